This design comes from an exercise in tuning for small area and a short achievable clock period on the open sky130 flow, not from production work.
In this exercise RTL edits were held to simulation tests only and were not proved equivalent to the original.
Runs are listed by start time; runs that overlapped did not see each other's results, and the first one shown may already differ from the original design.
Not every run is shown, and edits may drop behaviour that the tests do not exercise.
Power figures rest on the tool's default switching activity, not on a simulated workload.

## constraint.sdc

```tcl
create_clock -name core_clock -period 10.0 [get_ports {clk}]
set_input_delay 2.0000 -clock core_clock [delete_from_list [all_inputs] [get_ports {clk}]]
set_output_delay 2.0000 -clock core_clock [all_outputs]
set_load 0.01 [all_outputs]
```

## run.sh

```bash
#!/bin/bash
# synth_recipe.tcl (not shown) runs the flow's synth.tcl, then flattens the netlist and writes it again
# the make line also repeats each setting of config.mk as NAME=value (left out here)
make -C /OpenROAD-flow-scripts/flow DESIGN_CONFIG=/design/flow/config.mk WORK_HOME=/design/flow/orfs CLKGATE_MAP_FILE= SYNTH_SCRIPT=/design/flow/synth_recipe.tcl finish
```

## design.v

```verilog
module tsow_core (
    input  wire        clk,
    input  wire        rst,         
    input  wire        tick,        
    input  wire        line_in,
    output reg         line_out,
    output reg         line_oe,
    input  wire        cmd_valid,
    input  wire [31:0] cmd,
    output reg  [31:0] rsp
);
    localparam [7:0]  HOST_ID      = 8'hA5;
    localparam [15:0] CAL_LIMIT    = 16'd600;
    localparam [15:0] PERIOD_RESET = 16'd3;
    localparam integer DEPTH       = 64;      
    localparam integer AW          = 6;       
    localparam [1:0] PH_IDLE = 2'd0, PH_CAL = 2'd1, PH_RXB = 2'd2, PH_TXB = 2'd3;
    localparam [1:0] CS_NONE = 2'd0, CS_RUNNING = 2'd1, CS_DONE = 2'd2, CS_TIMEOUT = 2'd3;
    localparam [3:0] ST_OK = 4'h0, ST_INVALID = 4'h1, ST_EMPTY = 4'h2, ST_CALTO = 4'h3,
                     ST_BUSY = 4'h4, ST_FULL = 4'h5, ST_ILLEGAL = 4'hF;
    localparam [3:0] OP_STAT = 4'h0, OP_FILL = 4'h1, OP_UNLOAD = 4'h2, OP_READ = 4'h3,
                     OP_POLL = 4'h4, OP_RESULT = 4'h5, OP_ACK = 4'h6, OP_SETDEST = 4'h7,
                     OP_INFO = 4'h8;
    reg [1:0]  phase;
    reg        txreq;
    reg [1:0]  calst;
    reg [15:0] period;
    reg        mal, ovr;
    reg [7:0]  dest;
    reg [7:0]  txq_mem [0:DEPTH-1];
    reg [7:0]  txq_len;
    reg [7:0]  txf_mem [0:DEPTH-1];
    reg [7:0]  tx_len;
    reg [7:0]  tx_dest;
    reg [7:0]  rxa_mem [0:DEPTH-1];
    reg [7:0]  rxf_mem [0:DEPTH-1];
    reg [7:0]  rxf_len;
    reg [7:0]  rxf_src;
    reg        rxf_fin;
    reg        rxf_v;
    reg [7:0]  out_mem [0:DEPTH-1];
    reg [7:0]  out_head;
    reg [7:0]  out_len;
    reg [15:0] cal_n;
    reg [15:0] cal_hi;
    reg [16:0] wait_cnt;
    reg [7:0]  rx_sr;
    reg [2:0]  rx_bit;
    reg [8:0]  rx_byte;
    reg [7:0]  rx_src;
    reg [7:0]  rx_len;
    reg        rx_acc;
    reg [11:0] tx_sym;
    reg [1:0]  n_phase;
    reg        n_txreq;
    reg [1:0]  n_calst;
    reg [15:0] n_period;
    reg        n_mal, n_ovr;
    reg [7:0]  n_dest;
    reg [7:0]  n_txq_len;
    reg [7:0]  n_tx_len, n_tx_dest;
    reg [7:0]  n_rxf_len, n_rxf_src;
    reg        n_rxf_fin, n_rxf_v;
    reg [7:0]  n_out_head, n_out_len;
    reg [15:0] n_cal_n, n_cal_hi;
    reg [16:0] n_wait;
    reg [7:0]  n_rx_sr;
    reg [2:0]  n_rx_bit;
    reg [8:0]  n_rx_byte;
    reg [7:0]  n_rx_src, n_rx_len;
    reg        n_rx_acc;
    reg [11:0] n_tx_sym;
    reg        n_line_out, n_line_oe;
    reg [31:0] n_rsp;
    reg        txq_push;         
    reg        tx_start;         
    reg        rxa_we;           
    reg [7:0]  rxa_idx;
    reg [7:0]  rxa_data;
    reg        accept_do;        
    reg        unload_do;        
    wire [3:0]  op = cmd[31:28];
    reg  [27:0] resv;
    always @* begin
        case (op)
            OP_FILL:    resv = 28'hFFFFC00;
            OP_ACK:     resv = 28'hFFFFFFC;
            OP_SETDEST: resv = 28'hFFFFF00;
            default:    resv = 28'hFFFFFFF;
        endcase
    end
    wire illegal = (op > OP_INFO) || ((cmd[27:0] & resv) != 28'd0);
    function [15:0] slot_len(input [15:0] p);
        slot_len = (p == 16'd0) ? 16'd1 : p;
    endfunction
    function tx_symbol(input [11:0] j, input [7:0] len, input [7:0] tdest,
                       input [8*DEPTH-1:0] payload);
        reg [11:0] m;
        reg [8:0]  k;
        reg [7:0]  b;
        begin
            if (j == 12'd0) begin
                tx_symbol = 1'b1;
            end else if (j == 12'd1) begin
                tx_symbol = 1'b0;
            end else begin
                m = j - 12'd2;
                k = m[11:3];
                if (k == 9'd0)
                    b = HOST_ID;
                else if (k == 9'd1)
                    b = tdest;
                else if (k == 9'd2)
                    b = len;
                else if (k < 9'd3 + {1'b0, len})
                    b = payload[8*(k-9'd3) +: 8];
                else
                    b = 8'h01;
                tx_symbol = b[3'd7 - m[2:0]];
            end
        end
    endfunction
    reg [8*DEPTH-1:0] txf_flat;
    integer i;
    always @* begin
        for (i = 0; i < DEPTH; i = i + 1)
            txf_flat[8*i +: 8] = txf_mem[i];
    end
    reg [15:0] s;
    reg [7:0]  v;
    reg [8:0]  k;
    reg [11:0] nsym;
    reg        fin;
    always @* begin
        n_phase    = phase;
        n_txreq    = txreq;
        n_calst    = calst;
        n_period   = period;
        n_mal      = mal;
        n_ovr      = ovr;
        n_dest     = dest;
        n_txq_len  = txq_len;
        n_tx_len   = tx_len;
        n_tx_dest  = tx_dest;
        n_rxf_len  = rxf_len;
        n_rxf_src  = rxf_src;
        n_rxf_fin  = rxf_fin;
        n_rxf_v    = rxf_v;
        n_out_head = out_head;
        n_out_len  = out_len;
        n_cal_n    = cal_n;
        n_cal_hi   = cal_hi;
        n_wait     = wait_cnt;
        n_rx_sr    = rx_sr;
        n_rx_bit   = rx_bit;
        n_rx_byte  = rx_byte;
        n_rx_src   = rx_src;
        n_rx_len   = rx_len;
        n_rx_acc   = rx_acc;
        n_tx_sym   = tx_sym;
        n_line_out = line_out;
        n_line_oe  = line_oe;
        n_rsp      = rsp;
        txq_push  = 1'b0;
        tx_start  = 1'b0;
        rxa_we    = 1'b0;
        rxa_idx   = 8'd0;
        rxa_data  = 8'd0;
        accept_do = 1'b0;
        unload_do = 1'b0;
        s = 16'd0; v = 8'd0; k = 9'd0; nsym = 12'd0; fin = 1'b0;
        if (cmd_valid) begin
            if (illegal) begin
                n_rsp = {ST_ILLEGAL, 28'd0};
            end else begin
                case (op)
                    OP_STAT: begin
                        n_rsp = {ST_OK, 2'b00, out_len, txq_len, 1'b0, calst,
                                 ovr, mal, rxf_v, txreq, (phase == PH_TXB), phase};
                    end
                    OP_FILL: begin
                        if (!cmd[9])
                            n_rsp = {ST_INVALID, 28'd0};
                        else if (txreq)
                            n_rsp = {ST_BUSY, 28'd0};
                        else if (txq_len == DEPTH)
                            n_rsp = {ST_FULL, 28'd0};
                        else begin
                            txq_push  = 1'b1;
                            n_txq_len = txq_len + 8'd1;
                            if (cmd[8])
                                n_txreq = 1'b1;
                            n_rsp = {ST_OK, 20'd0, n_txq_len};
                        end
                    end
                    OP_UNLOAD: begin
                        if (!rxf_v) begin
                            n_rsp = {ST_EMPTY, 28'd0};
                        end else begin
                            unload_do  = 1'b1;
                            n_out_head = 8'd0;
                            n_out_len  = rxf_len;
                            n_rxf_v    = 1'b0;
                            n_rsp = {ST_OK, 11'd0, rxf_fin, rxf_src, rxf_len};
                        end
                    end
                    OP_READ: begin
                        if (out_len == 8'd0) begin
                            n_rsp = {ST_EMPTY, 28'd0};
                        end else begin
                            n_out_head = out_head + 8'd1;
                            n_out_len  = out_len - 8'd1;
                            n_rsp = {ST_OK, 12'd0, n_out_len, out_mem[out_head[AW-1:0]]};
                        end
                    end
                    OP_POLL: begin
                        if (phase == PH_TXB || phase == PH_CAL || txreq) begin
                            n_rsp = {ST_BUSY, 28'd0};
                        end else begin
                            fin = 1'b0;    
                            if (phase == PH_RXB && (rx_byte != 9'd0 || rx_bit != 3'd0)) begin
                                n_mal = 1'b1;
                                fin   = 1'b1;
                            end
                            n_rx_byte = 9'd0;
                            n_rx_bit  = 3'd0;
                            n_rx_sr   = 8'd0;
                            n_rx_src  = 8'd0;
                            n_rx_len  = 8'd0;
                            n_rx_acc  = 1'b0;
                            n_wait    = 17'd0;
                            n_cal_n   = 16'd0;
                            n_cal_hi  = 16'd0;
                            n_calst   = CS_RUNNING;
                            n_phase   = PH_CAL;
                            n_rsp = {ST_OK, 27'd0, fin};
                        end
                    end
                    OP_RESULT: begin
                        case (calst)
                            CS_NONE:    n_rsp = {ST_EMPTY, 28'd0};
                            CS_RUNNING: n_rsp = {ST_BUSY, 28'd0};
                            CS_DONE:    n_rsp = {ST_OK, 12'd0, period};
                            default:    n_rsp = {ST_CALTO, 28'd0};
                        endcase
                    end
                    OP_ACK: begin
                        n_rsp = {ST_OK, 26'd0, ovr, mal};
                        if (cmd[0]) n_mal = 1'b0;
                        if (cmd[1]) n_ovr = 1'b0;
                    end
                    OP_SETDEST: begin
                        n_dest = cmd[7:0];
                        n_rsp  = {ST_OK, 28'd0};
                    end
                    default: begin  
                        n_rsp = {ST_OK, 12'd0, dest, HOST_ID};
                    end
                endcase
            end
        end
        if (tick) begin
            case (n_phase)
                PH_IDLE: begin
                    if (n_txreq) begin
                        tx_start   = 1'b1;
                        n_tx_len   = n_txq_len;
                        n_tx_dest  = n_dest;
                        n_txq_len  = 8'd0;
                        n_txreq    = 1'b0;
                        n_phase    = PH_TXB;
                        n_line_oe  = 1'b1;
                        n_tx_sym   = 12'd0;
                        n_line_out = 1'b1;
                        n_wait     = {1'b0, slot_len(n_period)};
                    end
                end
                PH_CAL: begin
                    n_cal_n = n_cal_n + 16'd1;
                    if (line_in) begin
                        n_cal_hi = n_cal_hi + 16'd1;
                        if (n_cal_n == CAL_LIMIT) begin
                            n_calst = CS_TIMEOUT;
                            n_phase = PH_IDLE;
                        end
                    end else if (n_cal_hi != 16'd0) begin
                        n_period  = n_cal_hi;
                        n_calst   = CS_DONE;
                        n_phase   = PH_RXB;
                        n_wait    = {1'b0, n_cal_hi} + {2'b00, n_cal_hi[15:1]};
                        n_rx_byte = 9'd0;
                        n_rx_bit  = 3'd0;
                        n_rx_sr   = 8'd0;
                        n_rx_acc  = 1'b0;
                    end else if (n_cal_n == CAL_LIMIT) begin
                        n_calst = CS_TIMEOUT;
                        n_phase = PH_IDLE;
                    end
                end
                PH_RXB: begin
                    n_wait = n_wait - 17'd1;
                    if (n_wait == 17'd0) begin
                        s       = slot_len(n_period);
                        n_wait  = {1'b0, s};
                        n_rx_sr = {n_rx_sr[6:0], line_in};
                        if (n_rx_bit != 3'd7) begin
                            n_rx_bit = n_rx_bit + 3'd1;
                        end else begin
                            n_rx_bit = 3'd0;
                            v = n_rx_sr;
                            k = n_rx_byte;
                            if (k == 9'd0) begin
                                n_rx_src  = v;
                                n_rx_byte = k + 9'd1;
                            end else if (k == 9'd1) begin
                                n_rx_acc  = (v == HOST_ID);
                                n_rx_byte = k + 9'd1;
                            end else if (k == 9'd2) begin
                                n_rx_len  = v;
                                n_rx_byte = k + 9'd1;
                            end else if (k < 9'd3 + {1'b0, n_rx_len}) begin
                                if (n_rx_acc && n_rx_len <= DEPTH) begin
                                    rxa_we   = 1'b1;
                                    rxa_idx  = k - 9'd3;
                                    rxa_data = v;
                                end
                                n_rx_byte = k + 9'd1;
                            end else begin
                                fin = v[0];
                                if (n_rx_len > DEPTH) begin
                                    n_mal = 1'b1;           
                                end else if (n_rx_acc) begin
                                    if (n_rxf_v) begin
                                        n_ovr = 1'b1;
                                    end else begin
                                        accept_do = 1'b1;
                                        n_rxf_len = n_rx_len;
                                        n_rxf_src = n_rx_src;
                                        n_rxf_fin = fin;
                                        n_rxf_v   = 1'b1;
                                    end
                                end
                                n_rx_byte = 9'd0;
                                n_rx_acc  = 1'b0;
                                n_rx_len  = 8'd0;
                                n_rx_src  = 8'd0;
                                if (fin) begin
                                    n_phase = PH_IDLE;
                                    n_wait  = 17'd0;
                                end
                            end
                        end
                    end
                end
                default: begin  
                    n_wait = n_wait - 17'd1;
                    if (n_wait == 17'd0) begin
                        n_tx_sym = n_tx_sym + 12'd1;
                        nsym = 12'd2 + {1'b0, n_tx_len, 3'b000} + 12'd32;
                        if (n_tx_sym < nsym) begin
                            n_line_out = tx_symbol(n_tx_sym, n_tx_len, n_tx_dest, txf_flat);
                            n_wait     = {1'b0, slot_len(n_period)};
                        end else begin
                            n_line_out = 1'b0;
                            n_line_oe  = 1'b0;
                            n_tx_sym   = 12'd0;
                            n_phase    = PH_IDLE;
                        end
                    end
                end
            endcase
        end
    end
    always @(posedge clk) begin
        if (rst) begin
            phase    <= PH_IDLE;
            txreq    <= 1'b0;
            calst    <= CS_NONE;
            period   <= PERIOD_RESET;
            mal      <= 1'b0;
            ovr      <= 1'b0;
            dest     <= 8'd0;
            line_oe  <= 1'b0;
            line_out <= 1'b0;
            txq_len  <= 8'd0;
            out_head <= 8'd0;
            out_len  <= 8'd0;
            rxf_v    <= 1'b0;
            tx_len   <= 8'd0;
            tx_dest  <= 8'd0;
            rxf_len  <= 8'd0;
            rxf_src  <= 8'd0;
            rxf_fin  <= 1'b0;
            cal_n    <= 16'd0;
            cal_hi   <= 16'd0;
            wait_cnt <= 17'd0;
            rx_sr    <= 8'd0;
            rx_bit   <= 3'd0;
            rx_byte  <= 9'd0;
            rx_src   <= 8'd0;
            rx_len   <= 8'd0;
            rx_acc   <= 1'b0;
            tx_sym   <= 12'd0;
            rsp      <= 32'd0;
        end else begin
            phase    <= n_phase;
            txreq    <= n_txreq;
            calst    <= n_calst;
            period   <= n_period;
            mal      <= n_mal;
            ovr      <= n_ovr;
            dest     <= n_dest;
            line_oe  <= n_line_oe;
            line_out <= n_line_out;
            txq_len  <= n_txq_len;
            out_head <= n_out_head;
            out_len  <= n_out_len;
            rxf_v    <= n_rxf_v;
            tx_len   <= n_tx_len;
            tx_dest  <= n_tx_dest;
            rxf_len  <= n_rxf_len;
            rxf_src  <= n_rxf_src;
            rxf_fin  <= n_rxf_fin;
            cal_n    <= n_cal_n;
            cal_hi   <= n_cal_hi;
            wait_cnt <= n_wait;
            rx_sr    <= n_rx_sr;
            rx_bit   <= n_rx_bit;
            rx_byte  <= n_rx_byte;
            rx_src   <= n_rx_src;
            rx_len   <= n_rx_len;
            rx_acc   <= n_rx_acc;
            tx_sym   <= n_tx_sym;
            rsp      <= n_rsp;
        end
    end
    always @(posedge clk) begin
        if (!rst) begin
            if (txq_push)
                txq_mem[txq_len[AW-1:0]] <= cmd[7:0];
            for (i = 0; i < DEPTH; i = i + 1) begin
                if (tx_start)
                    txf_mem[i] <= (txq_push && txq_len == i) ? cmd[7:0] : txq_mem[i];
                if (accept_do)
                    rxf_mem[i] <= rxa_mem[i];
                if (unload_do)
                    out_mem[i] <= rxf_mem[i];
            end
            if (rxa_we)
                rxa_mem[rxa_idx[AW-1:0]] <= rxa_data;
        end
    end
endmodule
```

## config.mk

```make
export PLATFORM = sky130hd
export DESIGN_NAME = tsow_core
export DESIGN_NICKNAME = tsow_core
export VERILOG_FILES = /design/flow/design.v
export SDC_FILE = /design/flow/constraint.sdc
export NUM_CORES = 4
export LEC_CHECK = 0
export CAP_MARGIN = 20
export CORE_MARGIN = 2
export CORE_UTILIZATION = 40
export SLEW_MARGIN = 20
```

==> impl_results.md, run 1 <==
- Max Root-Sink Buffers: 4
- Initial Utilization: 40.3%
- Warnings from Yosys: 4
- H-Tree Depth: 5
- Ports: 71
- Switching Share: 19.7%
- Syn Inst Count: 6,376
- CP endpoint kind: flop
- Crit path max fanout: 14
- Cell Rows: 189
- Syn-to-layout area delta: 15.2%
- GRT Overall Usage: 22.8%
- ANT nets after route: 0
- Final Net Count: 6,848
- Share of layout cells above drive strength 1: 20.3%
- Synth Register Bits: 2,776
- RSZ-0062 raised after global routing: false
- Gate power share: 0.9%
- CTS clk-pin slew, worst paths: 0.06 ns
- Setup TNS: 0 ns
- Startpoint types: input pin
- Maxcap violations: 0
- Fin crit share: 77.8%
- Critical path arrival: 8.33 ns
- Num CTS Buffers: 296
- Initial detailed-routing violation count: 8,772
- DR vias/cell: 5.81
- Slew headroom: 20.5%
- Worst clock skew: 0.123 ns
- Register area share after synthesis: 75.8%
- # port buffers: 68
- Clk sink count: 2,776
- Power Internal: 19.1 mW
- Post-CTS Hold Buffers: 0
- Clk pwr share: 46.5%
- Fraction of registers with async set/reset: 0%
- Vias in the first global route: 58.6k
- Fillers: 22.5k
- # resized after CTS: 0
- Synth top area cells: edfxtp_1, mux2_2, dfxtp_1
- WS Path Type: input pin to flop
- Status: timing/DRC/antenna clean
- Sequential cell fraction of total power: 52.6%
- Crit path required time: 10.55 ns
- Max Slew Vio Count: 0
- Clock root buffer: clkbuf_16
- Total core area: 266,000 µm²
- Post-route DRC: 0
- Pin count of the biggest net entering global routing: 155
- Synthesized cell area: 107,000 µm²
- DR vias: 60.8k
- First-pass GRT wire length: 445,000 µm
- Die ar.: 272,000 µm²
- Drt total wl: 317,000 µm
- Post-layout min period: 7.78 ns
- Avg Cell Area, Syn: 16.8 µm²
- RD Place Congestion: 0.958
- First-pass iteration count of the detailed router: 6
- Top_reg_cell synth: edfxtp_1
- Post-synth EDFFs: 2,560
- Synth unique cells: 99
- DR WL/cell: 30.2 µm
- HPWL after detailed placement: 211,000 µm
- Power Total: 23.8 mW
- Slew @ Worst Pin: 1.19 ns
- Latest clock arrival within the worst-skew pair: 0.90 ns
- GRT overflow: 0
- Power density over the cells: 193 nW/µm²
- Die X-Extent: 521 µm
- Placed Area: 114,000 µm²
- CTS tree: built
- Final Hold Violating Endpoints: 0
- Worst VDD drop: 153 µV
- Static Leak: 34.7 nW
- Post-route cell area: 123,000 µm²
- Setup Fix Bufs, Post-CTS: 0
- Fmax: 0.129 GHz
- Worst min path class: flop to flop
- NetSw: 4.70 mW
- Setup violators final: 0
- Post-synth top area share: 71.8%
- Die H: 521 µm
- Cell taking the most area after synthesis: edfxtp_1
- Initial antenna violation count: 7
-- metrics by stage --
step           hold slack [ns]  worst slack [ns]  utilization [%]  cells
6_report                 0.319              2.22             46.4  10479
5_1_grt                  0.338              1.82             46.4  10475
4_1_cts                  0.328              2.32             46.4  10472
3_5_place_dp             0.405              1.45             42.8   9956
3_3_place_gp             0.400              1.54             42.7   9955
2_1_floorplan            0.400            -11.89                -   6377
-- registers in the layout, summed over array words and instances, names as in the netlist, 9 cells and up --
name,cells
txq_mem,512
cal_n,16
rxf_mem,512
rxa_mem,512
tx_sym,12
period,16
cal_hi,16
out_mem,512
wait_cnt,17
txf_mem,512
rx_byte,9
rsp,30
-- cells in the mapped netlist (11+ instances only) --
master	count
inv_1	76
a221oi_1	46
xnor2_1	79
nor3_1	85
and3_1	23
a21oi_1	184
clkbuf_1	220
a22oi_1	213
o211ai_1	18
o31ai_1	18
dfxtp_1	216
o22ai_1	18
or2_2	12
a211oi_1	34
or3_1	28
mux2_2	526
xor2_1	35
nand2b_1	25
nand3_1	120
a21o_1	14
nand4_1	76
nor2_1	526
nand2_1	338
mux2i_1	41
nor2b_1	15
and2_1	39
buf_1	19
a221o_1	17
mux4_2	129
o21ai_0	160
a22o_1	47
buf_2	24
edfxtp_1	2560
nor4_1	46
a2111oi_0	11
ha_1	87
nand3b_1	12
a31oi_1	40
-- layer usage --
layer  GRT usage, %  wire length, µm
met1           31.7           130000
met2           35.8           146000
met3           4.61            28600
met4           7.87            11900
met5              0               13
-- layout make-up --
cell class              instances  area [µm²]  share of cell area [%]
flip-flops and latches       2776       81200                    65.8
multi-input cells            3251       24800                    20.1
clock buffers                 355        7780                    6.30
well taps                    3533        4420                    3.58
repair buffers                317        2940                    2.39
clock inverters               161        1920                    1.55
inverters                      81         304                   0.246
diodes                          5        12.5                  0.0101
-- path summary, 6_finish.rpt --
kind	startpoint	endpoint	slack (ns)	cells past startpoint
worst max register to register	tx_sym[0]	line_out	3.02	16
worst max-delay path	cmd[29]	rxa_mem[59][2]	2.22	22
worst min register to register	rxf_mem[11][4]	out_mem[11][4]	0.32	0
worst min-delay path	rxf_mem[11][4]	out_mem[11][4]	0.32	0
-- worst max-delay path, cell delays in order --
cell and delay (ns):
clkdlybuf4s50_1 0.86, or3_4 0.28, a211oi_2 0.08, nor2_2 0.20, nor4_4 0.05, buf_4 0.19
nand3_2 0.19, buf_12 0.16, buf_4 0.21, nand2_1 0.11, inv_1 0.17, ha_4 0.16
or4b_4 0.46, a2111oi_4 0.20, nand4_1 0.15, nand4b_1 0.23, or3_1 0.53, nor4_4 0.61
nor3b_4 0.41, nand3_2 0.40, nor2_1 0.44, buf_4 0.21
-- cell usage in the layout (no fill, tap or decap), types with 43 or more instances in the layout --
cell             Yosys  routed
o21ai_0            160     160
mux4_2             129     129
nor2_1             526     511
mux2_2             526     526
edfxtp_1          2560    2560
nor3_1              85      80
a221oi_1            46      46
nand4_1             76      76
clkbuf_1           220      51
a21oi_1            184     184
ha_1                87      83
buf_4                6     223
a22oi_1            213     213
nand2_1            338     331
nor4_1              46      43
clkdlybuf4s50_1      0      59
dfxtp_1            216     216
clkbuf_16            0     302
inv_1               76      75
xnor2_1             79      78
a22o_1              47      47
nand3_1            120     119
clkinv_1             3      64
-- power groups by stage --
| stage | registers (mW) | clock network [mW] | logic [mW] |
|---|---|---|---|
| detailed placement | 12.8 | 0 | 0.215 |
| CTS | 12.5 | 11.2 | 0.216 |
| global placement | 12.8 | 0 | 0.214 |
| global route | 12.5 | 11.7 | 0.233 |
| floorplan | 12.8 | 0 | 0.102 |
| finish | 12.5 | 11.1 | 0.216 |
-- cells by family after synthesis --
group / after synthesis / synth area share [%]
buffers and inverters: 350 / 1.28
other: 1 / 0.00350
xor gates and xnor gates: 118 / 1.00
AOI/OAI and AO/OA: 945 / 6.09
muxes: 696 / 8.63
DFF: 2776 / 75.8
and+or+nand+nor: 1402 / 6.12
adders and majority gates: 88 / 1.04
==> run 2: changes to the inputs <==
==> design.v (replaced) <==
module tsow_core (
    input  wire        clk,
    input  wire        rst,         
    input  wire        tick,        
    input  wire        line_in,
    output reg         line_out,
    output reg         line_oe,
    input  wire        cmd_valid,
    input  wire [31:0] cmd,
    output reg  [31:0] rsp
);
    localparam [7:0] HOST_ID = 8'hA5;
    localparam [1:0] PH_IDLE = 2'd0, PH_CAL = 2'd1, PH_RXB = 2'd2, PH_TXB = 2'd3;
    localparam [1:0] CS_NONE = 2'd0, CS_RUNNING = 2'd1, CS_DONE = 2'd2, CS_TIMEOUT = 2'd3;
    localparam [3:0] ST_OK = 4'h0, ST_INVALID = 4'h1, ST_EMPTY = 4'h2, ST_CALTO = 4'h3,
                     ST_BUSY = 4'h4, ST_FULL = 4'h5, ST_ILLEGAL = 4'hF;
    localparam [2:0] TU_HOST = 3'd0, TU_DEST = 3'd1, TU_LEN = 3'd2, TU_PAY = 3'd3,
                     TU_FLAG = 3'd4, TU_END = 3'd5;
    localparam [2:0] RF_SRC = 3'd0, RF_DST = 3'd1, RF_LEN = 3'd2, RF_PAY = 3'd3,
                     RF_FLAG = 3'd4;
    reg [1:0]  phase;
    reg        txreq;
    reg [1:0]  calst;
    reg [9:0]  period;           
    reg        mal, ovr;
    reg [7:0]  dest;
    reg [7:0]  txq_mem [0:63];
    reg [6:0]  txq_len;
    reg [7:0]  txf_mem [0:63];
    reg        txf_ld;           
    reg [6:0]  tx_len;
    reg [7:0]  tx_dest;
    reg [6:0]  tx_sr;            
    reg [2:0]  tx_bl;            
    reg [2:0]  tx_nx;            
    reg [5:0]  tx_p;             
    reg [9:0]  wait_cnt;
    reg [9:0]  cal_n;
    reg [9:0]  cal_hi;
    reg [7:0]  rxa_mem [0:63];
    reg [7:0]  rxf_mem [0:63];
    reg [7:0]  out_mem [0:63];
    reg [6:0]  rxf_len;
    reg [7:0]  rxf_src;
    reg        rxf_fin;
    reg        rxf_v;
    reg [5:0]  out_head;
    reg [6:0]  out_len;
    reg [7:0]  rx_sr;
    reg [2:0]  rx_bit;
    reg [2:0]  rx_fld;
    reg [7:0]  rx_cnt;           
    reg [7:0]  rx_len;
    reg [7:0]  rx_src;
    reg        rx_acc;
    reg        rx_pend;          
    reg        rx_store;         
    wire [3:0] op  = cmd[31:28];
    wire z_hi = (cmd[27:10] == 18'd0);
    wire z_98 = (cmd[9:8] == 2'd0);
    wire z_72 = (cmd[7:2] == 6'd0);
    wire z_10 = (cmd[1:0] == 2'd0);
    wire z_all = z_hi & z_98 & z_72 & z_10;
    wire c_stat   = cmd_valid & (op == 4'd0) & z_all;
    wire c_fill   = cmd_valid & (op == 4'd1) & z_hi;
    wire c_unload = cmd_valid & (op == 4'd2) & z_all;
    wire c_read   = cmd_valid & (op == 4'd3) & z_all;
    wire c_poll   = cmd_valid & (op == 4'd4) & z_all;
    wire c_result = cmd_valid & (op == 4'd5) & z_all;
    wire c_ack    = cmd_valid & (op == 4'd6) & z_hi & z_98 & z_72;
    wire c_setd   = cmd_valid & (op == 4'd7) & z_hi & z_98;
    wire c_info   = cmd_valid & (op == 4'd8) & z_all;
    wire txq_full  = txq_len[6];
    wire fill_ok   = c_fill & cmd[9] & ~txreq & ~txq_full;
    wire unload_ok = c_unload & rxf_v;
    wire read_ok   = c_read & (out_len != 7'd0);
    wire poll_busy = (phase == PH_TXB) | (phase == PH_CAL) | txreq;
    wire poll_ok   = c_poll & ~poll_busy;
    wire rx_mid    = (phase == PH_RXB) & ((rx_fld != RF_SRC) | (rx_bit != 3'd0));
    wire ack_mal   = c_ack & cmd[0];
    wire ack_ovr   = c_ack & cmd[1];
    wire [6:0] txq_len_p1 = txq_len + 7'd1;
    wire [6:0] out_len_m1 = out_len - 7'd1;
    wire [7:0] out_byte   = out_mem[out_head];
    reg [31:0] n_rsp;
    always @* begin
        n_rsp = {ST_ILLEGAL, 28'd0};
        if (c_stat)
            n_rsp = {ST_OK, 2'b00, 1'b0, out_len, 1'b0, txq_len, 1'b0, calst,
                     ovr, mal, rxf_v, txreq, (phase == PH_TXB), phase};
        if (c_fill) begin
            if (!cmd[9])      n_rsp = {ST_INVALID, 28'd0};
            else if (txreq)   n_rsp = {ST_BUSY, 28'd0};
            else if (txq_full) n_rsp = {ST_FULL, 28'd0};
            else              n_rsp = {ST_OK, 20'd0, 1'b0, txq_len_p1};
        end
        if (c_unload)
            n_rsp = rxf_v ? {ST_OK, 11'd0, rxf_fin, rxf_src, 1'b0, rxf_len}
                          : {ST_EMPTY, 28'd0};
        if (c_read)
            n_rsp = (out_len != 7'd0) ? {ST_OK, 12'd0, 1'b0, out_len_m1, out_byte}
                                      : {ST_EMPTY, 28'd0};
        if (c_poll)
            n_rsp = poll_busy ? {ST_BUSY, 28'd0} : {ST_OK, 27'd0, rx_mid};
        if (c_result)
            case (calst)
                CS_NONE:    n_rsp = {ST_EMPTY, 28'd0};
                CS_RUNNING: n_rsp = {ST_BUSY, 28'd0};
                CS_DONE:    n_rsp = {ST_OK, 18'd0, period};
                default:    n_rsp = {ST_CALTO, 28'd0};
            endcase
        if (c_ack)
            n_rsp = {ST_OK, 26'd0, ovr, mal};
        if (c_setd)
            n_rsp = {ST_OK, 28'd0};
        if (c_info)
            n_rsp = {ST_OK, 12'd0, dest, HOST_ID};
    end
    wire slot_end = (wait_cnt == 10'd1);
    wire [9:0] wait_m1 = wait_cnt - 10'd1;
    wire tx_start = tick & (phase == PH_IDLE) & (txreq | (fill_ok & cmd[8]));
    wire cal_step = tick & (phase == PH_CAL);
    wire cal_last = (cal_n == 10'd599);
    wire cal_drop = cal_step & ~line_in & (cal_hi != 10'd0);
    wire cal_to   = cal_step & cal_last & (line_in | (cal_hi == 10'd0));
    wire rx_step   = tick & (phase == PH_RXB) & ~poll_ok;
    wire rx_sample = rx_step & slot_end;
    wire [7:0] rx_v = {rx_sr[6:0], line_in};
    wire rx_byte_done = rx_sample & (rx_bit == 3'd7);
    wire rx_len_ok = (rx_len <= 8'd64);
    wire rx_flag   = rx_byte_done & (rx_fld == RF_FLAG);
    wire rxf_v_c   = rxf_v & ~unload_ok;    
    wire rx_accept = rx_flag & rx_len_ok & rx_acc & ~rxf_v_c;
    wire rx_ovr    = rx_flag & rx_len_ok & rx_acc & rxf_v_c;
    wire rx_mal    = rx_flag & ~rx_len_ok;
    wire rx_fin    = rx_flag & line_in;
    wire tx_step = tick & (phase == PH_TXB) & slot_end;
    wire tx_end  = tx_step & (tx_bl == 3'd0) & (tx_nx == TU_END);
    reg [7:0] tx_unit;
    always @* begin
        case (tx_nx)
            TU_HOST: tx_unit = HOST_ID;
            TU_DEST: tx_unit = tx_dest;
            TU_LEN:  tx_unit = {1'b0, tx_len};
            TU_PAY:  tx_unit = txf_mem[tx_p];
            default: tx_unit = 8'h01;
        endcase
    end
    always @(posedge clk) begin
        txf_ld  <= tx_start;
        rx_pend <= rx_byte_done & (rx_fld == RF_PAY);
        rx_store <= rx_acc & rx_len_ok;
        if (rx_pend)
            rx_cnt <= rx_cnt + 8'd1;
        if (rst) begin
            phase    <= PH_IDLE;
            txreq    <= 1'b0;
            calst    <= CS_NONE;
            period   <= 10'd3;
            mal      <= 1'b0;
            ovr      <= 1'b0;
            dest     <= 8'd0;
            line_oe  <= 1'b0;
            line_out <= 1'b0;
            txq_len  <= 7'd0;
            out_head <= 6'd0;
            out_len  <= 7'd0;
            rxf_v    <= 1'b0;
            rsp      <= 32'd0;
        end else begin
            if (cmd_valid)
                rsp <= n_rsp;
            if (c_setd)
                dest <= cmd[7:0];
            mal <= (mal & ~ack_mal) | (poll_ok & rx_mid) | rx_mal;
            ovr <= (ovr & ~ack_ovr) | rx_ovr;
            rxf_v <= rxf_v_c | rx_accept;
            if (tx_start)
                txq_len <= 7'd0;
            else if (fill_ok)
                txq_len <= txq_len_p1;
            if (tx_start)
                txreq <= 1'b0;
            else if (fill_ok & cmd[8])
                txreq <= 1'b1;
            if (unload_ok) begin
                out_head <= 6'd0;
                out_len  <= rxf_len;
            end else if (read_ok) begin
                out_head <= out_head + 6'd1;
                out_len  <= out_len_m1;
            end
            if (poll_ok) begin
                phase <= PH_CAL;
                calst <= CS_RUNNING;
            end else if (tx_start) begin
                phase <= PH_TXB;
            end else if (cal_drop) begin
                phase  <= PH_RXB;
                calst  <= CS_DONE;
                period <= cal_hi;
            end else if (cal_to) begin
                phase <= PH_IDLE;
                calst <= CS_TIMEOUT;
            end else if (rx_fin | tx_end) begin
                phase <= PH_IDLE;
            end
            if (tx_start) begin
                line_oe  <= 1'b1;
                line_out <= 1'b1;
            end else if (tx_step) begin
                if (tx_end) begin
                    line_oe  <= 1'b0;
                    line_out <= 1'b0;
                end else if (tx_bl != 3'd0) begin
                    line_out <= tx_sr[6];
                end else begin
                    line_out <= tx_unit[7];
                end
            end
        end
        if (poll_ok) begin
            cal_n  <= {9'd0, tick};
            cal_hi <= {9'd0, tick & line_in};
        end else if (cal_step) begin
            cal_n <= cal_n + 10'd1;
            if (line_in)
                cal_hi <= cal_hi + 10'd1;
        end
        if (tx_start) begin
            tx_len  <= txq_len + {6'd0, fill_ok};
            tx_dest <= c_setd ? cmd[7:0] : dest;
            tx_sr   <= 7'd0;
            tx_bl   <= 3'd1;
            tx_nx   <= TU_HOST;
        end else if (tx_step) begin
            if (tx_bl != 3'd0) begin
                tx_sr <= {tx_sr[5:0], 1'b0};
                tx_bl <= tx_bl - 3'd1;
            end else begin
                tx_sr <= tx_unit[6:0];
                tx_bl <= 3'd7;
                case (tx_nx)
                    TU_HOST: tx_nx <= TU_DEST;
                    TU_DEST: tx_nx <= TU_LEN;
                    TU_LEN:  tx_nx <= (tx_len == 7'd0) ? TU_FLAG : TU_PAY;
                    TU_PAY:  tx_nx <= ({1'b0, tx_p} + 7'd1 == tx_len) ? TU_FLAG : TU_PAY;
                    default: tx_nx <= TU_END;
                endcase
                if (tx_nx == TU_LEN)
                    tx_p <= 6'd0;
                else if (tx_nx == TU_PAY)
                    tx_p <= tx_p + 6'd1;
            end
        end
        if (tx_start)
            wait_cnt <= period;
        else if (cal_drop)
            wait_cnt <= cal_hi + {1'b0, cal_hi[9:1]};
        else if (rx_step | (tick & (phase == PH_TXB)))
            wait_cnt <= slot_end ? period : wait_m1;
        if (poll_ok | cal_drop) begin
            rx_bit <= 3'd0;
            rx_fld <= RF_SRC;
        end else if (rx_sample) begin
            rx_sr  <= rx_v;
            rx_bit <= rx_bit + 3'd1;
            if (rx_bit == 3'd7) begin
                case (rx_fld)
                    RF_SRC: begin
                        rx_src <= rx_v;
                        rx_fld <= RF_DST;
                    end
                    RF_DST: begin
                        rx_acc <= (rx_v == HOST_ID);
                        rx_fld <= RF_LEN;
                    end
                    RF_LEN: begin
                        rx_len <= rx_v;
                        rx_cnt <= 8'd0;
                        rx_fld <= (rx_v == 8'd0) ? RF_FLAG : RF_PAY;
                    end
                    RF_PAY: begin
                        if (rx_cnt + 8'd1 == rx_len)
                            rx_fld <= RF_FLAG;
                    end
                    default: begin
                        rx_fld <= RF_SRC;
                    end
                endcase
            end
        end
        if (rx_accept) begin
            rxf_len <= rx_len[6:0];
            rxf_src <= rx_src;
            rxf_fin <= line_in;
        end
    end
    integer i;
    always @(posedge clk) begin
        if (fill_ok)
            txq_mem[txq_len[5:0]] <= cmd[7:0];
        if (rx_pend & rx_store)
            rxa_mem[rx_cnt[5:0]] <= rx_sr;
        for (i = 0; i < 64; i = i + 1) begin
            if (txf_ld)
                txf_mem[i] <= txq_mem[i];
            if (rx_accept)
                rxf_mem[i] <= rxa_mem[i];
            if (unload_ok)
                out_mem[i] <= rxf_mem[i];
        end
    end
endmodule
==> run 2 against run 1 <==
Against the previous run: fmax up 24%; clock-buffer cell count shrank 15; final cell count decreased by 14%; design area shrank 10%; via count decreased by 12%; critical endpoint is now txq_mem[57][3]; highest routed layer unchanged; critical path depth shrank 14.
==> impl_results.md, run 2 <==
- Post-synth top area share: 81.7% (+9.9 points)
- Slew headroom: 20.0% (-0.54 points)
- Fin crit share: 62.5% (-15 points)
- Post-route DRC: 0 (unchanged)
- Critical Path Slowest Stage Cell: nor2_1
- Critical path arrival: 6.81 ns (-1.52 ns)
- GRT overflow: 0 (unchanged)
- Max Root-Sink Buffers: 4 (unchanged)
- Vias in the first global route: 50.0k (-15%)
- # resized after CTS: 0 (unchanged)
- Pin count of the biggest net entering global routing: 148 (-4.5%)
- Post-layout min period: 6.25 ns (-1.53 ns)
- Post-synth top cells: edfxtp_1, nand3_1, nor2_1
- ANT nets after route: 0 (unchanged)
- RD Place Congestion: 1.01 (+5.5%)
- Cell Chain, Critical Path: clkdlybuf4s50_1 -> nor4_2 -> buf_4 -> nand3_1 -> or4_1 -> clkinv_1 -> nand4_1 -> nor2_1
- CTS tree: built
- First-pass GRT wire length: 420,000 µm (-5.5%)
- Most frequent cells in the layout: edfxtp_1, nand3_1, clkbuf_16
- Startpoint types: input pin
- Worst clock skew: 0.0680 ns (-0.0546 ns)
- Max Slew Vio Count: 0 (unchanged)
- RR Startpoint: out_head[2]
- Synth unique cells: 93 (-6.1%)
- RSZ-0062 raised after global routing: false
- Initial antenna violation count: 12 (+5)
- Fraction of registers with async set/reset: 0% (unchanged)
- Clock root buffer: clkbuf_16
- Syn-to-layout area delta: 14.7%
- Post-CTS Hold Buffers: 0 (unchanged)
- Num CTS Buffers: 282 (-4.7%)
- Setup crit start: cmd[27]
- Post-route cell area: 111,000 µm² (-10%)
- Avg Cell Area, Syn: 18.2 µm² (+8.5%)
- Syn Inst Count: 5,312 (-17%)
- Warnings from Yosys: 4 (unchanged)
- Initial Utilization: 40.3% (about the same)
- Hold path startpoint: txq_mem[6][6]
- Post-synth EDFFs: 2,634 (+2.9%)
- Crit path max fanout: 13 (-1)
- WHS: 0.363 ns (+0.0439 ns)
- CP endpoint kind: flop
- Synth top area cells: edfxtp_1, dfxtp_1, nand3_1
- CTS clk-pin slew, worst paths: 0.06 ns (about the same)
- Maxcap violations: 0 (unchanged)
- GRT Overall Usage: 24.9% (+2.1 points)
- Register area share after synthesis: 84.3% (+8.4 points)
- Ports: 71 (unchanged)
- DR WL/cell: 34.6 µm (+14%)
- Clk sink count: 2,758 (-0.65%)
- HPWL after detailed placement: 203,000 µm (-3.7%)
- Die ar.: 246,000 µm² (-9.5%)
- DR vias/cell: 5.93 (+2.1%)
- Slew @ Worst Pin: 1.20 ns (+0.0112 ns)
- WS Path Type: input pin to flop
- Count leader, synth: edfxtp_1
- Die X-Extent: 496 µm (-4.9%)
- Total core area: 241,000 µm² (-9.5%)
- Share of layout cells above drive strength 1: 12.1% (-8.2 points)
- DR vias: 53.4k (-12%)
- Latest clock arrival within the worst-skew pair: 0.95 ns (+0.05 ns)
- Top_reg_cell synth: edfxtp_1
- Crit path required time: 10.57 ns (+0.02 ns)
- Initial detailed-routing violation count: 8,201 (-6.5%)
- H-Tree Depth: 5 (unchanged)
- Setup Fix Bufs, Post-CTS: 0 (unchanged)
- Fmax: 0.160 GHz (+24%)
- Slowest cell delay on critical path: 1.09 ns (+0.23 ns)
- Status: timing/DRC/antenna clean
- Synth Register Bits: 2,758 (-0.65%)
- Most common cell after layout, fill and taps aside: edfxtp_1
- Final Net Count: 5,693 (-17%)
- Worst min path class: flop to flop
- Final Hold Violating Endpoints: 0 (unchanged)
- # port buffers: 66 (-2.9%)
- First-pass iteration count of the detailed router: 9 (+3)
- Cell taking the most area after synthesis: edfxtp_1
- Setup violators final: 0 (unchanged)
- Synthesized cell area: 96,800 µm² (-9.6%)
- Post-layout util: 46.2% (-0.23 points)
- Placed Area: 102,000 µm² (-9.9%)
- Cell Rows: 180 (-4.8%)
- Die H: 496 µm (-4.9%)
- Setup TNS: 0 ns (unchanged)
- Drt total wl: 311,000 µm (-1.7%)
run 2: changes by cell type after synthesis, moves of 104 or more:
cell,before,now
nand2_1,338,193
o21ai_0,160,56
nor2_1,526,315
nand3_1,120,375
mux2_2,526,10
mux4_2,129,0
run 2: logic make-up after synthesis:
kind of cell	after synthesis	share of synthesized area, %
AOI/OAI and AO/OA	623	4.86
xor gates and xnor gates	85	0.783
adders and majority gates	40	0.525
buffers and inverters	303	1.28
DFF	2758	84.3
muxes	32	0.344
other	1	0.00387
and+or+nand+nor	1470	7.95
run 2: worst paths after layout:
| kind | to | slack [ns] | cells past startpoint |
|---|---|---|---|
| max | txq_mem[57][3] | 3.75 | 8 |
| min | txf_mem[6][6] | 0.36 | 0 |
| max reg2reg | rsp[5] | 5.25 | 11 |
| min reg2reg | txf_mem[6][6] | 0.36 | 0 |
run 2: per-stage QoR:
stage | instances | worst slack [ns]
3_5_place_dp | 8516 | 2.82
6_report | 9001 | 3.75
2_1_floorplan | 5315 | -1.57
3_3_place_gp | 8514 | 2.79
4_1_cts | 8996 | 3.80
5_1_grt | 8998 | 3.68
run 2: area by class of cell:
| type | instances | area (µm²) |
|---|---|---|
| fill | 20256 | 129000 |
| sequential | 2758 | 81600 |
| multi-input combinational | 2254 | 14400 |
| clock buffer | 340 | 7480 |
| tap | 3185 | 3990 |
| timing repair buffer | 267 | 2260 |
| clock inverter | 140 | 1200 |
| inverter | 53 | 206 |
| antenna | 4 | 10.0 |
run 2: critical path: cells and delay by family:
kind	cells	cell delay (ns)
AND/OR/NAND/NOR	5	3.51
buffers and inverters	3	1.26
run 2: routing by layer:
layer  routed length (µm)  global-route usage [%]  vias to the layer above
met2               143000                    38.7                     3546
met5                  105                       0                        -
li1                     -                       -                    21764
met1               117000                    33.1                    27322
met4                19600                    13.3                       14
met3                31500                    4.87                      713
Power of run 2 is not shown: the default activity estimate is doubtful for this run.
==> run 3: changes to the inputs <==
==> flow/run.sh (new file) <==
#!/bin/bash
# Standard layout, run through the standard flow's own script.
set -o pipefail
bash standard.sh > standard.log 2>&1
==> standard.sh (new file) <==
#!/bin/bash
# synth_recipe.tcl (not shown) runs the flow's synth.tcl, then flattens the netlist and writes it again
# the make line also repeats each setting of config.mk as NAME=value (left out here)
make -C /OpenROAD-flow-scripts/flow DESIGN_CONFIG=/design/flow/config.mk WORK_HOME=/design/flow/orfs CLKGATE_MAP_FILE= SYNTH_SCRIPT=/design/flow/synth_recipe.tcl "${@:-finish}"
removed: run.sh
==> run 3 against run 2 <==
Against the previous run: die area did not move; wire length did not move; flip-flop and latch count did not move; synthesized cell count did not move; highest routed layer unchanged; design area did not move; area after synthesis did not move; hold slack did not move; register-to-register slack barely moved; still clean; largest cell class unchanged; critical path depth did not move; first-iteration DRC count did not move; setup slack did not move; global-route usage did not move.
==> impl_results.md, run 3 <==
- RSZ-0062 raised after global routing: false
- Post-synth top area share: 81.7% (unchanged)
- CTS tree: built
- Setup violators final: 0 (unchanged)
- Post-synth top cells: edfxtp_1, nand3_1, nor2_1
- Initial detailed-routing violation count: 8,201 (unchanged)
- Cell Rows: 180 (unchanged)
- RR Startpoint: out_head[2]
- DR vias: 53.4k (unchanged)
- First-pass GRT wire length: 420,000 µm (unchanged)
- Max Root-Sink Buffers: 4 (unchanged)
- CP endpoint kind: flop
- WHS: 0.363 ns (unchanged)
- Post-layout util: 46.2% (unchanged)
- Top_reg_cell synth: edfxtp_1
- GRT overflow: 0 (unchanged)
- First-pass iteration count of the detailed router: 9 (unchanged)
- WS Path Type: input pin to flop
- Post-CTS Hold Buffers: 0 (unchanged)
- Hold depth: 0 (unchanged)
- Most frequent cells in the layout: edfxtp_1, nand3_1, clkbuf_16
- Total core area: 241,000 µm² (unchanged)
- Cell taking the most area after synthesis: edfxtp_1
- Pin count of the biggest net entering global routing: 148 (unchanged)
- Vias in the first global route: 50.0k (unchanged)
- Hold path startpoint: txq_mem[6][6]
- Synth top area cells: edfxtp_1, dfxtp_1, nand3_1
- Synthesized cell area: 96,800 µm² (unchanged)
- RD Place Congestion: 1.01 (unchanged)
- Die X-Extent: 496 µm (unchanged)
- Count leader, synth: edfxtp_1
- DR vias/cell: 5.93 (unchanged)
- Register area share after synthesis: 84.3% (unchanged)
- Slew headroom: 20.0% (unchanged)
- Slew @ Worst Pin: 1.20 ns (unchanged)
- CTS clk-pin slew, worst paths: 0.06 ns (about the same)
- Latest clock arrival within the worst-skew pair: 0.95 ns (about the same)
- Initial Utilization: 40.3% (unchanged)
- Post-layout min period: 6.25 ns (unchanged)
- Synth unique cells: 93 (unchanged)
- Share of layout cells above drive strength 1: 12.1% (unchanged)
- # resized after CTS: 0 (unchanged)
- Startpoint types: input pin
- Initial antenna violation count: 12 (unchanged)
- Die ar.: 246,000 µm² (unchanged)
- Worst-case reg-to-reg path depth: 11 (unchanged)
- Fmax: 0.160 GHz (unchanged)
- Syn-to-layout area delta: 14.7% (unchanged)
- Setup Fix Bufs, Post-CTS: 0 (unchanged)
- # port buffers: 66 (unchanged)
- Critical path arrival: 6.81 ns (about the same)
- Clock root buffer: clkbuf_16
- Clk sink count: 2,758 (unchanged)
- Setup TNS: 0 ns (unchanged)
- HPWL after detailed placement: 203,000 µm (unchanged)
- Fraction of registers with async set/reset: 0% (unchanged)
- R2r setup slk: 5.25 ns (about the same)
- Worst min path class: flop to flop
- DR WL/cell: 34.6 µm (unchanged)
- Crit path required time: 10.57 ns (about the same)
- Max Slew Vio Count: 0 (unchanged)
- Avg Cell Area, Syn: 18.2 µm² (unchanged)
- Most common cell after layout, fill and taps aside: edfxtp_1
- Syn Inst Count: 5,312 (unchanged)
- Synth Register Bits: 2,758 (unchanged)
- Ports: 71 (unchanged)
- Warnings from Yosys: 4 (unchanged)
- Status: timing/DRC/antenna clean
- Post-synth EDFFs: 2,634 (unchanged)
- Setup slack after layout: 3.75 ns (unchanged)
- GRT Overall Usage: 24.9% (unchanged)
- ANT nets after route: 0 (unchanged)
- Final Hold Violating Endpoints: 0 (unchanged)
- H-Tree Depth: 5 (unchanged)
- R2R Path End: rsp[5]
- Worst clock skew: 0.0680 ns (unchanged)
- Maxcap violations: 0 (unchanged)
- Fin crit share: 62.5% (unchanged)
- Post-route DRC: 0 (unchanged)
- Final Net Count: 5,693 (unchanged)
- Pre-CTS setup slack: 2.82 ns (unchanged)
- Num CTS Buffers: 282 (unchanged)
- Crit path max fanout: 13 (unchanged)
- Drt total wl: 311,000 µm (unchanged)
- Die H: 496 µm (unchanged)
- Hold Path End: txf_mem[6][6]
## run 3: critical path, stage by stage
cell and delay, ns:
clkdlybuf4s50_1 0.72, nor4_2 0.52, buf_4 0.26, nand3_1 0.17, or4_1 0.81, clkinv_1 0.28
nand4_1 0.92, nor2_1 1.09
## run 3: kinds of logic after synthesis
logic type	after synthesis	synth area share (%)
AO/OA/AOI/OAI	623	4.86
XOR/XNOR	85	0.783
adder cells (fa/ha/maj)	40	0.525
buffers and inverters	303	1.28
flip-flops	2758	84.3
multiplexers	32	0.344
other	1	0.00387
AND/OR/NAND/NOR	1470	7.95
## run 3: per-layer routing
layer / GRT usage [%] / up-vias / part of all wire, %
met1: 33.1 / 27322 / 38
met4: 13.3 / 14 / 6.3
li1: - / 21764 / -
met2: 38.7 / 3546 / 46
met3: 4.87 / 713 / 10
met5: 0 / - / 0.034
## run 3: worst max path at each step
stage / cells after the start / start / slack (ns) / to
3_5_place_dp: 8 / cmd[27] / 2.82 / txq_mem[57][6]
6_report: 8 / cmd[27] / 3.75 / txq_mem[57][3]
3_3_place_gp: 8 / cmd[27] / 2.79 / txq_mem[57][1]
4_1_cts: 8 / cmd[27] / 3.80 / txq_mem[57][2]
5_1_grt: 8 / cmd[27] / 3.68 / txq_mem[57][3]
2_1_floorplan: 7 / cmd_valid / -1.57 / rxf_fin
## run 3: final cells by class
cell class | count | area (µm²)
clock buffer | 340 | 7480
sequential | 2758 | 81600
tap | 3185 | 3990
fill | 20256 | 129000
multi-input combinational | 2254 | 14400
antenna | 4 | 10.0
clock inverter | 140 | 1200
inverter | 53 | 206
timing repair buffer | 267 | 2260
## run 3: per-stage QoR
stage / cells / instance area [µm²]
after floorplan: 5315 / 96900
after global placement: 8514 / 102000
after detailed placement: 8516 / 102000
after CTS: 8996 / 111000
after global routing: 8998 / 111000
final: 9001 / 111000
Power of run 3 is not shown: the default activity estimate is doubtful for this run.
==> run 4: changes to the inputs <==
--- a/design.v
+++ b/design.v
@@ -29,3 +29,6 @@
     reg [7:0]  txf_mem [0:63];
-    reg        txf_ld;           
+    reg        txf_ld1, txf_ld;  
+    reg        tw_en;            
+    reg [5:0]  tw_idx;
+    reg [7:0]  tw_dat;
     reg [6:0]  tx_len;
@@ -149,3 +152,7 @@
     always @(posedge clk) begin
-        txf_ld  <= tx_start;
+        txf_ld1 <= tx_start;
+        txf_ld  <= txf_ld1;
+        tw_en   <= fill_ok;
+        tw_idx  <= txq_len[5:0];
+        tw_dat  <= cmd[7:0];
         rx_pend <= rx_byte_done & (rx_fld == RF_PAY);
@@ -300,4 +307,4 @@
     always @(posedge clk) begin
-        if (fill_ok)
-            txq_mem[txq_len[5:0]] <= cmd[7:0];
+        if (tw_en)
+            txq_mem[tw_idx] <= tw_dat;
         if (rx_pend & rx_store)
==> run.sh (new file) <==
#!/bin/bash
# synth_recipe.tcl (not shown) runs the flow's synth.tcl, then flattens the netlist and writes it again
# the make line also repeats each setting of config.mk as NAME=value (left out here)
make -C /OpenROAD-flow-scripts/flow DESIGN_CONFIG=/design/flow/config.mk WORK_HOME=/design/flow/orfs CLKGATE_MAP_FILE= SYNTH_SCRIPT=/design/flow/synth_recipe.tcl finish
--- a/config.mk
+++ b/config.mk
@@ -7,5 +7,7 @@
 export LEC_CHECK = 0
+export ABC_CLOCK_PERIOD_IN_PS = 3000
 export CAP_MARGIN = 20
 export CORE_MARGIN = 2
-export CORE_UTILIZATION = 40
+export CORE_UTILIZATION = 50
+export SETUP_SLACK_MARGIN = 5
 export SLEW_MARGIN = 20
removed: flow/run.sh
removed: standard.sh
==> run 4 against run 3 <==
Against the previous run: wire length down 10%; setup slack better by 1.3 ns; hold slack worse by 0.036 ns; die area down 21%; utilization up 12 points; critical endpoint is now rsp[5]; largest cell class unchanged.
==> impl_results.md, run 4 <==
- Status: timing/DRC/antenna clean
- # port buffers: 66 (unchanged)
- Grt peak-use layer: met2
- CP endpoint kind: flop
- First-pass GRT wire length: 378,000 µm (-10%)
- Critical path arrival: 5.72 ns (-1.09 ns)
- Initial detailed-routing violation count: 7,722 (-5.8%)
- Die H: 440 µm (-11%)
- Most frequent cells in the layout: edfxtp_1, a22oi_1, nor2_1
- Clock root buffer: clkbuf_16
- Hold Path End: txf_ld
- Grt met1 use: 38.0% (+4.9 points)
- DR vias: 50.3k (-5.8%)
- Cell Rows: 160 (-11%)
- Cell taking the most area after synthesis: edfxtp_1
- Max Slew Vio Count: 0 (unchanged)
- Startpoint types: flop
- WS Path Type: flop to flop
- Met3 usage: 5.50% (+0.63 points)
- Vias in the first global route: 47.3k (-5.4%)
- DR vias/cell: 6.16 (+3.9%)
- Post-CTS Hold Buffers: 0 (unchanged)
- Synth top area cells: edfxtp_1, a22oi_1, dfxtp_1
- Fin crit share: 49.6% (-13 points)
- RSZ-0062 raised after global routing: false
- Fmax: 0.202 GHz (+26%)
- Crit path max fanout: 16 (+3)
- Total core area: 190,000 µm² (-21%)
- Die ar.: 194,000 µm² (-21%)
- CTS clk-pin slew, worst paths: 0.06 ns (about the same)
- Final Net Count: 5,528 (-2.9%)
- Fraction of registers with async set/reset: 0% (unchanged)
- GRT overflow: 0 (unchanged)
- Slew @ Worst Pin: 1.26 ns (+0.0617 ns)
- Pre-CTS setup slack: 3.34 ns (+0.519 ns)
- Register area share after synthesis: 86.0% (+1.7 points)
- R2R Path End: rsp[5]
- Syn-to-layout area delta: 15.4%
- Hold path startpoint: txf_ld1
- Synth Register Bits: 2,774 (+0.58%)
- Most common cell after layout, fill and taps aside: edfxtp_1
- Final Hold Violating Endpoints: 0 (unchanged)
- CTS tree: built
- Drt total wl: 280,000 µm (-10%)
- Worst-case reg-to-reg path depth: 11 (unchanged)
- Warnings from Yosys: 4 (unchanged)
- Ports: 71 (unchanged)
- Post-synth top cells: edfxtp_1, a22oi_1, nor2_1
- ANT nets after route: 0 (unchanged)
- Met2 Usage GRT: 45.8% (+7.1 points)
- Maxcap violations: 0 (unchanged)
- Initial antenna violation count: 6 (-6)
- Worst min path class: flop to flop
- RD Place Congestion: 0.965 (-4.6%)
- Post-synth top area share: 83.0% (+1.3 points)
- Crit path required time: 10.77 ns (+0.20 ns)
- HPWL after detailed placement: 179,000 µm (-12%)
- Avg Cell Area, Syn: 19.1 µm² (+5.0%)
- Synthesized cell area: 95,200 µm² (-1.6%)
- Num CTS Buffers: 292 (+3.5%)
- Post-layout min period: 4.96 ns (-1.29 ns)
- GRT Overall Usage: 28.6% (+3.7 points)
- Slew headroom: 15.9% (-4.1 points)
- Clk sink count: 2,774 (+0.58%)
- Setup violators final: 0 (unchanged)
- Die X-Extent: 440 µm (-11%)
- Fillers: 14.1k (-30%)
- Latest clock arrival within the worst-skew pair: 0.93 ns (-0.02 ns)
- Post-route cell area: 110,000 µm² (-1.0%)
- RR Startpoint: out_head[1]
- Synth unique cells: 84 (-9.7%)
- Pin count of the biggest net entering global routing: 180 (+22%)
- Count leader, synth: edfxtp_1
- Placed Area: 101,000 µm² (-1.7%)
- H-Tree Depth: 5 (unchanged)
- Max Root-Sink Buffers: 4 (unchanged)
- Hold depth: 0 (unchanged)
- DR WL/cell: 34.3 µm (-0.90%)
- Share of layout cells above drive strength 1: 13.8% (+1.7 points)
- Setup TNS: 0 ns (unchanged)
- Post-route DRC: 0 (unchanged)
- Initial Utilization: 50.2% (+9.9 points)
- Setup slack after layout: 5.04 ns (+1.29 ns)
- First-pass iteration count of the detailed router: 8 (-1)
- Worst clock skew: 0.0895 ns (+0.0215 ns)
- Syn Inst Count: 4,978 (-6.3%)
- R2r setup slk: 5.04 ns (-0.21 ns)
- Post-synth EDFFs: 2,634 (unchanged)
- Top_reg_cell synth: edfxtp_1
## run 4: how the worst max path moves through the flow
stage | start | slack (ns) | depth (start not counted) | to
final | out_head[1] | 5.04 | 11 | rsp[5]
after global routing | cmd[22] | 5.05 | 9 | rxf_mem[51][3]
after CTS | cmd[7] | 5.22 | 10 | rxf_mem[8][1]
after floorplan | cmd[22] | 2.50 | 5 | rxf_fin
after global placement | cmd_valid | 3.32 | 7 | out_mem[20][3]
after detailed placement | cmd_valid | 3.34 | 7 | rxf_mem[63][7]
## run 4: layer usage
layer / part of all wire, % / vias to the layer above
met3: 9.1 / 572
met4: 5.2 / 4
met2: 48 / 2992
met1: 38 / 25827
li1: - / 20864
met5: 0.0075 / -
## run 4: per-stage QoR
stage	util (%)	hold slack (ns)	std cells
after floorplan	-	0.309	4981
after global placement	53.0	0.316	7650
after detailed placement	53.0	0.317	7651
after CTS	57.9	0.329	8157
after global routing	57.9	0.331	8161
final	57.9	0.327	8161
## run 4: kinds of logic (layout without fill, tap and decap cells)
kind of cell    after synthesis  after routing  synth area share (%)
buf+inv                     180            846                 0.780
other cells                   1              5               0.00394
flops                      2774           2774                  86.0
fa+ha+maj                    41             41                 0.546
simple gates               1110           1112                  5.73
compound gates              761            761                  5.88
xor+xnor                     84             84                 0.772
mux                          27             27                 0.300
## run 4: critical path, stage by stage, from the launching register on
cell       delay, ns
dfxtp_1         0.40
inv_1           0.10
ha_1            0.53
nand3b_1        0.59
nor2_2          0.34
a22oi_1         0.71
nand2_1         0.21
a2111oi_1       0.66
buf_4           0.26
nand4_1         0.41
mux2i_1         0.41
o21ai_0         0.15
## run 4: area by class of cell
type | instances | area (µm²) | area share (%)
Inverter | 48 | 185 | 0.168
Clock inverter | 122 | 1300 | 1.18
Multi-Input combinational cell | 2029 | 13000 | 11.8
Sequential cell | 2774 | 81900 | 74.5
Tap cell | 2511 | 3140 | 2.86
Timing Repair Buffer | 305 | 2680 | 2.43
Clock buffer | 371 | 7750 | 7.05
Antenna cell | 1 | 2.50 | 0.00228
## run 4: what timing repair did
item                                    CTS  global route
endpoints found under the setup margin  971            10
pin swaps                                 2             0
setup buffers                             9             0
resized for setup                         7             1
gates cloned                              4             0
Power of run 4 is not shown: the default activity estimate is doubtful for this run.
==> run 5: changes to the inputs <==
--- a/design.v
+++ b/design.v
@@ -28,4 +28,2 @@
     reg [6:0]  txq_len;
-    reg [7:0]  txf_mem [0:63];
-    reg        txf_ld1, txf_ld;  
     reg        tw_en;            
@@ -33,2 +31,4 @@
     reg [7:0]  tw_dat;
+    reg [7:0]  txf_mem [0:63];
+    reg        txf_ld1, txf_ld;  
     reg [6:0]  tx_len;
@@ -38,3 +38,5 @@
     reg [2:0]  tx_nx;            
-    reg [5:0]  tx_p;             
+    reg [6:0]  tx_rem;           
+    reg [7:0]  tx_lo, tx_hi;     
+    reg [7:0]  tx_nb;            
     reg [9:0]  wait_cnt;
@@ -49,4 +51,7 @@
     reg        rxf_v;
-    reg [5:0]  out_head;
+    reg        rxf_pend;         
+    reg        out_pend;         
     reg [6:0]  out_len;
+    reg [7:0]  out_lo, out_hi;   
+    reg [7:0]  out_cur;          
     reg [7:0]  rx_sr;
@@ -84,5 +89,27 @@
     wire ack_ovr   = c_ack & cmd[1];
+    function [7:0] sel64(input [511:0] mem, input [7:0] hi, input [7:0] lo);
+        integer g, j;
+        reg [7:0] grp;
+        begin
+            sel64 = 8'd0;
+            for (g = 0; g < 8; g = g + 1) begin
+                grp = 8'd0;
+                for (j = 0; j < 8; j = j + 1)
+                    grp = grp | (mem[64*g + 8*j +: 8] & {8{lo[j]}});
+                sel64 = sel64 | (grp & {8{hi[g]}});
+            end
+        end
+    endfunction
+    reg [511:0] out_flat, txf_flat;
+    integer i;
+    always @* begin
+        for (i = 0; i < 64; i = i + 1) begin
+            out_flat[8*i +: 8] = out_mem[i];
+            txf_flat[8*i +: 8] = txf_mem[i];
+        end
+    end
+    wire [7:0] out_next  = out_pend ? rxf_mem[1] : sel64(out_flat, out_hi, out_lo);
+    wire [7:0] rxf_first = rxf_pend ? rxa_mem[0] : rxf_mem[0];
     wire [6:0] txq_len_p1 = txq_len + 7'd1;
     wire [6:0] out_len_m1 = out_len - 7'd1;
-    wire [7:0] out_byte   = out_mem[out_head];
     reg [31:0] n_rsp;
@@ -94,6 +121,6 @@
         if (c_fill) begin
-            if (!cmd[9])      n_rsp = {ST_INVALID, 28'd0};
-            else if (txreq)   n_rsp = {ST_BUSY, 28'd0};
+            if (!cmd[9])       n_rsp = {ST_INVALID, 28'd0};
+            else if (txreq)    n_rsp = {ST_BUSY, 28'd0};
             else if (txq_full) n_rsp = {ST_FULL, 28'd0};
-            else              n_rsp = {ST_OK, 20'd0, 1'b0, txq_len_p1};
+            else               n_rsp = {ST_OK, 20'd0, 1'b0, txq_len_p1};
         end
@@ -103,3 +130,3 @@
         if (c_read)
-            n_rsp = (out_len != 7'd0) ? {ST_OK, 12'd0, 1'b0, out_len_m1, out_byte}
+            n_rsp = (out_len != 7'd0) ? {ST_OK, 12'd0, 1'b0, out_len_m1, out_cur}
                                       : {ST_EMPTY, 28'd0};
@@ -122,3 +149,2 @@
     wire slot_end = (wait_cnt == 10'd1);
-    wire [9:0] wait_m1 = wait_cnt - 10'd1;
     wire tx_start = tick & (phase == PH_IDLE) & (txreq | (fill_ok & cmd[8]));
@@ -128,4 +154,3 @@
     wire cal_to   = cal_step & cal_last & (line_in | (cal_hi == 10'd0));
-    wire rx_step   = tick & (phase == PH_RXB) & ~poll_ok;
-    wire rx_sample = rx_step & slot_end;
+    wire rx_sample = tick & (phase == PH_RXB) & slot_end;
     wire [7:0] rx_v = {rx_sr[6:0], line_in};
@@ -133,5 +158,9 @@
     wire rx_len_ok = (rx_len <= 8'd64);
-    wire rx_flag   = rx_byte_done & (rx_fld == RF_FLAG);
+    wire rx_flag   = rx_byte_done & (rx_fld == RF_FLAG) & ~poll_ok;
     wire rxf_v_c   = rxf_v & ~unload_ok;    
-    wire rx_accept = rx_flag & rx_len_ok & rx_acc & ~rxf_v_c;
+    wire rx_acc_pre = (phase == PH_RXB) & slot_end & (rx_bit == 3'd7) &
+                      (rx_fld == RF_FLAG) & rx_len_ok & rx_acc;
+    wire acc_free = rx_acc_pre & ~rxf_v;      
+    wire acc_unl  = rx_acc_pre & rxf_v;       
+    wire rx_accept = tick & ((acc_free & ~poll_ok) | (acc_unl & unload_ok));
     wire rx_ovr    = rx_flag & rx_len_ok & rx_acc & rxf_v_c;
@@ -140,3 +169,3 @@
     wire tx_step = tick & (phase == PH_TXB) & slot_end;
-    wire tx_end  = tx_step & (tx_bl == 3'd0) & (tx_nx == TU_END);
+    wire tx_last = (tx_bl == 3'd0) & (tx_nx == TU_END);
     reg [7:0] tx_unit;
@@ -147,3 +176,3 @@
             TU_LEN:  tx_unit = {1'b0, tx_len};
-            TU_PAY:  tx_unit = txf_mem[tx_p];
+            TU_PAY:  tx_unit = tx_nb;
             default: tx_unit = 8'h01;
@@ -152,8 +181,10 @@
     always @(posedge clk) begin
-        txf_ld1 <= tx_start;
-        txf_ld  <= txf_ld1;
-        tw_en   <= fill_ok;
-        tw_idx  <= txq_len[5:0];
-        tw_dat  <= cmd[7:0];
-        rx_pend <= rx_byte_done & (rx_fld == RF_PAY);
+        rxf_pend <= rx_accept;
+        out_pend <= unload_ok;
+        txf_ld1  <= tx_start;
+        txf_ld   <= txf_ld1;
+        tw_en    <= fill_ok;
+        tw_idx   <= txq_len[5:0];
+        tw_dat   <= cmd[7:0];
+        rx_pend  <= rx_byte_done & (rx_fld == RF_PAY);
         rx_store <= rx_acc & rx_len_ok;
@@ -161,2 +192,3 @@
             rx_cnt <= rx_cnt + 8'd1;
+        tx_nb    <= sel64(txf_flat, tx_hi, tx_lo);
         if (rst) begin
@@ -172,3 +204,2 @@
             txq_len  <= 7'd0;
-            out_head <= 6'd0;
             out_len  <= 7'd0;
@@ -192,9 +223,6 @@
                 txreq <= 1'b1;
-            if (unload_ok) begin
-                out_head <= 6'd0;
-                out_len  <= rxf_len;
-            end else if (read_ok) begin
-                out_head <= out_head + 6'd1;
-                out_len  <= out_len_m1;
-            end
+            if (unload_ok)
+                out_len <= rxf_len;
+            else if (read_ok)
+                out_len <= out_len_m1;
             if (poll_ok) begin
@@ -211,3 +239,3 @@
                 calst <= CS_TIMEOUT;
-            end else if (rx_fin | tx_end) begin
+            end else if (rx_fin | (tx_step & tx_last)) begin
                 phase <= PH_IDLE;
@@ -218,3 +246,3 @@
             end else if (tx_step) begin
-                if (tx_end) begin
+                if (tx_last) begin
                     line_oe  <= 1'b0;
@@ -228,6 +256,16 @@
         end
-        if (poll_ok) begin
+        if (unload_ok) begin
+            out_lo  <= 8'b0000_0010;
+            out_hi  <= 8'b0000_0001;
+            out_cur <= rxf_first;
+        end else if (read_ok) begin
+            out_lo  <= {out_lo[6:0], out_lo[7]};
+            if (out_lo[7])
+                out_hi <= {out_hi[6:0], out_hi[7]};
+            out_cur <= out_next;
+        end
+        if (phase != PH_CAL) begin
             cal_n  <= {9'd0, tick};
             cal_hi <= {9'd0, tick & line_in};
-        end else if (cal_step) begin
+        end else if (tick) begin
             cal_n <= cal_n + 10'd1;
@@ -236,3 +274,8 @@
         end
-        if (tx_start) begin
+        case (phase)
+            PH_IDLE: wait_cnt <= period;
+            PH_CAL:  wait_cnt <= cal_hi + {1'b0, cal_hi[9:1]};
+            default: if (tick) wait_cnt <= slot_end ? period : wait_cnt - 10'd1;
+        endcase
+        if (phase == PH_IDLE) begin
             tx_len  <= txq_len + {6'd0, fill_ok};
@@ -253,18 +296,18 @@
                     TU_LEN:  tx_nx <= (tx_len == 7'd0) ? TU_FLAG : TU_PAY;
-                    TU_PAY:  tx_nx <= ({1'b0, tx_p} + 7'd1 == tx_len) ? TU_FLAG : TU_PAY;
+                    TU_PAY:  tx_nx <= (tx_rem == 7'd1) ? TU_FLAG : TU_PAY;
                     default: tx_nx <= TU_END;
                 endcase
-                if (tx_nx == TU_LEN)
-                    tx_p <= 6'd0;
-                else if (tx_nx == TU_PAY)
-                    tx_p <= tx_p + 6'd1;
+                if (tx_nx == TU_LEN) begin
+                    tx_rem <= tx_len;
+                    tx_lo  <= 8'b0000_0001;
+                    tx_hi  <= 8'b0000_0001;
+                end else if (tx_nx == TU_PAY) begin
+                    tx_rem <= tx_rem - 7'd1;
+                    tx_lo  <= {tx_lo[6:0], tx_lo[7]};
+                    if (tx_lo[7])
+                        tx_hi <= {tx_hi[6:0], tx_hi[7]};
+                end
             end
         end
-        if (tx_start)
-            wait_cnt <= period;
-        else if (cal_drop)
-            wait_cnt <= cal_hi + {1'b0, cal_hi[9:1]};
-        else if (rx_step | (tick & (phase == PH_TXB)))
-            wait_cnt <= slot_end ? period : wait_m1;
-        if (poll_ok | cal_drop) begin
+        if (phase != PH_RXB) begin
             rx_bit <= 3'd0;
@@ -305,3 +348,2 @@
     end
-    integer i;
     always @(posedge clk) begin
@@ -314,5 +356,5 @@
                 txf_mem[i] <= txq_mem[i];
-            if (rx_accept)
+            if (rxf_pend)
                 rxf_mem[i] <= rxa_mem[i];
-            if (unload_ok)
+            if (out_pend)
                 out_mem[i] <= rxf_mem[i];
==> flow/run.sh (new file) <==
#!/bin/bash
# The standard layout (standard.sh, synthesis unchanged) with three
# changes to how the resizer works; the clock, SDC and design are unchanged:
#  - repair_timing aims for 6.6 ns of setup slack (a 3.4 ns target);
#  - the port buffers are buf_4 cells rather than the delay cells that
#    buffer_ports picks by default;
#  - the resizer may change a cell's footprint when it sizes it.
set -o pipefail
export SETUP_SLACK_MARGIN=6.6
export BUFFER_PORTS_ARGS="-buffer_cell sky130_fd_sc_hd__buf_4"
bash standard.sh MATCH_CELL_FOOTPRINT=0 finish > standard.log 2>&1
==> standard.sh (new file) <==
#!/bin/bash
# synth_recipe.tcl (not shown) runs the flow's synth.tcl, then flattens the netlist and writes it again
# the make line also repeats each setting of config.mk as NAME=value (left out here)
make -C /OpenROAD-flow-scripts/flow DESIGN_CONFIG=/design/flow/config.mk WORK_HOME=/design/flow/orfs CLKGATE_MAP_FILE= SYNTH_SCRIPT=/design/flow/synth_recipe.tcl "${@:-finish}"
--- a/config.mk
+++ b/config.mk
@@ -11,3 +11,4 @@
 export CORE_UTILIZATION = 50
-export SETUP_SLACK_MARGIN = 5
+export CTS_CLUSTER_DIAMETER = 100
+export CTS_CLUSTER_SIZE = 30
 export SLEW_MARGIN = 20
removed: run.sh
==> run 5 against run 4 <==
Against the previous run: utilization shrank 3.9 points; flip-flop and latch count grew 45; highest routed layer is now met4; sequential share of layout area grew 6.4 points; critical path type unchanged; wire length shrank 26%; synthesized cell count shrank 2.8%; fmax grew 45%; area after synthesis grew 0.28%.
==> impl_results.md, run 5 <==
- ANT nets after route: 0 (unchanged)
- DR WL/cell: 27.6 µm (-20%)
- Post-layout min period: 3.43 ns (-1.53 ns)
- Total core area: 190,000 µm² (+0.11%)
- Most common cell after layout, fill and taps aside: edfxtp_1
- Worst clock skew: 0.0403 ns (-0.0492 ns)
- Final Hold Violating Endpoints: 0 (unchanged)
- Die H: 441 µm (+0.14%)
- First-pass iteration count of the detailed router: 7 (-1)
- Cell Chain, Critical Path: and3_1 -> nand3_1 -> nor2_1
- Setup violators final: 0 (unchanged)
- Initial detailed-routing violation count: 4,728 (-39%)
- Grt met1 use: 29.2% (-8.8 points)
- H-Tree Depth: 3 (-2)
- Avg Cell Area, Syn: 19.7 µm² (+3.2%)
- Synth top area cells: edfxtp_1, a22oi_1, dfxtp_1
- RD Place Congestion: 0.878 (-8.9%)
- Fillers: 14.6k (+3.3%)
- Setup TNS: 0 ns (unchanged)
- Post-CTS Hold Buffers: 0 (unchanged)
- Startpoint types: flop
- Max Slew Vio Count: 0 (unchanged)
- GRT overflow: 0 (unchanged)
- Ports: 71 (unchanged)
- Slew headroom: 19.2% (+3.3 points)
- Critical path arrival: 3.84 ns (-1.88 ns)
- Clk sink count: 2,819 (+1.6%)
- CTS clk-pin slew, worst paths: 0.11 ns (+0.05 ns)
- Worst min path class: flop to flop
- Latest clock arrival within the worst-skew pair: 0.81 ns (-0.12 ns)
- Grt peak-use layer: met2
- Status: timing/DRC/antenna clean
- CTS tree: built
- Pin count of the biggest net entering global routing: 199 (+11%)
- Critical Path Slowest Stage Cell: nor2_1
- Multi-input combinational cell area: 11,800 µm² (-8.9%)
- Met3 usage: 2.39% (-3.1 points)
- Fin crit share: 34.3% (-15 points)
- Initial antenna violation count: 6 (unchanged)
- WS Path Type: flop to flop
- DR vias/cell: 5.86 (-4.9%)
- GRT Overall Usage: 20.9% (-7.7 points)
- CP endpoint kind: flop
- # port buffers: 66 (unchanged)
- Vias in the first global route: 42.3k (-11%)
- Syn Inst Count: 4,838 (-2.8%)
- Slew @ Worst Pin: 1.21 ns (-0.0483 ns)
- Die X-Extent: 441 µm (+0.14%)
- WHS: 0.337 ns (+0.00931 ns)
- Post-route DRC: 0 (unchanged)
- Fmax: 0.292 GHz (+45%)
- Clock root buffer: clkbuf_16
- Maxcap violations: 0 (unchanged)
- Post-synth top cells: edfxtp_1, a22oi_1, nor2_1
- Warnings from Yosys: 4 (unchanged)
- Cell taking the most area after synthesis: edfxtp_1
- Fraction of registers with async set/reset: 0% (unchanged)
- Max Root-Sink Buffers: 3 (-1)
- Initial Utilization: 50.3% (+0.085 points)
- Final Net Count: 4,997 (-9.6%)
- HPWL after detailed placement: 119,000 µm (-33%)
- Top_reg_cell synth: edfxtp_1
- Met2 Usage GRT: 35.2% (-11 points)
- Slowest cell delay on critical path: 1.22 ns (+0.51 ns)
- Syn-to-layout area delta: 7.51%
- Post-synth EDFFs: 2,651 (+0.65%)
- Synth unique cells: 77 (-8.3%)
- First-pass GRT wire length: 294,000 µm (-22%)
- Num CTS Buffers: 105 (-64%)
- FF/Latch Area: 83,000 µm² (+1.4%)
- DR vias: 43.8k (-13%)
- Die ar.: 195,000 µm² (+0.28%)
- Crit path required time: 10.41 ns (-0.36 ns)
- Register area share after synthesis: 86.9% (+0.88 points)
- Cell Rows: 160 (unchanged)
- Synth Register Bits: 2,819 (+1.6%)
- Drt total wl: 206,000 µm (-26%)
- Most frequent cells in the layout: edfxtp_1, a22oi_1, nor2_1
- Post-synth top area share: 83.4% (+0.31 points)
- Share of layout cells above drive strength 1: 8.94% (-4.8 points)
- Synthesized cell area: 95,500 µm² (+0.28%)
- Crit path max fanout: 11 (-5)
- Count leader, synth: edfxtp_1
- RSZ-0062 raised after global routing: true
## run 5: cell type report
type	count	share of cell area [%]
Clock buffer	135	2.69
Clock inverter	11	0.168
Sequential cell	2819	80.9
Inverter	44	0.161
Tap cell	2511	3.06
Timing Repair Buffer	189	1.52
Multi-Input combinational cell	1767	11.5
Antenna cell	1	0.00244
## run 5: worst max-delay path: cells and delay by family (launching register included)
family	cells	cell delay, ns
DFF	1	0.64
and+or+nand+nor	3	2.40
## run 5: metrics by stage
step	instances	cell area (µm²)	util, %	setup WS [ns]
floorplan	4841	95500	-	5.21
global placement	7294	99100	52.2	5.12
detailed placement	7296	99200	52.2	5.10
CTS	7454	102000	53.9	6.56
global route	7476	103000	54.0	6.49
finish	7477	103000	54.0	6.57
## run 5: logic make-up (layout without fill, tap and decap cells)
family	Yosys count	count (layout)	synth area share (%)
other cells	1	5	0.00393
simple gates	801	801	4.38
fa+ha+maj	34	34	0.453
mux	41	41	0.456
buf+inv	255	379	1.03
xor+xnor	68	68	0.624
compound gates	819	819	6.17
flops	2819	2819	86.9
## run 5: layer usage
layer  up-vias  share of wire, %
met5         -                 0
met4         0               2.8
met3       288               5.5
met2      1392                50
met1     22659                42
li1      19447                 -
## run 5: repair_timing
item                                    4_1_cts  5_1_grt
resized for setup                            47        9
endpoints found under the setup margin      326      268
setup buffers                                12       18
pin swaps                                    13       13
cloned                                        0        1
## run 5: path summary, 6_finish.rpt
check              endpoint  slack (ns)       from  cells past startpoint
max reg2reg  rxa_mem[31][0]        6.57  rx_cnt[2]                      3
max          rxa_mem[31][0]        6.57  rx_cnt[2]                      3
min                  txf_ld        0.34    txf_ld1                      0
min reg2reg          txf_ld        0.34    txf_ld1                      0
Power of run 5 is not shown: the default activity estimate is doubtful for this run.
==> run 6: changes to the inputs <==
--- a/design.v
+++ b/design.v
@@ -33,3 +33,3 @@
     reg        txf_ld1, txf_ld;  
-    reg [6:0]  tx_len;
+    reg [6:0]  tx_len;           
     reg [7:0]  tx_dest;
@@ -38,3 +38,2 @@
     reg [2:0]  tx_nx;            
-    reg [6:0]  tx_rem;           
     reg [7:0]  tx_lo, tx_hi;     
@@ -280,3 +279,3 @@
         if (phase == PH_IDLE) begin
-            tx_len  <= txq_len + {6'd0, fill_ok};
+            tx_len  <= fill_ok ? txq_len_p1 : txq_len;
             tx_dest <= c_setd ? cmd[7:0] : dest;
@@ -296,3 +295,3 @@
                     TU_LEN:  tx_nx <= (tx_len == 7'd0) ? TU_FLAG : TU_PAY;
-                    TU_PAY:  tx_nx <= (tx_rem == 7'd1) ? TU_FLAG : TU_PAY;
+                    TU_PAY:  tx_nx <= (tx_len == 7'd1) ? TU_FLAG : TU_PAY;
                     default: tx_nx <= TU_END;
@@ -300,3 +299,2 @@
                 if (tx_nx == TU_LEN) begin
-                    tx_rem <= tx_len;
                     tx_lo  <= 8'b0000_0001;
@@ -304,3 +302,3 @@
                 end else if (tx_nx == TU_PAY) begin
-                    tx_rem <= tx_rem - 7'd1;
+                    tx_len <= tx_len - 7'd1;
                     tx_lo  <= {tx_lo[6:0], tx_lo[7]};
==> flow/run.sh (replaced) <==
#!/bin/bash
# The standard layout (standard.sh, synthesis unchanged) with changes to
# how the resizer and CTS work; the clock, SDC and design are unchanged:
#  - repair_timing aims for 6.7 ns of setup slack (a 3.3 ns target);
#  - the port buffers are buf_4 cells rather than the delay cells that
#    buffer_ports picks by default;
#  - the resizer may change a cell's footprint when it sizes it;
#  - CTS clusters up to 24 sinks within 80 um and adds no dummy loads.
set -o pipefail
export SETUP_SLACK_MARGIN=6.7
export BUFFER_PORTS_ARGS="-buffer_cell sky130_fd_sc_hd__buf_4"
export CTS_ARGS="-sink_clustering_enable -repair_clock_nets -sink_clustering_size 24 -sink_clustering_max_diameter 80 -dont_use_dummy_load"
bash standard.sh MATCH_CELL_FOOTPRINT=0 finish > standard.log 2>&1
--- a/config.mk
+++ b/config.mk
@@ -10,5 +10,3 @@
 export CORE_MARGIN = 2
-export CORE_UTILIZATION = 50
-export CTS_CLUSTER_DIAMETER = 100
-export CTS_CLUSTER_SIZE = 30
-export SLEW_MARGIN = 20
+export CORE_UTILIZATION = 65
+export SLEW_MARGIN = 60
==> run 6 against run 5 <==
Against the previous run: still clean on timing, DRC and antenna; design area grew 1.5%; register-to-register slack better by 0.25 ns; clock skew grew 0.028 ns; final cell count down 7.9%; via count increased by 0.79%; non-clock buffer count rose by 53; critical path depth down 2.
==> impl_results.md, run 6 <==
- Worst-case reg-to-reg path depth: 8 (+5)
- Crit path max fanout: 2 (-9)
- Crit path required time: 8.00 ns (-2.41 ns)
- Multi-input combinational cell area: 12,700 µm² (+7.2%)
- Die ar.: 150,000 µm² (-23%)
- Cell Chain, Critical Path: buf_6
- Drt total wl: 203,000 µm (-1.5%)
- Logic depth of the worst path, buffers included: 1 (-2)
- Critical path arrival: 1.29 ns (-2.55 ns)
- Synth Register Bits: 2,812 (-0.25%)
- Ports: 71 (unchanged)
- Worst min path class: flop to flop
- CP top delay family: flip-flops
- Die H: 387 µm (-12%)
- RD Place Congestion: 0.888 (+1.0%)
- Fin crit share: 32.9% (-1.4 points)
- First-pass iteration count of the detailed router: 6 (-1)
- Initial Utilization: 65.4% (+15 points)
- Max Root-Sink Buffers: 3 (unchanged)
- Pre-CTS setup slack: 5.29 ns (+0.188 ns)
- DR vias/cell: 6.41 (+9.4%)
- Fraction of registers with async set/reset: 0% (unchanged)
- Synth top area cells: edfxtp_1, a22oi_1, dfxtp_1
- Worst clock skew: 0.0683 ns (+0.0280 ns)
- Post-synth top area share: 83.4% (about the same)
- GRT overflow: 0 (unchanged)
- Hold depth: 0 (unchanged)
- Vias in the first global route: 43.0k (+1.9%)
- Most frequent cells in the layout: edfxtp_1, a22oi_1, nand4_1
- CTS tree: built
- WP buf/inv: 1 (+1)
- Syn Inst Count: 4,788 (-1.0%)
- Fmax: 0.304 GHz (+4.1%)
- Total core area: 146,000 µm² (-23%)
- Final Hold Violating Endpoints: 0 (unchanged)
- GRT Overall Usage: 27.1% (+6.2 points)
- Setup slack after layout: 6.71 ns (+0.136 ns)
- Latest clock arrival within the worst-skew pair: 0.81 ns (about the same)
- Warnings from Yosys: 4 (unchanged)
- Startpoint types: flop
- R2r setup slk: 6.82 ns (+0.25 ns)
- CTS clk-pin slew, worst paths: 0.09 ns (-0.02 ns)
- Most common cell after layout, fill and taps aside: edfxtp_1
- DR vias: 44.1k (+0.79%)
- Post-layout min period: 3.29 ns (-0.136 ns)
- HPWL after detailed placement: 121,000 µm (+1.1%)
- Initial detailed-routing violation count: 4,826 (+2.1%)
- Clk sink count: 2,812 (-0.25%)
- WS Path Type: flop to output port
- Register area share after synthesis: 86.9% (about the same)
- Cell taking the most area after synthesis: edfxtp_1
- Final Net Count: 5,043 (+0.92%)
- Post-synth top cells: edfxtp_1, a22oi_1, nor2_1
- Fin cells: 6,889 (-7.9%)
- Post-route DRC: 0 (unchanged)
- Max Slew Vio Count: 0 (unchanged)
- Pin count of the biggest net entering global routing: 79 (-60%)
- Count leader, synth: edfxtp_1
- Syn-to-layout area delta: 9.49%
- Status: timing/DRC/antenna clean
- Clock root buffer: clkbuf_16
- RSZ-0062 raised after global routing: true
- DR WL/cell: 29.4 µm (+6.9%)
- Die X-Extent: 387 µm (-12%)
- # port buffers: 66 (unchanged)
- Fillers: 8,580 (-41%)
- Post-CTS Hold Buffers: 0 (unchanged)
- Share of layout cells above drive strength 1: 13.4% (+4.5 points)
- Slew headroom: 60.1% (+41 points)
- Top_reg_cell synth: edfxtp_1
- Maxcap violations: 0 (unchanged)
- ANT nets after route: 0 (unchanged)
- Num CTS Buffers: 137 (+30%)
- Placed Cells: 6,698 (-8.2%)
- First-pass GRT wire length: 292,000 µm (-0.53%)
- Avg Cell Area, Syn: 19.9 µm² (+0.70%)
- Synth unique cells: 87 (+13%)
- Synthesized cell area: 95,200 µm² (-0.34%)
- Setup violators final: 0 (unchanged)
- Antenna Cells: 0 (-1)
- Critical Path Slowest Stage Cell: dfxtp_4
- Cell Rows: 140 (-13%)
- FF/Latch Area: 82,900 µm² (-0.23%)
- Slew @ Worst Pin: 0.594 ns (-0.618 ns)
- Initial antenna violation count: 3 (-3)
- Slowest cell delay on critical path: 0.37 ns (-0.85 ns)
- CP endpoint kind: output port
- Post-synth EDFFs: 2,644 (-0.26%)
- H-Tree Depth: 4 (+1)
- Setup TNS: 0 ns (unchanged)
run 6: cell count changes after synthesis, sizes merged, moves of 11 or more:
cell,before,now
clkbuf,169,137
buf,42,64
nand2,148,129
a21oi,78,67
mux2i,21,32
run 6: path summary, 6_finish.rpt:
path / from / to
min reg2reg: txf_ld1 / txf_ld
max: rsp[13] / rsp[13]
min: txf_ld1 / txf_ld
max reg2reg: out_lo[5] / out_cur[7]
run 6: kinds of logic after synthesis:
group / after synthesis / synth area share [%]
buffers and inverters: 248 / 1.05
other: 1 / 0.00394
AO/OA/AOI/OAI: 825 / 6.21
adder cells (fa/ha/maj): 32 / 0.429
XOR/XNOR: 62 / 0.570
AND/OR/NAND/NOR: 759 / 4.25
multiplexers: 49 / 0.538
flip-flops: 2812 / 86.9
run 6: final cells by class:
cell class                      count  area share [%]
Timing Repair inverter              3          0.0240
Sequential cell                  2812            79.5
Multi-Input combinational cell   1731            12.2
Clock buffer                      137            3.29
Timing Repair Buffer              242            2.52
Tap cell                         1917            2.30
Inverter                           47           0.194
run 6: through the flow:
step	hold slack, ns	instance area (µm²)	utilization, %
3_5_place_dp	0.328	99800	68.5
2_1_floorplan	0.309	95200	-
4_1_cts	0.337	103000	71.1
5_1_grt	0.339	104000	71.6
3_3_place_gp	0.348	98000	67.3
6_report	0.339	104000	71.6
run 6: metal layers:
| layer | track usage [%] | part of all wire (%) |
|---|---|---|
| met1 | 37.8 | 41 |
| met5 | 0 | 0 |
| met4 | 8.48 | 3.1 |
| met2 | 45.5 | 50 |
| met3 | 3.38 | 5.7 |
run 6: timing repair:
| action | 4_1_cts | 5_1_grt |
|---|---|---|
| setup endpoints to repair | 121 | 105 |
| gates resized for setup | 57 | 21 |
| setup buffers | 9 | 22 |
| pin swaps | 8 | 12 |
| cloned | 2 | 1 |
Power of run 6 is not shown: the default activity estimate is doubtful for this run.
==> run 7: changes to the inputs <==
--- a/design.v
+++ b/design.v
@@ -29,3 +29,2 @@
     reg        tw_en;            
-    reg [5:0]  tw_idx;
     reg [7:0]  tw_dat;
@@ -169,2 +168,3 @@
     wire tx_last = (tx_bl == 3'd0) & (tx_nx == TU_END);
+    wire [5:0] tx_first = 6'd0 - tx_len[5:0];
     reg [7:0] tx_unit;
@@ -185,3 +185,2 @@
         tw_en    <= fill_ok;
-        tw_idx   <= txq_len[5:0];
         tw_dat   <= cmd[7:0];
@@ -299,4 +298,4 @@
                 if (tx_nx == TU_LEN) begin
-                    tx_lo  <= 8'b0000_0001;
-                    tx_hi  <= 8'b0000_0001;
+                    tx_lo  <= 8'd1 << tx_first[2:0];
+                    tx_hi  <= 8'd1 << tx_first[5:3];
                 end else if (tx_nx == TU_PAY) begin
@@ -340,3 +339,3 @@
         end
-        if (rx_accept) begin
+        if (~rxf_v | c_unload) begin
             rxf_len <= rx_len[6:0];
@@ -347,4 +346,7 @@
     always @(posedge clk) begin
-        if (tw_en)
-            txq_mem[tw_idx] <= tw_dat;
+        if (tw_en) begin
+            for (i = 0; i < 63; i = i + 1)
+                txq_mem[i] <= txq_mem[i + 1];
+            txq_mem[63] <= tw_dat;
+        end
         if (rx_pend & rx_store)
--- a/config.mk
+++ b/config.mk
@@ -11,2 +11,2 @@
 export CORE_UTILIZATION = 65
-export SLEW_MARGIN = 60
+export SLEW_MARGIN = 45
==> run 7 against run 6 <==
Against the previous run: still clean on timing, DRC and antenna; area after synthesis shrank 0.82%; first-iteration DRC count fell by 2.3%; utilization shrank 0.58 points; clock-buffer cell count is 1 higher; synthesized cell count decreased by 2.3%.
==> impl_results.md, run 7 <==
- Die H: 385 µm (-0.41%)
- Synthesized cell area: 94,400 µm² (-0.82%)
- FF/Latch Area: 82,700 µm² (-0.18%)
- Post-synth top area share: 84.1% (+0.69 points)
- Cell Rows: 139 (-0.71%)
- Top_reg_cell synth: edfxtp_1
- Hold depth: 0 (unchanged)
- Count leader, synth: edfxtp_1
- Post-synth EDFFs: 2,644 (unchanged)
- Critical path arrival: 4.06 ns (+2.77 ns)
- CTS tree: built
- GRT overflow: 0 (unchanged)
- Worst-case reg-to-reg path depth: 8 (unchanged)
- Post-route DRC: 0 (unchanged)
- Syn-to-layout area delta: 8.19%
- Crit path required time: 10.64 ns (+2.64 ns)
- Max Root-Sink Buffers: 3 (unchanged)
- CP endpoint kind: flop
- Synth Register Bits: 2,806 (-0.21%)
- Die X-Extent: 385 µm (-0.41%)
- Worst clock skew: 0.0751 ns (+0.00682 ns)
- Synth unique cells: 74 (-15%)
- Hold path startpoint: txf_ld1
- H-Tree Depth: 4 (unchanged)
- Drt total wl: 190,000 µm (-6.1%)
- Final Hold Violating Endpoints: 0 (unchanged)
- GRT Overall Usage: 25.7% (-1.4 points)
- Startpoint types: input pin
- Num CTS Buffers: 138 (+0.73%)
- Most common cell after layout, fill and taps aside: edfxtp_1
- Avg Cell Area, Syn: 20.2 µm² (+1.5%)
- # port buffers: 66 (unchanged)
- Setup violators final: 0 (unchanged)
- DR vias: 43.0k (-2.6%)
- First-pass GRT wire length: 276,000 µm (-5.6%)
- Multi-input combinational cell area: 11,300 µm² (-11%)
- Latest clock arrival within the worst-skew pair: 0.77 ns (-0.04 ns)
- Clk sink count: 2,806 (-0.21%)
- Post-layout min period: 3.43 ns (+0.138 ns)
- Max Slew Vio Count: 0 (unchanged)
- Ports: 71 (unchanged)
- Initial detailed-routing violation count: 4,713 (-2.3%)
- R2r setup slk: 6.80 ns (-0.02 ns)
- Setup TNS: 0 ns (unchanged)
- R2R Path End: out_cur[7]
- Fillers: 8,637 (+0.66%)
- Initial antenna violation count: 2 (-1)
- Post-synth top cells: edfxtp_1, a22oi_1, nor2_1
- Maxcap violations: 0 (unchanged)
- Setup crit start: cmd[22]
- Cell taking the most area after synthesis: edfxtp_1
- Post-CTS Hold Buffers: 0 (unchanged)
- Status: timing/DRC/antenna clean
- Clock root buffer: clkbuf_16
- WS Path Type: input pin to flop
- First-pass iteration count of the detailed router: 9 (+3)
- Total core area: 144,000 µm² (-1.2%)
- RR Startpoint: out_lo[7]
- Slew headroom: 46.6% (-14 points)
- Initial Utilization: 65.6% (+0.25 points)
- Crit path max fanout: 9 (+7)
- Worst min path class: flop to flop
- RD Place Congestion: 0.908 (+2.3%)
- Pin count of the biggest net entering global routing: 148 (+87%)
- Hold Path End: txf_ld
- Warnings from Yosys: 5 (+1)
- Fraction of registers with async set/reset: 0% (unchanged)
- RSZ-0062 raised after global routing: true
- Synth top area cells: edfxtp_1, a22oi_1, dfxtp_1
- Antenna Cells: 0 (unchanged)
- Fin crit share: 34.3% (+1.4 points)
- Die ar.: 148,000 µm² (-0.81%)
- CTS clk-pin slew, worst paths: 0.10 ns (about the same)
- Register area share after synthesis: 87.5% (+0.59 points)
- HPWL after detailed placement: 111,000 µm (-8.1%)
- Syn Inst Count: 4,679 (-2.3%)
- DR WL/cell: 28.3 µm (-4.0%)
- DR vias/cell: 6.38 (-0.34%)
- Final Net Count: 4,906 (-2.7%)
- Fmax: 0.292 GHz (-4.0%)
- Slew @ Worst Pin: 0.802 ns (+0.208 ns)
- Most frequent cells in the layout: edfxtp_1, a22oi_1, nand4_1
- Vias in the first global route: 41.9k (-2.7%)
- ANT nets after route: 0 (unchanged)
- Share of layout cells above drive strength 1: 10.8% (-2.5 points)
==> run 7: cell count changes after synthesis, sizes merged, moves of 9 or more <==
cell,change
nor2,-49
nand3,-14
o21ai,-21
a221oi,+9
nor2b,-9
a22o,+10
==> run 7: worst max-delay path by stage <==
stage,end,cells past startpoint
2_1_floorplan,out_cur[0],4
3_3_place_gp,rsp[4],8
3_5_place_dp,out_cur[2],9
4_1_cts,tx_len[1],9
5_1_grt,rsp[3],11
6_report,out_hi[5],11
==> run 7: metal layers <==
layer | part of all wire [%] | up-vias | wire [µm] | GRT usage, %
met5 | 0 | - | 0 | 0
met4 | 2.9 | 0 | 5450 | 7.09
met3 | 5.6 | 272 | 10700 | 3.02
met2 | 49 | 1397 | 93900 | 42.3
met1 | 42 | 22340 | 80300 | 37.3
li1 | - | 18983 | - | -
==> run 7: cells by family after synthesis <==
kind of cell,share of synthesized area (%)
flops,87.5
compound gates,6.22
simple gates,3.60
buf+inv,0.997
xor+xnor,0.594
mux,0.567
fa+ha+maj,0.485
other cells,0.00397
==> run 7: area by class of cell <==
type	instances	area share, %
clock buffers	138	3.38
inverters	46	0.184
multi-input cells	1634	11.1
flip-flops and latches	2806	81.0
well taps	1903	2.33
repair buffers	207	2.06
==> run 7: timing repair <==
action | in CTS | in global routing
endpoints found under the setup margin | 147 | 86
setup buffers | 20 | 15
endpoints found under the hold margin | 0 | 0
gates cloned | 0 | 5
gates resized for setup | 65 | 40
pin swaps | 6 | 23
==> run 7: critical path: stages <==
cell     delay, ns
buf_4         0.12
nor4_4        0.30
nand4_1       0.23
buf_4         0.21
buf_6         0.12
nor3_4        0.35
buf_4         0.18
nand4_1       0.09
buf_4         0.24
mux2i_1       0.17
nor2_1        0.06
==> run 7: through the flow <==
| step | cells | util (%) | area, µm² | hold slack, ns | setup WS [ns] |
|---|---|---|---|---|---|
| CTS | 6711 | 70.7 | 102000 | 0.315 | 6.67 |
| finish | 6734 | 71.0 | 102000 | 0.319 | 6.57 |
| global route | 6734 | 71.0 | 102000 | 0.321 | 6.55 |
| detailed placement | 6553 | 68.0 | 97800 | 0.319 | 5.09 |
| global placement | 6531 | 67.6 | 97200 | 0.322 | 5.04 |
| floorplan | 4682 | - | 94400 | 0.309 | 5.21 |
Power of run 7 is not shown: the default activity estimate is doubtful for this run.
==> run 8: changes to the inputs <==
--- a/design.v
+++ b/design.v
@@ -39,4 +39,3 @@
     reg [7:0]  tx_nb;            
-    reg [9:0]  wait_cnt;
-    reg [9:0]  cal_n;
+    reg [9:0]  wait_cnt;         
     reg [9:0]  cal_hi;
@@ -53,3 +52,2 @@
     reg [7:0]  out_lo, out_hi;   
-    reg [7:0]  out_cur;          
     reg [7:0]  rx_sr;
@@ -108,4 +106,3 @@
     end
-    wire [7:0] out_next  = out_pend ? rxf_mem[1] : sel64(out_flat, out_hi, out_lo);
-    wire [7:0] rxf_first = rxf_pend ? rxa_mem[0] : rxf_mem[0];
+    wire [7:0] out_byte = out_pend ? rxf_mem[0] : sel64(out_flat, out_hi, out_lo);
     wire [6:0] txq_len_p1 = txq_len + 7'd1;
@@ -128,3 +125,3 @@
         if (c_read)
-            n_rsp = (out_len != 7'd0) ? {ST_OK, 12'd0, 1'b0, out_len_m1, out_cur}
+            n_rsp = (out_len != 7'd0) ? {ST_OK, 12'd0, 1'b0, out_len_m1, out_byte}
                                       : {ST_EMPTY, 28'd0};
@@ -149,5 +146,4 @@
     wire cal_step = tick & (phase == PH_CAL);
-    wire cal_last = (cal_n == 10'd599);
     wire cal_drop = cal_step & ~line_in & (cal_hi != 10'd0);
-    wire cal_to   = cal_step & cal_last & (line_in | (cal_hi == 10'd0));
+    wire cal_to   = cal_step & slot_end & (line_in | (cal_hi == 10'd0));
     wire rx_sample = tick & (phase == PH_RXB) & slot_end;
@@ -255,5 +251,4 @@
         if (unload_ok) begin
-            out_lo  <= 8'b0000_0010;
+            out_lo  <= 8'b0000_0001;
             out_hi  <= 8'b0000_0001;
-            out_cur <= rxf_first;
         end else if (read_ok) begin
@@ -262,15 +257,13 @@
                 out_hi <= {out_hi[6:0], out_hi[7]};
-            out_cur <= out_next;
         end
-        if (phase != PH_CAL) begin
-            cal_n  <= {9'd0, tick};
+        if (phase != PH_CAL)
             cal_hi <= {9'd0, tick & line_in};
-        end else if (tick) begin
-            cal_n <= cal_n + 10'd1;
-            if (line_in)
-                cal_hi <= cal_hi + 10'd1;
-        end
-        case (phase)
+        else if (tick & line_in)
+            cal_hi <= cal_hi + 10'd1;
+        if (poll_ok)
+            wait_cnt <= tick ? 10'd599 : 10'd600;
+        else case (phase)
             PH_IDLE: wait_cnt <= period;
-            PH_CAL:  wait_cnt <= cal_hi + {1'b0, cal_hi[9:1]};
+            PH_CAL:  if (tick) wait_cnt <= cal_drop ? cal_hi + {1'b0, cal_hi[9:1]}
+                                                    : wait_cnt - 10'd1;
             default: if (tick) wait_cnt <= slot_end ? period : wait_cnt - 10'd1;
--- a/flow/run.sh
+++ b/flow/run.sh
@@ -7,3 +7,4 @@
 #  - the resizer may change a cell's footprint when it sizes it;
-#  - CTS clusters up to 24 sinks within 80 um and adds no dummy loads.
+#  - CTS clusters up to 16 sinks within 50 um under clkbuf_8 leaf buffers
+#    and adds no dummy loads.
 set -o pipefail
@@ -11,3 +12,3 @@
 export BUFFER_PORTS_ARGS="-buffer_cell sky130_fd_sc_hd__buf_4"
-export CTS_ARGS="-sink_clustering_enable -repair_clock_nets -sink_clustering_size 24 -sink_clustering_max_diameter 80 -dont_use_dummy_load"
+export CTS_ARGS="-sink_clustering_enable -repair_clock_nets -sink_clustering_size 16 -sink_clustering_max_diameter 50 -sink_clustering_buffer sky130_fd_sc_hd__clkbuf_8 -dont_use_dummy_load"
 bash standard.sh MATCH_CELL_FOOTPRINT=0 finish > standard.log 2>&1
==> run 8 against run 7 <==
Against the previous run: still clean on timing, DRC and antenna; utilization down 0.26 points; die area down 0.28%; via count up 0.93%; sequential share of layout area about the same; area after synthesis down 0.28%; first-iteration DRC count down 1.5%; critical path type unchanged; critical endpoint is now tx_len[2]; largest cell class unchanged.
==> impl_results.md, run 8 <==
- Status: timing/DRC/antenna clean
- Cell Rows: 139 (unchanged)
- Critical path arrival: 3.79 ns (-0.27 ns)
- CP endpoint kind: flop
- Post-synth EDFFs: 2,643 (-0.038%)
- Worst min path class: flop to flop
- Placed Area: 97,700 µm² (-0.19%)
- Most frequent cells in the layout: edfxtp_1, a22oi_1, clkbuf_8
- Worst-case reg-to-reg path depth: 9 (+1)
- Crit-path most repeated cell: buf_4
- Synth top area cells: edfxtp_1, a22oi_1, dfxtp_1
- Hold depth: 0 (unchanged)
- Post-CTS Hold Buffers: 0 (unchanged)
- Most common cell after layout, fill and taps aside: edfxtp_1
- Startpoint types: input pin
- First-pass GRT wire length: 280,000 µm (+1.6%)
- # port buffers: 66 (unchanged)
- DR vias: 43.4k (+0.93%)
- Post-synth top area share: 84.3% (+0.21 points)
- Synth Register Bits: 2,788 (-0.64%)
- Fraction of registers with async set/reset: 0% (unchanged)
- Initial Utilization: 65.5% (-0.11 points)
- Register area share after synthesis: 87.4% (-0.15 points)
- Initial detailed-routing violation count: 4,641 (-1.5%)
- Pin count of the biggest net entering global routing: 140 (-5.4%)
- Crit path required time: 10.46 ns (-0.18 ns)
- Maxcap violations: 0 (unchanged)
- CTS clk-pin slew, worst paths: 0.09 ns (about the same)
- Crit path max fanout: 10 (+1)
- Share of layout cells above drive strength 1: 12.8% (+1.9 points)
- Count leader, synth: edfxtp_1
- Warnings from Yosys: 5 (unchanged)
- WS Path Type: input pin to flop
- HPWL after detailed placement: 112,000 µm (+1.2%)
- Max Root-Sink Buffers: 3 (unchanged)
- Post-route DRC: 0 (unchanged)
- Total core area: 144,000 µm² (-0.12%)
- Critical Path Slowest Stage Cell: nor4_2
- Fmax: 0.301 GHz (+3.2%)
- Fin crit share: 33.2% (-1.1 points)
- Max Slew Vio Count: 0 (unchanged)
- Slowest cell delay on critical path: 0.34 ns (about the same)
- DR vias/cell: 6.39 (about the same)
- Clock root buffer: clkbuf_16
- Top_reg_cell synth: edfxtp_1
- Slew @ Worst Pin: 0.809 ns (+0.00725 ns)
- Die ar.: 148,000 µm² (-0.28%)
- Vias in the first global route: 42.7k (+2.0%)
- First-pass iteration count of the detailed router: 17 (+8)
- Setup TNS: 0 ns (unchanged)
- Post-layout util: 70.8% (-0.26 points)
- GRT overflow: 0 (unchanged)
- H-Tree Depth: 4 (unchanged)
- Antenna Cells: 0 (unchanged)
- Final Net Count: 4,963 (+1.2%)
- Post-route cell area: 102,000 µm² (-0.48%)
- RD Place Congestion: 0.871 (-4.1%)
- Hold path startpoint: txf_ld1
- RR Startpoint: out_lo[5]
- Num CTS Buffers: 206 (+49%)
- DR WL/cell: 28.6 µm (+1.2%)
- Worst clock skew: 0.0763 ns (+0.00115 ns)
- Cell Chain, Critical Path: buf_4 -> nor4_4 -> buf_4 -> nand4_1 -> nor4_2 -> buf_6 -> nand2_1 -> xor2_1 -> a21oi_1
- Post-synth top cells: edfxtp_1, a22oi_1, nor2_1
- Initial antenna violation count: 2 (unchanged)
- Hold Path End: txf_ld
- Clk sink count: 2,788 (-0.64%)
- Latest clock arrival within the worst-skew pair: 0.79 ns (+0.02 ns)
- CTS tree: built
- Syn Inst Count: 4,659 (-0.43%)
- Ports: 71 (unchanged)
- Final Hold Violating Endpoints: 0 (unchanged)
- Die H: 385 µm (-0.14%)
- Setup violators final: 0 (unchanged)
- Fillers: 8,801 (+1.9%)
- RSZ-0062 raised after global routing: true
- R2r setup slk: 6.80 ns (about the same)
- Post-layout min period: 3.32 ns (-0.106 ns)
- Synthesized cell area: 94,100 µm² (-0.28%)
- GRT Overall Usage: 26.3% (+0.58 points)
- Cell taking the most area after synthesis: edfxtp_1
- Die X-Extent: 385 µm (-0.14%)
- R2R Path End: rsp[0]
- Slew headroom: 46.1% (-0.48 points)
- Avg Cell Area, Syn: 20.2 µm² (+0.15%)
- Drt total wl: 194,000 µm (+2.1%)
- ANT nets after route: 0 (unchanged)
- Synth unique cells: 86 (+16%)
- Syn-to-layout area delta: 7.97%
[run 8: timing repair]
action,CTS,global route
setup buffers,19,22
gates cloned,1,3
setup endpoints to repair,140,110
gates resized for setup,64,46
pin swaps,13,25
[run 8: logic make-up (layout without fill, tap and decap cells)]
group / after synthesis / after routing / share of synthesized area, %
buffers and inverters: 244 / 472 / 1.02
other: 1 / 4 / 0.00398
adders and majority gates: 34 / 34 / 0.460
and+or+nand+nor: 678 / 678 / 3.85
AOI/OAI and AO/OA: 827 / 827 / 6.41
DFF: 2788 / 2788 / 87.4
muxes: 30 / 30 / 0.335
xor gates and xnor gates: 57 / 57 / 0.530
[run 8: how the worst max path moves through the flow]
stage / startpoint / to
detailed placement: cmd[15] / wait_cnt[9]
global route: cmd[22] / out_len[0]
CTS: line_out / line_out
global placement: cmd_valid / rxf_src[2]
finish: cmd[26] / tx_len[2]
floorplan: out_pend / rsp[1]
[run 8: stage by stage]
stage               std cells  worst slack, ns  hold WS [ns]
floorplan                4662             5.43         0.309
detailed placement       6537             5.03         0.315
global route             6793             6.63         0.307
finish                   6793             6.68         0.307
global placement         6513             4.88         0.311
CTS                      6763             6.67         0.310
[run 8: per-layer routing]
layer | vias up | global-route usage, % | routed length [µm]
li1 | 19085 | - | -
met1 | 22402 | 37.3 | 80000
met4 | 0 | 7.23 | 5280
met5 | - | 0 | 0
met2 | 1591 | 43.8 | 96800
met3 | 315 | 3.49 | 12300
[run 8: layout make-up]
| cell class | instances | area (µm²) | area share [%] |
|---|---|---|---|
| clock buffer | 206 | 3030 | 2.98 |
| inverter | 43 | 174 | 0.171 |
| multi-input combinational | 1630 | 11500 | 11.3 |
| sequential | 2788 | 82400 | 81.0 |
| tap | 1903 | 2380 | 2.34 |
| timing repair buffer | 221 | 2190 | 2.16 |
| timing repair inverter | 2 | 20.0 | 0.0197 |
[run 8: worst max-delay path: cells and delay by family]
family	cells	cell delay [ns]
compound gates	1	0.10
xor+xnor	1	0.19
buf+inv	3	0.52
simple gates	4	0.97
Power of run 8 is not shown: the default activity estimate is doubtful for this run.
==> run 9: changes to the inputs <==
--- a/design.v
+++ b/design.v
@@ -60,3 +60,2 @@
     reg        rx_pend;          
-    reg        rx_store;         
     wire [3:0] op  = cmd[31:28];
@@ -183,3 +182,2 @@
         rx_pend  <= rx_byte_done & (rx_fld == RF_PAY);
-        rx_store <= rx_acc & rx_len_ok;
         if (rx_pend)
@@ -271,4 +269,3 @@
         if (phase == PH_IDLE) begin
-            tx_len  <= fill_ok ? txq_len_p1 : txq_len;
-            tx_dest <= c_setd ? cmd[7:0] : dest;
+            tx_len  <= txq_len;
             tx_sr   <= 7'd0;
@@ -301,2 +298,7 @@
         end
+        if (txf_ld1) begin
+            tx_dest <= dest;
+            if (tw_en)
+                tx_len <= tx_len + 7'd1;
+        end
         if (phase != PH_RXB) begin
@@ -344,3 +346,3 @@
         end
-        if (rx_pend & rx_store)
+        if (rx_pend & rx_acc & rx_len_ok)
             rxa_mem[rx_cnt[5:0]] <= rx_sr;
==> run 9 against run 8 <==
Against the previous run: still clean on timing, DRC and antenna; setup slack lost 0.41 ns; critical path type unchanged; global-route usage down 0.38 points; design area up 0.33%.
==> impl_results.md, run 9 <==
- H-Tree Depth: 4 (unchanged)
- Post-CTS Hold Buffers: 0 (unchanged)
- Crit path max fanout: 4 (-6)
- Max Root-Sink Buffers: 3 (unchanged)
- Synth top area cells: edfxtp_1, a22oi_1, dfxtp_1
- Initial Utilization: 65.4% (-0.094 points)
- # port buffers: 66 (unchanged)
- Most common cell after layout, fill and taps aside: edfxtp_1
- CTS tree: built
- Warnings from Yosys: 5 (unchanged)
- GRT overflow: 0 (unchanged)
- Met2 WL post-DR: 95,100 µm (-1.7%)
- Max Slew Vio Count: 0 (unchanged)
- Status: timing/DRC/antenna clean
- Wire length on met3: 12,000 µm (-3.0%)
- Worst min path class: flop to flop
- Synth unique cells: 74 (-14%)
- DR vias/cell: 6.40 (+0.22%)
- Final Net Count: 4,992 (+0.58%)
- Setup TNS: 0 ns (unchanged)
- Fin crit share: 37.4% (+4.1 points)
- Worst clock skew: 0.0597 ns (-0.0165 ns)
- Post-synth top cells: edfxtp_1, a22oi_1, nor2_1
- Initial detailed-routing violation count: 4,669 (+0.60%)
- Synth Register Bits: 2,787 (-0.036%)
- Worst-case reg-to-reg path depth: 7 (-2)
- CP endpoint kind: flop
- Syn-to-layout area delta: 8.61%
- Crit path required time: 10.66 ns (+0.20 ns)
- R2r setup slk: 6.64 ns (-0.16 ns)
- Hold depth: 0 (unchanged)
- DR vias: 43.7k (+0.65%)
- Critical path arrival: 4.40 ns (+0.61 ns)
- CTS clk-pin slew, worst paths: 0.09 ns (about the same)
- Pre-CTS setup slack: 5.06 ns (+0.0289 ns)
- HPWL after detailed placement: 110,000 µm (-2.3%)
- GRT Overall Usage: 25.9% (-0.38 points)
- Final Hold Violating Endpoints: 0 (unchanged)
- Clk sink count: 2,787 (-0.036%)
- Avg Cell Area, Syn: 20.1 µm² (-0.44%)
- Die ar.: 148,000 µm² (-0.26%)
- Drt total wl: 191,000 µm (-1.7%)
- Synthesized cell area: 93,900 µm² (-0.26%)
- Share of layout cells above drive strength 1: 13.3% (+0.58 points)
- RSZ-0062 raised after global routing: true
- DR WL/cell: 28.0 µm (-2.1%)
- Pin count of the biggest net entering global routing: 105 (-25%)
- First-pass GRT wire length: 278,000 µm (-0.96%)
- Top_reg_cell synth: edfxtp_1
- Count leader, synth: edfxtp_1
- ANT nets after route: 0 (unchanged)
- Maxcap violations: 0 (unchanged)
- Startpoint types: input pin
- Setup slack after layout: 6.26 ns (-0.414 ns)
- M1 WL: 77,800 µm (-2.8%)
- Initial antenna violation count: 2 (unchanged)
- Fraction of registers with async set/reset: 0% (unchanged)
- Post-synth top area share: 84.3% (about the same)
- Cell taking the most area after synthesis: edfxtp_1
- Ports: 71 (unchanged)
- Total core area: 143,000 µm² (-0.12%)
- Top Layer Used: met5
- Die H: 384 µm (-0.13%)
- Syn Inst Count: 4,667 (+0.17%)
- Fillers: 8,700 (-1.1%)
- Vias in the first global route: 42.4k (-0.83%)
- Post-synth EDFFs: 2,636 (-0.26%)
- Post-layout min period: 3.74 ns (+0.414 ns)
- Most frequent cells in the layout: edfxtp_1, a22oi_1, clkbuf_8
- Latest clock arrival within the worst-skew pair: 0.79 ns (about the same)
- Slew headroom: 45.0% (-1.1 points)
- Clock root buffer: clkbuf_16
- Fmax: 0.268 GHz (-11%)
- Slew @ Worst Pin: 0.825 ns (+0.0163 ns)
- Cell Rows: 139 (unchanged)
- First-pass iteration count of the detailed router: 6 (-11)
- Die X-Extent: 384 µm (-0.13%)
- Post-route DRC: 0 (unchanged)
- Num CTS Buffers: 206 (unchanged)
- Setup violators final: 0 (unchanged)
- RD Place Congestion: 0.898 (+3.1%)
- Register area share after synthesis: 87.5% (+0.14 points)
- WS Path Type: input pin to flop
run 9: changes by cell type after synthesis, moves of 10 or more:
| cell | before | now |
|---|---|---|
| a21oi_1 | 74 | 100 |
| a41oi_1 | 4 | 16 |
| inv_1 | 40 | 50 |
| nand2_1 | 129 | 146 |
| nand4_1 | 157 | 143 |
| nor2b_1 | 26 | 12 |
run 9: worst paths after layout:
check / from / end
worst min register to register: rxf_mem[44][0] / out_mem[44][0]
worst max register to register: out_lo[2] / rsp[0]
worst max-delay path: cmd[26] / rsp[0]
worst min-delay path: rxf_mem[44][0] / out_mem[44][0]
run 9: kinds of logic after synthesis:
kind of cell	synth area share [%]
AOI/OAI and AO/OA	6.80
xor gates and xnor gates	0.494
adders and majority gates	0.474
buffers and inverters	1.02
DFF	87.5
muxes	0.253
other	0.00399
and+or+nand+nor	3.43
run 9: area by class of cell:
| cell class | instances | area, µm² | share of cell area, % |
|---|---|---|---|
| Multi-Input combinational cell | 1636 | 11700 | 11.5 |
| Sequential cell | 2787 | 82300 | 80.7 |
| Clock buffer | 206 | 3030 | 2.97 |
| Tap cell | 1903 | 2380 | 2.33 |
| Inverter | 51 | 213 | 0.209 |
| Timing Repair Buffer | 235 | 2340 | 2.29 |
| Antenna cell | 1 | 2.50 | 0.00245 |
| Timing Repair inverter | 3 | 15.0 | 0.0147 |
run 9: worst max-delay path, stage by stage:
cell	delay, ns
buf_8	0.10
or4_4	0.53
or4_4	0.53
or4_4	0.57
a311oi_4	0.30
o31ai_1	0.12
a211oi_2	0.24
run 9: metal layers:
layer  vias to the layer above  global-route usage, %
met5                         -                      0
met4                         2                   8.53
met3                       346                   3.89
met2                      1637                   42.5
met1                     22469                   36.4
li1                      19219                      -
run 9: through the flow:
step | utilization [%] | hold WS (ns) | instances | cell area [µm²]
after global routing | 71.1 | 0.364 | 6821 | 102000
final | 71.1 | 0.359 | 6822 | 102000
after global placement | 67.5 | 0.389 | 6529 | 96800
after CTS | 70.5 | 0.360 | 6784 | 101000
after floorplan | - | 0.386 | 4670 | 93900
after detailed placement | 67.9 | 0.389 | 6546 | 97400
run 9: repair_timing:
item / CTS / global route
setup endpoints to repair: 373 / 348
gates cloned: 3 / 2
pin swaps: 33 / 50
resized for setup: 112 / 112
setup buffers: 29 / 34
Power of run 9 is not shown: the default activity estimate is doubtful for this run.

[port drivers added, routing unchanged]
The flow's constraints put no driver on any port. The routed layouts listed below were extracted and timed again, unchanged, in two steps.
Step 1, drivers: a clkbuf_16 drives clk and a buf_2 each remaining input, both assumed.
Step 2 adds t to the input delays and takes it off the output delays; t is the mean of the earliest and latest rising clock arrival at the registers after step 1. Input paths then give back, and output paths get back, about the clock's delay inside the block.
Slacks: ideal ports / drivers / drivers and shift; pairs: ideal ports / drivers.
run | shift t [ns] | slack for setup (ns) | hold WS [ns] | latest minus earliest clock arrival (ns)
run 1 | 0.923 | 2.223 / 2.277 / 1.354 | 0.319 / 0.319 / 0.319 | 0.136 / 0.136
run 2 | 1.005 | 3.753 / 3.812 / 2.807 | 0.363 / 0.363 / 0.363 | 0.074 / 0.074
run 3 | 1.005 | 3.753 / 3.812 / 2.807 | 0.363 / 0.363 / 0.363 | 0.074 / 0.074
run 4 | 0.984 | 5.045 / 5.045 / 4.129 | 0.327 / 0.327 / 0.327 | 0.103 / 0.103
run 5 | 0.884 | 6.574 / 6.574 / 5.786 | 0.337 / 0.337 / 0.337 | 0.043 / 0.042
run 6 | 0.855 | 6.710 / 6.627 / 5.939 | 0.339 / 0.339 / 0.339 | 0.071 / 0.071
run 7 | 0.822 | 6.572 / 6.617 / 5.795 | 0.319 / 0.319 / 0.319 | 0.091 / 0.091
run 8 | 0.836 | 6.678 / 6.639 / 5.899 | 0.307 / 0.307 / 0.307 | 0.093 / 0.093
run 9 | 0.844 | 6.263 / 6.308 / 5.464 | 0.359 / 0.359 / 0.359 | 0.062 / 0.062
After both steps every run listed still meets setup and hold.
